From an optimization exercise on the open Yosys and OpenROAD flow, aimed at a short achievable clock period and few clock cycles; shortcuts taken in it are not production practice. Only simulation tests tie the RTL to the original design; equivalence was not proved. Order is by start time. A run may have started before the one above it ended, and the first run may already hold edits. Some runs may be left out. An edit can pass the tests and still lose a function that they never use.

File: run.sh
#!/bin/bash
# synth_recipe.tcl (not shown) runs the flow's synth.tcl, then flattens the netlist and writes it again
# the make line also repeats each setting of config.mk as NAME=value (left out here)
make -C /OpenROAD-flow-scripts/flow DESIGN_CONFIG=/design/flow/config.mk WORK_HOME=/design/flow/orfs CLKGATE_MAP_FILE= SYNTH_SCRIPT=/design/flow/synth_recipe.tcl finish
File: config.mk
export PLATFORM = sky130hd
export DESIGN_NAME = ws_core
export DESIGN_NICKNAME = ws_core
export VERILOG_FILES = /design/flow/design.v
export SDC_FILE = /design/flow/constraint.sdc
export NUM_CORES = 4
export LEC_CHECK = 0
export CAP_MARGIN = 20
export CORE_MARGIN = 2
export CORE_UTILIZATION = 25
export PLACE_DENSITY = 0.4
export SLEW_MARGIN = 20
File: constraint.sdc
create_clock -name core_clock -period 60.0 [get_ports {clk}]
set_input_delay 12.0000 -clock core_clock [delete_from_list [all_inputs] [get_ports {clk}]]
set_output_delay 12.0000 -clock core_clock [all_outputs]
set_load 0.01 [all_outputs]
File: design.v
module ws_core (
    input  wire        clk,
    input  wire        rst,           
    input  wire        cmd_valid,
    input  wire [7:0]  cmd,
    output wire        cmd_ready,
    output wire [7:0]  status,
    output wire [31:0] t_out,
    output wire [31:0] h_out,
    output wire [31:0] p_out,
    output reg         bus_req,
    output reg         bus_we,
    output reg  [7:0]  bus_addr,
    output reg  [3:0]  bus_len,
    output reg  [7:0]  bus_wdata,
    input  wire        bus_ack,
    input  wire        bus_fail,
    input  wire [63:0] bus_rdata
);
    localparam integer NSTG = 6;
    localparam [1:0] E_NONE = 2'd0;
    localparam [1:0] E_ILL  = 2'd1;
    localparam [1:0] E_SEQ  = 2'd2;
    localparam [1:0] E_BUS  = 2'd3;
    localparam [4:0] TI_LAST_INIT = 5'd22;
    localparam [4:0] TI_TRIG      = 5'd23;
    localparam [4:0] TI_RAW       = 5'd24;
    reg        busy;
    reg        rdy;           
    reg        lc;
    reg        rvalid;
    reg        esticky;
    reg [1:0]  err;
    reg [4:0]  ti;            
    reg        ld;            
    reg [4:0]  ldi;
    reg [NSTG-1:0] pv;        
    reg [63:0] rdq;           
    assign cmd_ready = rdy;
    assign status    = {2'b00, err, esticky, rvalid, lc, busy};
    function [20:0] tx;       
        input [4:0] i;
        begin
            case (i)
                5'd0:  tx = {1'b1, 8'hF5, 4'd1, 8'h10};
                5'd1:  tx = {1'b1, 8'hF4, 4'd1, 8'h24};
                5'd2:  tx = {1'b1, 8'hF2, 4'd1, 8'h01};
                5'd3:  tx = {1'b0, 8'h88, 4'd2, 8'h00};
                5'd4:  tx = {1'b0, 8'h8A, 4'd2, 8'h00};
                5'd5:  tx = {1'b0, 8'h8C, 4'd2, 8'h00};
                5'd6:  tx = {1'b0, 8'h8E, 4'd2, 8'h00};
                5'd7:  tx = {1'b0, 8'h90, 4'd2, 8'h00};
                5'd8:  tx = {1'b0, 8'h92, 4'd2, 8'h00};
                5'd9:  tx = {1'b0, 8'h94, 4'd2, 8'h00};
                5'd10: tx = {1'b0, 8'h96, 4'd2, 8'h00};
                5'd11: tx = {1'b0, 8'h98, 4'd2, 8'h00};
                5'd12: tx = {1'b0, 8'h9A, 4'd2, 8'h00};
                5'd13: tx = {1'b0, 8'h9C, 4'd2, 8'h00};
                5'd14: tx = {1'b0, 8'h9E, 4'd2, 8'h00};
                5'd15: tx = {1'b0, 8'hA1, 4'd1, 8'h00};
                5'd16: tx = {1'b0, 8'hE1, 4'd2, 8'h00};
                5'd17: tx = {1'b0, 8'hE3, 4'd1, 8'h00};
                5'd18: tx = {1'b0, 8'hE4, 4'd1, 8'h00};
                5'd19: tx = {1'b0, 8'hE5, 4'd1, 8'h00};
                5'd20: tx = {1'b0, 8'hE6, 4'd1, 8'h00};
                5'd21: tx = {1'b0, 8'hE5, 4'd1, 8'h00};
                5'd22: tx = {1'b0, 8'hE7, 4'd1, 8'h00};
                5'd23: tx = {1'b1, 8'hF4, 4'd1, 8'h25};
                default: tx = {1'b0, 8'hF7, 4'd8, 8'h00};
            endcase
        end
    endfunction
    wire        is_last = (ti == TI_LAST_INIT) || (ti == TI_RAW);
    wire [4:0]  ti_n    = ti + 5'd1;
    wire [20:0] tx_n    = tx(ti_n);
    wire        done    = pv[NSTG-1];
    wire cmd_init = cmd_valid && (cmd == 8'h01);
    wire cmd_get  = cmd_valid && (cmd == 8'h02);
    wire accept   = (cmd_init && !lc) || (cmd_get && lc);
    always @(posedge clk) begin
        rdq <= bus_rdata;
        if (rst) begin
            busy    <= 1'b0;
            rdy     <= 1'b1;
            lc      <= 1'b0;
            rvalid  <= 1'b0;
            esticky <= 1'b0;
            err     <= E_NONE;
            bus_req <= 1'b0;
            ld      <= 1'b0;
            pv      <= {NSTG{1'b0}};
        end else begin
            ld  <= 1'b0;
            pv  <= {pv[NSTG-2:0], 1'b0};
            if (!busy) begin
                ti        <= cmd[0] ? 5'd0 : TI_TRIG;
                bus_we    <= 1'b1;
                bus_addr  <= cmd[0] ? 8'hF5 : 8'hF4;
                bus_len   <= 4'd1;
                bus_wdata <= cmd[0] ? 8'h10 : 8'h25;
                if (cmd_valid) begin
                    if (accept) begin
                        busy    <= 1'b1;
                        rdy     <= 1'b0;
                        bus_req <= 1'b1;
                        if (cmd[1])
                            rvalid <= 1'b0;
                    end else if (cmd_init || cmd_get) begin
                        err     <= E_SEQ;
                        esticky <= 1'b1;
                    end else begin
                        err     <= E_ILL;
                        esticky <= 1'b1;
                    end
                end
            end else if (bus_req) begin
                if (bus_ack) begin
                    if (bus_fail) begin
                        err     <= E_BUS;
                        esticky <= 1'b1;
                        busy    <= 1'b0;
                        rdy     <= 1'b1;
                        bus_req <= 1'b0;
                    end else begin
                        ld  <= 1'b1;
                        ldi <= ti;
                        ti  <= ti_n;
                        {bus_we, bus_addr, bus_len, bus_wdata} <= tx_n;
                        if (is_last) begin
                            bus_req <= 1'b0;
                            if (ti == TI_RAW) begin
                                pv[0] <= 1'b1;
                            end else begin
                                busy <= 1'b0;
                                rdy  <= 1'b1;
                                lc   <= 1'b1;
                                err  <= E_NONE;
                            end
                        end
                    end
                end
            end else if (done) begin
                busy   <= 1'b0;
                rdy    <= 1'b1;
                rvalid <= 1'b1;
                err    <= E_NONE;
            end
        end
    end
    reg [15:0] cal_t1, cal_t2, cal_t3;
    reg [15:0] cal_p1, cal_p2, cal_p3, cal_p4, cal_p5, cal_p6, cal_p7, cal_p8, cal_p9;
    reg [7:0]  cal_h1;
    reg [15:0] cal_h2;
    reg [7:0]  cal_h3;
    reg [11:0] cal_h4, cal_h5;
    reg [7:0]  cal_h6;
    wire [15:0] r16 = rdq[15:0];
    wire [7:0]  r8  = rdq[7:0];
    always @(posedge clk) begin
        if (ld) begin
            case (ldi)
                5'd3:  cal_t1 <= r16;
                5'd4:  cal_t2 <= r16;
                5'd5:  cal_t3 <= r16;
                5'd6:  cal_p1 <= r16;
                5'd7:  cal_p2 <= r16;
                5'd8:  cal_p3 <= r16;
                5'd9:  cal_p4 <= r16;
                5'd10: cal_p5 <= r16;
                5'd11: cal_p6 <= r16;
                5'd12: cal_p7 <= r16;
                5'd13: cal_p8 <= r16;
                5'd14: cal_p9 <= r16;
                5'd15: cal_h1 <= r8;
                5'd16: cal_h2 <= r16;
                5'd17: cal_h3 <= r8;
                5'd18: cal_h4[11:4] <= r8;
                5'd19: cal_h4[3:0]  <= r8[3:0];
                5'd20: cal_h5[11:4] <= r8;
                5'd21: cal_h5[3:0]  <= r8[7:4];
                5'd22: cal_h6 <= r8;
                default: ;
            endcase
        end
    end
    wire signed [16:0] T1 = {1'b0, cal_t1};
    wire signed [15:0] T2 = cal_t2;
    wire signed [15:0] T3 = cal_t3;
    wire signed [16:0] P1 = {1'b0, cal_p1};
    wire signed [15:0] P2 = cal_p2;
    wire signed [15:0] P3 = cal_p3;
    wire signed [15:0] P4 = cal_p4;
    wire signed [15:0] P5 = cal_p5;
    wire signed [15:0] P6 = cal_p6;
    wire signed [15:0] P7 = cal_p7;
    wire signed [15:0] P8 = cal_p8;
    wire signed [15:0] P9 = cal_p9;
    wire signed [8:0]  H1 = {1'b0, cal_h1};
    wire signed [15:0] H2 = cal_h2;
    wire signed [8:0]  H3 = {1'b0, cal_h3};
    wire signed [12:0] H4 = {1'b0, cal_h4};
    wire signed [12:0] H5 = {1'b0, cal_h5};
    wire signed [7:0]  H6 = cal_h6;
    wire [19:0] adc_p0 = {rdq[7:0], rdq[15:8], rdq[23:20]};
    wire [19:0] adc_t0 = {rdq[31:24], rdq[39:32], rdq[47:44]};
    wire [15:0] adc_h0 = {rdq[55:48], rdq[63:56]};
    wire signed [17:0] t_a   = $signed({1'b0, adc_t0[19:3]}) - $signed({T1, 1'b0});
    wire signed [33:0] t_ap  = t_a * T2;
    wire signed [16:0] t_d   = $signed({1'b0, adc_t0[19:4]}) - T1;
    wire signed [33:0] t_sq  = t_d * t_d;
    wire signed [19:0] t_sqs = t_sq[31:12];
    wire signed [35:0] t_v2p = t_sqs * T3;
    reg signed [20:0] s1_var1;
    reg signed [17:0] s1_var2;
    reg [19:0] s1_adcp;
    reg [15:0] s1_adch;
    always @(posedge clk) begin
        s1_var1 <= t_ap[31:11];
        s1_var2 <= t_v2p[31:14];
        s1_adcp <= adc_p0;
        s1_adch <= adc_h0;
    end
    wire signed [22:0] s1_tf  = s1_var1 + s1_var2;                  
    wire signed [23:0] s1_pv  = s1_var1 + s1_var2 - 24'sd128000;    
    wire signed [21:0] p_var1 = s1_pv[22:1];                        
    wire signed [19:0] p_h    = s1_pv[22:3];                        
    wire signed [39:0] p_hh   = p_h * p_h;
    wire signed [37:0] p_y    = P2 * p_var1;
    wire signed [37:0] p_v2b  = p_var1 * P5;
    wire signed [22:0] h_x    = s1_var1 + s1_var2 - 23'sd76800;
    wire signed [25:0] t_5    = s1_tf * 4'sd5 + 26'sd128;
    wire signed [35:0] h_h5x  = h_x * H5;
    wire [31:0] h_asum = {s1_adch, 14'd0} - {cal_h4, 20'd0} - h_h5x[31:0] + 32'd16384;
    wire signed [30:0] h_bp   = h_x * H6;
    wire signed [31:0] h_cp   = h_x * H3;
    wire signed [20:0] h_c    = $signed(h_cp[30:11]) + 21'sd32768;
    reg [31:0] s2_t;
    reg signed [31:0] s2_hh;
    reg signed [30:0] s2_y;
    reg [31:0] s2_v2b;
    reg signed [16:0] s2_ha;
    reg signed [20:0] s2_hb, s2_hc;
    reg [19:0] s2_adcp;
    always @(posedge clk) begin
        s2_t    <= {{15{t_5[25]}}, t_5[24:8]};
        s2_hh   <= p_hh[31:0];
        s2_y    <= p_y[31:1];
        s2_v2b  <= {p_v2b[30:0], 1'b0};
        s2_ha   <= h_asum[31:15];
        s2_hb   <= h_bp[30:10];
        s2_hc   <= h_c;
        s2_adcp <= s1_adcp;
    end
    wire signed [18:0] hh13  = s2_hh[31:13];
    wire signed [20:0] hh11  = s2_hh[31:11];
    wire signed [34:0] p_x   = P3 * hh13;
    wire signed [31:0] p_v1s = $signed(p_x[31:3]) + s2_y;
    wire signed [13:0] p_v1  = p_v1s[31:18];
    wire [15:0] p_v1o        = {~p_v1[13], p_v1[13], p_v1[13:0]};   
    wire [31:0] p_dp         = p_v1o * cal_p1;
    wire signed [16:0] p_d   = p_dp[31:15];                         
    wire signed [36:0] p_v2a = hh11 * P6;
    wire [31:0] p_v2         = p_v2a[31:0] + s2_v2b;
    wire [31:0] p_v2c        = {{2{p_v2[31]}}, p_v2[31:2]} + {cal_p4, 16'd0};
    wire signed [21:0] p_ab  = $signed({1'b0, 21'h100000 - {1'b0, s2_adcp}}) - $signed(p_v2c[31:12]);
    wire [31:0] p_p0         = {{10{p_ab[21]}}, p_ab} * 32'd3125;
    wire signed [41:0] h_bc  = s2_hb * s2_hc;
    wire signed [22:0] h_d   = $signed(h_bc[31:10]) + 23'sd2097152;
    wire signed [38:0] h_dh2 = h_d * H2;
    wire [31:0] h_es         = h_dh2[31:0] + 32'd8192;
    reg [31:0] s3_t;
    reg signed [16:0] s3_d;
    reg [31:0] s3_n;
    reg        s3_nb;
    reg signed [16:0] s3_ha;
    reg signed [17:0] s3_he;
    always @(posedge clk) begin
        s3_t  <= s2_t;
        s3_d  <= p_d;
        s3_n  <= p_p0[31] ? p_p0 : {p_p0[30:0], 1'b0};
        s3_nb <= p_p0[31];
        s3_ha <= s2_ha;
        s3_he <= h_es[31:14];
    end
    wire [15:0] dv = s3_d[15:0];
    reg  [19:0] s4_m [1:15];
    wire [19:0] m_c [1:15];
    wire [299:0] m_all, s4_mall;
    genvar gj;
    generate
        for (gj = 1; gj < 16; gj = gj + 1) begin : g_mul
            assign m_c[gj] = {4'd0, dv} * gj;
            assign m_all[20*gj-1 -: 20] = m_c[gj];
            assign s4_mall[20*gj-1 -: 20] = s4_m[gj];
        end
    endgenerate
    wire [19:0] q0;
    ws_dstep u_q0 (.r(16'd0), .nib(s3_n[31:28]), .m(m_all), .q(q0));
    wire [19:0] q1;
    ws_dstep u_q1 (.r(q0[15:0]), .nib(s3_n[27:24]), .m(m_all), .q(q1));
    wire [19:0] q2;
    ws_dstep u_q2 (.r(q1[15:0]), .nib(s3_n[23:20]), .m(m_all), .q(q2));
    reg [31:0] s4_t;
    reg signed [16:0] s4_d;
    reg [19:0] s4_n;
    reg        s4_nb;
    reg [11:0] s4_q;
    reg [15:0] s4_r;
    reg        s4_big;      
    integer mi;
    always @(posedge clk) begin
        s4_t  <= s3_t;
        s4_d  <= s3_d;
        s4_n  <= s3_n[19:0];
        s4_nb <= s3_nb;
        s4_q  <= {q0[19:16], q1[19:16], q2[19:16]};
        s4_r  <= q2[15:0];
        s4_big <= (s3_n[31:16] == 16'hFFFF) && (s3_n[15:0] >= s3_d[15:0]);
        for (mi = 1; mi < 16; mi = mi + 1)
            s4_m[mi] <= m_c[mi];
    end
    wire [19:0] q3;
    ws_dstep u_q3 (.r(s4_r), .nib(s4_n[19:16]), .m(s4_mall), .q(q3));
    wire [19:0] q4;
    ws_dstep u_q4 (.r(q3[15:0]), .nib(s4_n[15:12]), .m(s4_mall), .q(q4));
    wire [19:0] q5;
    ws_dstep u_q5 (.r(q4[15:0]), .nib(s4_n[11:8]), .m(s4_mall), .q(q5));
    wire [19:0] q6;
    ws_dstep u_q6 (.r(q5[15:0]), .nib(s4_n[7:4]), .m(s4_mall), .q(q6));
    wire [19:0] q7;
    ws_dstep u_q7 (.r(q6[15:0]), .nib(s4_n[3:0]), .m(s4_mall), .q(q7));
    wire [31:0] p_q = s4_d[16] ? {31'd0, s4_big} :
                      {s4_q, q3[19:16], q4[19:16], q5[19:16], q6[19:16], q7[19:16]};
    reg [31:0] s5_t;
    reg [31:0] s5_p;
    reg        s5_z;
    always @(posedge clk) begin
        s5_t <= s4_t;
        s5_p <= s4_nb ? {p_q[30:0], 1'b0} : p_q;
        s5_z <= (s4_d == 17'sd0);
    end
    wire [28:0] pp3 = s5_p[31:3];
    wire [31:0] p_sq = {3'd0, pp3} * {3'd0, pp3};
    wire signed [19:0] p_s = {1'b0, p_sq[31:13]};
    wire signed [35:0] p_w1p = P9 * p_s;
    wire signed [30:0] p_p2 = {1'b0, s5_p[31:2]};
    wire signed [46:0] p_w2p = p_p2 * P8;
    wire [31:0] p_wsum = {{12{p_w1p[31]}}, p_w1p[31:12]} + {{13{p_w2p[31]}}, p_w2p[31:13]} + {{16{P7[15]}}, P7};
    wire [31:0] p_fin  = s5_p + {{4{p_wsum[31]}}, p_wsum[31:4]};
    wire signed [34:0] h_v   = s3_ha * s3_he;
    wire signed [16:0] h_q   = h_v[31:15];
    wire signed [33:0] h_qq  = h_q * h_q;
    reg [31:0] s4_hv;
    reg signed [24:0] s4_hqq;
    always @(posedge clk) begin
        s4_hv  <= h_v[31:0];
        s4_hqq <= h_qq[31:7];
    end
    wire signed [33:0] h_qh  = s4_hqq * H1;
    wire [31:0] h_w          = s4_hv - {{4{h_qh[31]}}, h_qh[31:4]};
    wire [31:0] h_cl         = h_w[31] ? 32'd0 :
                               (h_w > 32'd419430400) ? 32'd419430400 : h_w;
    reg [31:0] s5_h;
    always @(posedge clk)
        s5_h <= {12'd0, h_cl[31:12]};
    reg [31:0] t_res, h_res, p_res;
    always @(posedge clk) begin
        if (done) begin
            t_res <= s5_t;
            h_res <= s5_h;
            p_res <= s5_z ? 32'd0 : p_fin;
        end
    end
    assign t_out = t_res;
    assign h_out = h_res;
    assign p_out = p_res;
endmodule
module ws_dstep (
    input  wire [15:0]  r,
    input  wire [3:0]   nib,
    input  wire [299:0] m,
    output wire [19:0]  q         
);
    wire [19:0] t = {r, nib};
    wire [20:0] df [1:15];
    wire [15:0] ge;
    assign ge[0] = 1'b1;
    genvar j;
    generate
        for (j = 1; j < 16; j = j + 1) begin : g_cmp
            assign df[j] = {1'b0, t} - {1'b0, m[20*j-1 -: 20]};
            assign ge[j] = !df[j][20];
        end
    endgenerate
    reg [15:0] res;
    reg [3:0]  dig;
    integer k;
    always @(*) begin
        res = ge[1] ? 16'd0 : t[15:0];
        dig = 4'd0;
        for (k = 1; k < 15; k = k + 1)
            if (ge[k] && !ge[k+1]) begin
                res = res | df[k][15:0];
                dig = dig | k[3:0];
            end
        if (ge[15]) begin
            res = res | df[15][15:0];
            dig = dig | 4'd15;
        end
    end
    assign q = {dig, res};
endmodule
==> results of run 1 <==
-- kinds of logic (layout without fill, tap and decap cells) --
kind of cell	Yosys count	count (layout)	share of synthesized area
simple gates	10080	10080	0.1557
fa+ha+maj	9519	9519	0.5079
buf+inv	8015	8249	0.09597
compound gates	5028	5028	0.1067
xor+xnor	1789	1789	0.04984
flops	1106	1106	0.08125
mux	76	76	0.002558
other cells	2	151	0.00002380
-- worst register-to-register path: cells and delay by family, from the launching register on --
| family | cells | cell delay, ps |
|---|---|---|
| compound gates | 48 | 13250 |
| fa+ha+maj | 5 | 1880 |
| buf+inv | 7 | 2610 |
| flops | 1 | 320 |
| simple gates | 25 | 7530 |
-- cell usage after synthesis, drive strengths merged, types with 263 or more instances --
cell	count
o21ai	1016
nor2	1631
xor2	490
o21a	407
clkbuf	998
xnor2	1295
nand2	3743
nand3	346
fa	5482
a21o	631
ha	4037
nand2b	404
a21oi	1106
nor2b	343
a21boi	263
and2	2187
nor3	531
dfxtp	757
inv	6907
edfxtp	349
-- how the worst min path moves through the flow --
| stage | from | end | slack (ps) | cells after the start |
|---|---|---|---|---|
| finish | rdq[23] | s1_adcp[3] | 310 | 0 |
| global route | rdq[23] | s1_adcp[3] | 330 | 0 |
| CTS | rdq[23] | s1_adcp[3] | 320 | 0 |
| detailed placement | s3_d[16] | s4_d[16] | 310 | 0 |
| global placement | s2_ha[14] | s3_ha[14] | 310 | 0 |
| floorplan | rdq[56] | s1_adch[0] | 310 | 0 |
-- flip-flops by register name, indices dropped and copies added (netlist names), 25 cells and up --
register / count
s4_m: 122
rdq: 53
p_res: 32
s3_n: 32
s4_hv: 32
s5_p: 32
s2_v2b: 31
s2_y: 31
s4_hqq: 25
-- per-stage QoR --
stage	util	cells	worst slack, ps	instance area [µm²]
2_1_floorplan	-	35640	39830	315600
3_3_place_gp	0.2710	52300	34020	341000
3_5_place_dp	0.2711	52310	34180	341100
4_1_cts	0.2760	52640	34090	347300
5_1_grt	0.2762	52700	32820	347600
6_report	0.2764	52770	34240	347700
-- cell usage in the layout, fill, tap and decap left out, types with 125 or more instances in the layout --
cell type and count:
and3_1 160, a21oi_1 1100, fa_1 5480, nand2b_1 404, xnor2_1 1257, inv_1 6884, a22oi_1 138, o21bai_1 184
xor2_1 471, clkdlybuf4s50_1 171, edfxtp_1 349, diode_2 125, nor2b_1 343, o21ai_0 997, and2_1 2182, or3_1 167
o21a_1 407, a21o_1 631, ha_1 4037, buf_4 820, clkbuf_16 195, nand3_1 346, nor3_1 515, dfxtp_1 715
a211oi_1 150, nand2_1 3743, nand4_1 128, a21boi_0 258, nor2_1 1616
-- area by class of cell --
class | count | area [µm²]
antenna | 125 | 312.8
clock buffer | 229 | 5147
clock inverter | 103 | 1102
fill | 134400 | 910600
inverter | 6919 | 25970
multi-input combinational | 26520 | 260500
sequential | 1106 | 25720
tap | 16770 | 20980
timing repair buffer | 998 | 7963
-- per-layer routing --
layer	global-route usage	vias up	routed length (µm)
li1	-	113600	-
met1	0.2672	128600	563700
met2	0.3118	6852	558800
met3	0.02300	1288	68790
met4	0.05731	24	40670
met5	0	-	143
==> notes.md, run 1 <==
outcome finished clean; final hold vios 0; P&R area growth vs syn 10.22%; worst reg2reg path startpoint s4_d[3]; Distinct cells, synth 120; Final Setup Violations 0; CTS tree built; Synth Flop Type dfxtp_1; Max Cap Viol 0; Worst Max-Slew Pin Slew 1328 ps; Clock transition at path regs 50 ps; Critical Setup Path Class reg2reg; CP arrival between 20000 and 30000 ps; Die W between 1000 and 1500 µm; initial cell density of the core 0.2507; fin crit share 0.4294; vias per inst between 4 and 5; average wire per standard cell 23.35 µm; skew final between 100 and 150 ps; post-route DRC violation count 0; grt total ovfl 0; CTS Buf Count 186; first-pass GRT wire length 1812000 µm; R2R setup slack between 30000 and 40000 ps; chip height between 1000 and 1500 µm; Final ANT Viol Nets 0; nature of the critical path startpoint flip-flop; Slew Limit Fails 0; Post-Syn Instances about 36000; area of the mapped netlist around 320000 µm²; CP Capture Type flip-flop; # resized after CTS 0; CP max stage cell a41oi_1; gpl congestion between 0.9 and 1; die area roughly 1300000 µm²; Rows between 400 and 500; Post-synth EDFFs 349; crit-path leading delay family compound AO/OA/AOI/OAI gates; Total Neg Setup Slack 0 ps; Clock Latency Late Sink about 1100 ps; top cell type by total area after synthesis fa_1; maximum fanout along the worst path 17; r2r endpoint s5_p[2]; worst path bufs/invs 7; HPWL after DPL about 970000 µm; Clock Path Buffers 5; vias ~250k; min Tclk post-route between 20000 and 30000 ps; Slew headroom 0.1081; Hold Crit Class reg2reg; fraction of final layout cells sized beyond drive strength 1 0.04323; critical path required time about 61000 ps; crit-path most repeated cell o21ai_0; Hold WS ~310 ps; Routed WL 1232000 µm; Post-CTS Setup Inserts 0; fmax about 0.039 GHz; io pins 204; number of global-route vias before repair between 200k and 300k; clock root cell clkbuf_16; #FFs+latches synth 1106; worst setup path start s4_d[3]; Async S/R FF share, synth 0; hold_buf cts 0; maximum number of pins on one net before global-route repair 46; synth warn 3; Pre-Repair DR Iteration Count 8; Reg2Reg Depth 85; CP Capture Point s5_p[2]; crit-path max cell delay approximately 990 ps; NumNets Final about 45000; post-synth top area share 0.3478; H-tree depth 4; RSZ-0062 raised after global routing false; CTS sink cnt around 1100; Total GRT Usage 0.1919; largest cells by area after synthesis fa_1 (35%), ha_1 (16%), inv_1 (8.2%); register area share after synthesis 0.08125; 1st-iter DRT viols ~18000; core region area between 1000000 and 1500000 µm²; initial antenna violation count between 150 and 200; cell depth of the worst setup path 85; Mean Syn Cell Area 8.858 µm²; # port buffers between 150 and 200
Testbench counts, summed over its fixed seeds: cycles 12,336.
Power of run 1 is left out: the tool's default activity adds up to more than one toggle a clock period on the data nets, which glitch-free logic cannot reach.
==> run 2, diff against run 1 <==
==> design.v (replaced) <==
module ws_core (
    input  wire        clk,
    input  wire        rst,           
    input  wire        cmd_valid,
    input  wire [7:0]  cmd,
    output wire        cmd_ready,
    output wire [7:0]  status,
    output wire [31:0] t_out,
    output wire [31:0] h_out,
    output wire [31:0] p_out,
    output reg         bus_req,
    output reg         bus_we,
    output reg  [7:0]  bus_addr,
    output reg  [3:0]  bus_len,
    output reg  [7:0]  bus_wdata,
    input  wire        bus_ack,
    input  wire        bus_fail,
    input  wire [63:0] bus_rdata
);
    localparam integer NSTG = 7;
    localparam [1:0] E_NONE = 2'd0;
    localparam [1:0] E_ILL  = 2'd1;
    localparam [1:0] E_SEQ  = 2'd2;
    localparam [1:0] E_BUS  = 2'd3;
    localparam [4:0] TI_LAST_INIT = 5'd22;
    localparam [4:0] TI_TRIG      = 5'd23;
    localparam [4:0] TI_RAW       = 5'd24;
    reg        busy;
    reg        rdy;           
    reg        lc;
    reg        rvalid;
    reg        esticky;
    reg [1:0]  err;
    reg [4:0]  ti;            
    reg        last;          
    reg [20:0] txn;           
    reg        ld;            
    reg [4:0]  ldi;
    reg [NSTG-1:0] pv;        
    reg [63:0] rdq;           
    assign cmd_ready = rdy;
    assign status    = {2'b00, err, esticky, rvalid, lc, busy};
    function [20:0] tx;       
        input [4:0] i;
        begin
            case (i)
                5'd0:  tx = {1'b1, 8'hF5, 4'd1, 8'h10};
                5'd1:  tx = {1'b1, 8'hF4, 4'd1, 8'h24};
                5'd2:  tx = {1'b1, 8'hF2, 4'd1, 8'h01};
                5'd3:  tx = {1'b0, 8'h88, 4'd2, 8'h00};
                5'd4:  tx = {1'b0, 8'h8A, 4'd2, 8'h00};
                5'd5:  tx = {1'b0, 8'h8C, 4'd2, 8'h00};
                5'd6:  tx = {1'b0, 8'h8E, 4'd2, 8'h00};
                5'd7:  tx = {1'b0, 8'h90, 4'd2, 8'h00};
                5'd8:  tx = {1'b0, 8'h92, 4'd2, 8'h00};
                5'd9:  tx = {1'b0, 8'h94, 4'd2, 8'h00};
                5'd10: tx = {1'b0, 8'h96, 4'd2, 8'h00};
                5'd11: tx = {1'b0, 8'h98, 4'd2, 8'h00};
                5'd12: tx = {1'b0, 8'h9A, 4'd2, 8'h00};
                5'd13: tx = {1'b0, 8'h9C, 4'd2, 8'h00};
                5'd14: tx = {1'b0, 8'h9E, 4'd2, 8'h00};
                5'd15: tx = {1'b0, 8'hA1, 4'd1, 8'h00};
                5'd16: tx = {1'b0, 8'hE1, 4'd2, 8'h00};
                5'd17: tx = {1'b0, 8'hE3, 4'd1, 8'h00};
                5'd18: tx = {1'b0, 8'hE4, 4'd1, 8'h00};
                5'd19: tx = {1'b0, 8'hE5, 4'd1, 8'h00};
                5'd20: tx = {1'b0, 8'hE6, 4'd1, 8'h00};
                5'd21: tx = {1'b0, 8'hE5, 4'd1, 8'h00};
                5'd22: tx = {1'b0, 8'hE7, 4'd1, 8'h00};
                5'd23: tx = {1'b1, 8'hF4, 4'd1, 8'h25};
                default: tx = {1'b0, 8'hF7, 4'd8, 8'h00};
            endcase
        end
    endfunction
    reg  s4_fast;             
    wire done = s4_fast ? pv[NSTG-2] : pv[NSTG-1];
    wire cmd_ok  = (cmd[7:2] == 6'd0) && (cmd[1] != cmd[0]);    
    wire accept  = cmd_ok && (cmd[1] == lc);
    wire advance = bus_req && bus_ack && !bus_fail;
    always @(posedge clk) begin
        rdq <= bus_rdata;
        if (rst) begin
            busy    <= 1'b0;
            rdy     <= 1'b1;
            lc      <= 1'b0;
            rvalid  <= 1'b0;
            esticky <= 1'b0;
            err     <= E_NONE;
            bus_req <= 1'b0;
            ld      <= 1'b0;
            pv      <= {NSTG{1'b0}};
        end else begin
            ld  <= advance;
            pv  <= {pv[NSTG-2:0], advance && ti[4] && ti[3]};
            if (!busy) begin
                if (cmd_valid) begin
                    if (accept) begin
                        busy    <= 1'b1;
                        rdy     <= 1'b0;
                        bus_req <= 1'b1;
                        if (cmd[1])
                            rvalid <= 1'b0;
                    end else begin
                        err     <= cmd_ok ? E_SEQ : E_ILL;
                        esticky <= 1'b1;
                    end
                end
            end else begin
                if (bus_req && bus_ack) begin
                    if (bus_fail) begin
                        err     <= E_BUS;
                        esticky <= 1'b1;
                        busy    <= 1'b0;
                        rdy     <= 1'b1;
                        bus_req <= 1'b0;
                    end else begin
                        if (last) begin
                            bus_req <= 1'b0;
                            if (!ti[4] || !ti[3]) begin
                                busy <= 1'b0;
                                rdy  <= 1'b1;
                                lc   <= 1'b1;
                                err  <= E_NONE;
                            end
                        end
                    end
                end
                if (done) begin
                    busy   <= 1'b0;
                    rdy    <= 1'b1;
                    rvalid <= 1'b1;
                    err    <= E_NONE;
                end
            end
        end
    end
    always @(posedge clk) begin
        if (!busy) begin
            ti        <= cmd[0] ? 5'd0 : TI_TRIG;
            last      <= 1'b0;
            txn       <= cmd[0] ? tx(5'd1) : tx(TI_RAW);
            bus_we    <= 1'b1;
            bus_addr  <= cmd[0] ? 8'hF5 : 8'hF4;
            bus_len   <= 4'd1;
            bus_wdata <= cmd[0] ? 8'h10 : 8'h25;
        end else if (advance) begin
            ldi  <= ti;
            ti   <= ti + 5'd1;
            last <= (ti == TI_LAST_INIT - 5'd1) || (ti == TI_TRIG);
            txn  <= tx(ti + 5'd2);
            {bus_we, bus_addr, bus_len, bus_wdata} <= txn;
        end
    end
    reg [15:0] cal_t1, cal_t2, cal_t3;
    reg [15:0] cal_p1, cal_p2, cal_p3, cal_p4, cal_p5, cal_p6, cal_p7, cal_p8, cal_p9;
    reg [7:0]  cal_h1;
    reg [15:0] cal_h2;
    reg [7:0]  cal_h3;
    reg [11:0] cal_h4, cal_h5;
    reg [7:0]  cal_h6;
    wire [15:0] r16 = rdq[15:0];
    wire [7:0]  r8  = rdq[7:0];
    always @(posedge clk) begin
        if (ld) begin
            case (ldi)
                5'd3:  cal_t1 <= r16;
                5'd4:  cal_t2 <= r16;
                5'd5:  cal_t3 <= r16;
                5'd6:  cal_p1 <= r16;
                5'd7:  cal_p2 <= r16;
                5'd8:  cal_p3 <= r16;
                5'd9:  cal_p4 <= r16;
                5'd10: cal_p5 <= r16;
                5'd11: cal_p6 <= r16;
                5'd12: cal_p7 <= r16;
                5'd13: cal_p8 <= r16;
                5'd14: cal_p9 <= r16;
                5'd15: cal_h1 <= r8;
                5'd16: cal_h2 <= r16;
                5'd17: cal_h3 <= r8;
                5'd18: cal_h4[11:4] <= r8;
                5'd19: cal_h4[3:0]  <= r8[3:0];
                5'd20: cal_h5[11:4] <= r8;
                5'd21: cal_h5[3:0]  <= r8[7:4];
                5'd22: cal_h6 <= r8;
                default: ;
            endcase
        end
    end
    wire [19:0] adc_p0 = {rdq[7:0], rdq[15:8], rdq[23:20]};
    wire [19:0] adc_t0 = {rdq[31:24], rdq[39:32], rdq[47:44]};
    wire [15:0] adc_h0 = {rdq[55:48], rdq[63:56]};
    wire [20:0] t_var1;
    wire [28:0] t_vlo;
    wire [23:0] t_vhi;
    ws_temp u_temp (.adc(adc_t0), .t1(cal_t1), .t2(cal_t2), .t3(cal_t3),
                    .var1(t_var1), .vlo(t_vlo), .vhi(t_vhi));
    reg [20:0] s1_var1;
    reg [28:0] s1_vlo;
    reg [23:0] s1_vhi;
    reg [19:0] s1_adcp;
    reg [15:0] s1_adch;
    always @(posedge clk) begin
        if (pv[0]) begin
            s1_var1 <= t_var1;
            s1_vlo  <= t_vlo;
            s1_vhi  <= t_vhi;
            s1_adcp <= adc_p0;
            s1_adch <= adc_h0;
        end
    end
    wire [31:0] tf_t;
    wire [21:0] tf_pv1;
    wire [19:0] tf_h;
    wire [22:0] tf_x;
    ws_tfine u_tf (.var1(s1_var1), .vlo(s1_vlo), .vhi(s1_vhi), .t_o(tf_t), .pv1(tf_pv1), .h(tf_h), .x(tf_x));
    wire [31:0] p_hh;
    ws_sq20 u_hh (.h(tf_h), .hh(p_hh));
    wire [30:0] p_y;
    wire [31:0] p_v2b;
    ws_pv1 u_pv1 (.pv1(tf_pv1), .p2(cal_p2), .p5(cal_p5), .y(p_y), .v2b(p_v2b));
    wire [16:0] h_a;
    wire [20:0] h_b, h_c;
    ws_hum1 u_h1 (.x(tf_x), .adch(s1_adch), .h3(cal_h3), .h4(cal_h4), .h5(cal_h5), .h6(cal_h6),
                  .a(h_a), .b(h_b), .c(h_c));
    wire [31:0] p_k = (32'd1048576 - {12'd0, s1_adcp}) * 32'd3125;
    reg [31:0] s2_t;
    reg [31:0] s2_k;
    reg [31:0] s2_hh;
    reg [30:0] s2_y;
    reg [31:0] s2_v2b;
    reg [16:0] s2_ha;
    reg [20:0] s2_hb, s2_hc;
    always @(posedge clk) begin
        s2_t   <= tf_t;
        s2_k   <= p_k;
        s2_hh  <= p_hh;
        s2_y   <= p_y;
        s2_v2b <= p_v2b;
        s2_ha  <= h_a;
        s2_hb  <= h_b;
        s2_hc  <= h_c;
    end
    wire [16:0] p_d;
    ws_pdiv u_pd (.hh(s2_hh), .y(s2_y), .p1(cal_p1), .p3(cal_p3), .d(p_d));
    wire [31:0] p_p0;
    ws_pnum u_pn (.hh(s2_hh), .v2b(s2_v2b), .k(s2_k), .p4(cal_p4), .p6(cal_p6), .p0(p_p0));
    wire [17:0] h_e;
    ws_hum2 u_h2 (.b(s2_hb), .c(s2_hc), .h2(cal_h2), .e(h_e));
    reg [16:0] s3_d;
    reg [31:0] s3_n;
    reg        s3_nb;
    reg [17:0] s3_he;
    always @(posedge clk) begin
        s3_d  <= p_d;
        s3_n  <= p_p0[31] ? p_p0 : {p_p0[30:0], 1'b0};
        s3_nb <= p_p0[31];
        s3_he <= h_e;
    end
    wire [239:0] m_hn;        
    wire [59:0]  m_lo;        
    ws_dmul u_dm (.d(s3_d[15:0]), .mhn(m_hn), .mlo(m_lo));
    wire d_neg  = s3_d[16];
    wire d_zero = (s3_d == 17'd0);
    wire fast   = d_neg || d_zero || ({4'd0, s3_n[31:20]} < s3_d[15:0]);
    wire [19:0] q0, q1, q2;
    ws_dstepn u_q0 (.r(16'd0), .nib(s3_n[31:28]), .mhn(m_hn), .mlo(m_lo), .q(q0));
    ws_dstepn u_q1 (.r(q0[15:0]), .nib(s3_n[27:24]), .mhn(m_hn), .mlo(m_lo), .q(q1));
    ws_dstepn u_q2 (.r(q1[15:0]), .nib(s3_n[23:20]), .mhn(m_hn), .mlo(m_lo), .q(q2));
    reg [15:0] pre_r;
    reg [11:0] pre_q;
    always @(posedge clk) begin
        pre_r <= q2[15:0];
        pre_q <= {q0[19:16], q1[19:16], q2[19:16]};
    end
    wire [15:0] r3 = fast ? {4'd0, s3_n[31:20]} : pre_r;
    wire [19:0] q3, q4, q5;
    ws_dstepn u_q3 (.r(r3), .nib(s3_n[19:16]), .mhn(m_hn), .mlo(m_lo), .q(q3));
    ws_dstepn u_q4 (.r(q3[15:0]), .nib(s3_n[15:12]), .mhn(m_hn), .mlo(m_lo), .q(q4));
    ws_dstepn u_q5 (.r(q4[15:0]), .nib(s3_n[11:8]), .mhn(m_hn), .mlo(m_lo), .q(q5));
    wire [14:0] c6, c7; wire [59:0] l6, l7;
    ws_dnib u_n6 (.nib(s3_n[7:4]), .mlo(m_lo), .cin(c6), .lo(l6));
    ws_dnib u_n7 (.nib(s3_n[3:0]), .mlo(m_lo), .cin(c7), .lo(l7));
    reg [239:0] s4_mhn;
    reg [14:0]  s4_c6, s4_c7;
    reg [59:0]  s4_l6, s4_l7;
    reg [23:0]  s4_qh;        
    reg [15:0]  s4_r;
    reg         s4_big;       
    reg         s4_neg;
    reg         s4_zero;
    always @(posedge clk) begin
        s4_mhn  <= m_hn;
        s4_c6   <= c6;
        s4_c7   <= c7;
        s4_l6   <= l6;
        s4_l7   <= l7;
        s4_qh   <= {fast ? 12'd0 : pre_q, q3[19:16], q4[19:16], q5[19:16]};
        s4_r    <= q5[15:0];
        s4_big  <= (s3_n[31:16] == 16'hFFFF) && (s3_n[15:0] >= s3_d[15:0]);
        s4_neg  <= d_neg;
        s4_zero <= d_zero;
        s4_fast <= fast;
    end
    wire [19:0] q6, q7;
    ws_dstep u_q6 (.r(s4_r), .nib(s3_n[7:4]), .mhn(s4_mhn), .cin(s4_c6), .lo(s4_l6), .q(q6));
    ws_dstep u_q7 (.r(q6[15:0]), .nib(s3_n[3:0]), .mhn(s4_mhn), .cin(s4_c7), .lo(s4_l7), .q(q7));
    wire [31:0] p_p;
    wire [18:0] p_s;
    ws_psq u_ps (.qh(s4_qh), .ql({q6[19:16], q7[19:16]}), .nb(s3_nb), .neg(s4_neg), .big(s4_big),
                 .p(p_p), .s(p_s));
    reg [31:0] s5_p;
    reg [18:0] s5_s;
    always @(posedge clk) begin
        s5_p <= p_p;
        s5_s <= p_s;
    end
    wire [31:0] p_fin;
    ws_ppost u_pp (.p(s5_p), .s(s5_s), .p7(cal_p7), .p8(cal_p8), .p9(cal_p9), .pout(p_fin));
    wire [31:0] h_v;
    wire [24:0] h_qq;
    ws_hum3 u_h3 (.a(s2_ha), .e(s3_he), .v(h_v), .qq(h_qq));
    reg [31:0] s4_hv;
    reg [24:0] s4_hqq;
    always @(posedge clk) begin
        s4_hv  <= h_v;
        s4_hqq <= h_qq;
    end
    wire [31:0] h_fin;
    ws_hum4 u_h4 (.v(s4_hv), .qq(s4_hqq), .h1(cal_h1), .hout(h_fin));
    reg [31:0] s5_h;
    always @(posedge clk)
        s5_h <= h_fin;
    reg [31:0] t_res, h_res, p_res;
    always @(posedge clk) begin
        if (done) begin
            t_res <= s2_t;
            h_res <= s5_h;
            p_res <= s4_zero ? 32'd0 : p_fin;
        end
    end
    assign t_out = t_res;
    assign h_out = h_res;
    assign p_out = p_res;
endmodule
module ws_temp (
    input  wire [19:0] adc,
    input  wire [15:0] t1, t2, t3,
    output wire [20:0] var1,
    output wire [28:0] vlo,       
    output wire [23:0] vhi        
);
    wire signed [17:0] a   = $signed({1'b0, adc[19:3]}) - $signed({1'b0, t1, 1'b0});
    wire signed [33:0] ap  = a * $signed(t2);
    wire signed [16:0] d   = $signed({1'b0, adc[19:4]}) - $signed({1'b0, t1});
    wire signed [33:0] sq  = d * d;
    wire signed [19:0] sqs = sq[31:12];
    wire signed [28:0] pl  = sqs * $signed({1'b0, t3[7:0]});
    wire signed [27:0] ph  = sqs * $signed(t3[15:8]);
    assign var1 = ap[31:11];
    assign vlo  = pl;
    assign vhi  = ph[23:0];
endmodule
module ws_tfine (
    input  wire [20:0] var1,
    input  wire [28:0] vlo,
    input  wire [23:0] vhi,
    output wire [31:0] t_o,       
    output wire [21:0] pv1,       
    output wire [19:0] h,         
    output wire [22:0] x          
);
    wire [31:0] v2p = {vhi, 8'd0} + {{3{vlo[28]}}, vlo};
    wire signed [20:0] v1 = var1;
    wire signed [17:0] v2 = v2p[31:14];
    wire signed [25:0] t5 = (v1 + v2) * 4'sd5 + 26'sd128;
    wire signed [23:0] pv = v1 + v2 - 24'sd128000;
    assign t_o = {{15{t5[25]}}, t5[24:8]};
    assign pv1 = pv[22:1];
    assign h   = pv[22:3];
    assign x   = v1 + v2 - 23'sd76800;
endmodule
module ws_sq20 (
    input  wire [19:0] h,
    output wire [31:0] hh
);
    wire signed [39:0] p = $signed(h) * $signed(h);
    assign hh = p[31:0];
endmodule
module ws_pv1 (
    input  wire [21:0] pv1,
    input  wire [15:0] p2, p5,
    output wire [30:0] y,         
    output wire [31:0] v2b        
);
    wire signed [37:0] yp = $signed(p2) * $signed(pv1);
    wire signed [37:0] bp = $signed(pv1) * $signed(p5);
    assign y   = yp[31:1];
    assign v2b = {bp[30:0], 1'b0};
endmodule
module ws_hum1 (
    input  wire [22:0] x,
    input  wire [15:0] adch,
    input  wire [7:0]  h3,
    input  wire [11:0] h4, h5,
    input  wire [7:0]  h6,
    output wire [16:0] a,
    output wire [20:0] b,
    output wire [20:0] c
);
    wire signed [22:0] sx  = x;
    wire signed [35:0] h5x = sx * $signed({1'b0, h5});
    wire [31:0] asum = {adch, 14'd0} - {h4, 20'd0} - h5x[31:0] + 32'd16384;
    wire signed [30:0] bp  = sx * $signed(h6);
    wire signed [31:0] cp  = sx * $signed({1'b0, h3});
    assign a = asum[31:15];
    assign b = bp[30:10];
    assign c = $signed(cp[30:11]) + 21'sd32768;
endmodule
module ws_hum2 (
    input  wire [20:0] b, c,
    input  wire [15:0] h2,
    output wire [17:0] e
);
    wire signed [41:0] bc  = $signed(b) * $signed(c);
    wire signed [22:0] d   = $signed(bc[31:10]) + 23'sd2097152;
    wire signed [38:0] dh2 = d * $signed(h2);
    wire [31:0] es = dh2[31:0] + 32'd8192;
    assign e = es[31:14];
endmodule
module ws_hum3 (
    input  wire [16:0] a,
    input  wire [17:0] e,
    output wire [31:0] v,
    output wire [24:0] qq
);
    wire signed [34:0] vp = $signed(a) * $signed(e);
    wire signed [16:0] q  = vp[31:15];
    wire signed [33:0] qp = q * q;
    assign v  = vp[31:0];
    assign qq = qp[31:7];
endmodule
module ws_hum4 (
    input  wire [31:0] v,
    input  wire [24:0] qq,
    input  wire [7:0]  h1,
    output wire [31:0] hout
);
    wire signed [33:0] qh = $signed(qq) * $signed({1'b0, h1});
    wire [31:0] w  = v - {{4{qh[31]}}, qh[31:4]};
    wire [31:0] cl = w[31] ? 32'd0 : (w > 32'd419430400) ? 32'd419430400 : w;
    assign hout = {12'd0, cl[31:12]};
endmodule
module ws_pdiv (
    input  wire [31:0] hh,
    input  wire [30:0] y,
    input  wire [15:0] p1, p3,
    output wire [16:0] d
);
    wire signed [18:0] hh13 = hh[31:13];
    wire signed [34:0] x    = $signed(p3) * hh13;
    wire signed [31:0] s    = $signed(x[31:3]) + $signed(y);
    wire [13:0] v1 = s[31:18];
    wire [15:0] u  = {~v1[13], v1[13], v1[13:0]};
    wire [31:0] dp = u * p1;
    assign d = dp[31:15];
endmodule
module ws_pnum (
    input  wire [31:0] hh,
    input  wire [31:0] v2b,
    input  wire [31:0] k,
    input  wire [15:0] p4, p6,
    output wire [31:0] p0
);
    wire signed [20:0] hh11 = hh[31:11];
    wire signed [36:0] v2a  = hh11 * $signed(p6);
    wire [31:0] v2 = v2a[31:0] + v2b;
    wire [19:0] b  = {{2{v2[31]}}, v2[31:14]} + {p4, 4'd0};
    assign p0 = k - {{12{b[19]}}, b} * 32'd3125;
endmodule
module ws_dmul (
    input  wire [15:0]  d,
    output wire [239:0] mhn,
    output wire [59:0]  mlo
);
    genvar j;
    generate
        for (j = 1; j < 16; j = j + 1) begin : g_m
            wire [19:0] m = {4'd0, d} * j;
            assign mhn[16*j-1 -: 16] = ~m[19:4];
            assign mlo[4*j-1 -: 4]   = m[3:0];
        end
    endgenerate
endmodule
module ws_dnib (
    input  wire [3:0]  nib,
    input  wire [59:0] mlo,
    output wire [14:0] cin,       
    output wire [59:0] lo
);
    genvar j;
    generate
        for (j = 1; j < 16; j = j + 1) begin : g_n
            wire [3:0] ml = mlo[4*j-1 -: 4];
            assign cin[j-1]         = (nib >= ml);
            assign lo[4*j-1 -: 4]   = nib - ml;
        end
    endgenerate
endmodule
module ws_dstep (
    input  wire [15:0]  r,
    input  wire [3:0]   nib,
    input  wire [239:0] mhn,
    input  wire [14:0]  cin,
    input  wire [59:0]  lo,
    output wire [19:0]  q         
);
    wire [15:0]  ge;
    wire [255:0] rem;
    assign ge[0]     = 1'b1;
    assign rem[15:0] = {r[11:0], nib};
    genvar j;
    generate
        for (j = 1; j < 16; j = j + 1) begin : g_c
            wire [16:0] s = {1'b0, r} + {1'b0, mhn[16*j-1 -: 16]} + {16'd0, cin[j-1]};
            assign ge[j] = s[16];
            assign rem[16*j +: 16] = {s[11:0], lo[4*j-1 -: 4]};
        end
    endgenerate
    reg [15:0] res;
    reg [3:0]  dig;
    integer k;
    always @(*) begin
        res = 16'd0;
        dig = 4'd0;
        for (k = 0; k < 15; k = k + 1)
            if (ge[k] && !ge[k+1]) begin
                res = res | rem[16*k +: 16];
                dig = dig | k[3:0];
            end
        if (ge[15]) begin
            res = res | rem[255:240];
            dig = dig | 4'd15;
        end
    end
    assign q = {dig, res};
endmodule
module ws_dstepn (
    input  wire [15:0]  r,
    input  wire [3:0]   nib,
    input  wire [239:0] mhn,
    input  wire [59:0]  mlo,
    output wire [19:0]  q         
);
    wire [15:0] ge;
    wire [255:0] rem;
    assign ge[0]  = 1'b1;
    assign rem[15:0] = {r[11:0], nib};
    genvar j;
    generate
        for (j = 1; j < 16; j = j + 1) begin : g_c
            wire [3:0]  ml  = mlo[4*j-1 -: 4];
            wire        cin = (nib >= ml);
            wire [4:0]  lo  = {1'b0, nib} - {1'b0, ml};
            wire [16:0] s   = {1'b0, r} + {1'b0, mhn[16*j-1 -: 16]} + {16'd0, cin};
            assign ge[j]  = s[16];
            assign rem[16*j +: 16] = {s[11:0], lo[3:0]};
        end
    endgenerate
    reg [15:0] res;
    reg [3:0]  dig;
    integer k;
    always @(*) begin
        res = 16'd0;
        dig = 4'd0;
        for (k = 0; k < 15; k = k + 1)
            if (ge[k] && !ge[k+1]) begin
                res = res | rem[16*k +: 16];
                dig = dig | k[3:0];
            end
        if (ge[15]) begin
            res = res | rem[255:240];
            dig = dig | 4'd15;
        end
    end
    assign q = {dig, res};
endmodule
module ws_psq (
    input  wire [23:0] qh,
    input  wire [7:0]  ql,
    input  wire        nb,
    input  wire        neg,       
    input  wire        big,
    output wire [31:0] p,
    output wire [18:0] s
);
    wire [21:0] a2  = qh[21:0] * qh[21:0];
    wire [4:0]  b0  = ql[7:3];
    wire [9:0]  bb0 = b0 * b0;
    wire [31:0] sq0 = {a2[21:0], 10'd0} + {22'd0, bb0}
                    + (b0[0] ? {2'd0, qh, 6'd0}     : 32'd0) + (b0[1] ? {1'd0, qh, 7'd0}     : 32'd0)
                    + (b0[2] ? {qh, 8'd0}           : 32'd0) + (b0[3] ? {qh[22:0], 9'd0}     : 32'd0)
                    + (b0[4] ? {qh[21:0], 10'd0}    : 32'd0);
    wire [5:0]  b1  = ql[7:2];
    wire [11:0] bb1 = b1 * b1;
    wire [31:0] sq1 = {a2[19:0], 12'd0} + {20'd0, bb1}
                    + (b1[0] ? {2'd0, qh[22:0], 7'd0} : 32'd0) + (b1[1] ? {1'd0, qh[22:0], 8'd0} : 32'd0)
                    + (b1[2] ? {qh[22:0], 9'd0}       : 32'd0) + (b1[3] ? {qh[21:0], 10'd0}      : 32'd0)
                    + (b1[4] ? {qh[20:0], 11'd0}      : 32'd0) + (b1[5] ? {qh[19:0], 12'd0}      : 32'd0);
    wire [31:0] q = {qh, ql};
    assign p = neg ? (nb ? {30'd0, big, 1'b0} : {31'd0, big}) :
               (nb ? {q[30:0], 1'b0} : q);
    assign s = neg ? 19'd0 : (nb ? sq1[31:13] : sq0[31:13]);
endmodule
module ws_ppost (
    input  wire [31:0] p,
    input  wire [18:0] s,
    input  wire [15:0] p7, p8, p9,
    output wire [31:0] pout
);
    wire signed [35:0] w1p = $signed(p9) * $signed({1'b0, s});
    wire signed [30:0] p2  = {1'b0, p[31:2]};
    wire signed [46:0] w2p = p2 * $signed(p8);
    wire signed [19:0] w1  = w1p[31:12];
    wire signed [18:0] w2  = w2p[31:13];
    wire [35:0] tot = {p, 4'd0} + {{16{w1[19]}}, w1} + {{17{w2[18]}}, w2} + {{20{p7[15]}}, p7};
    assign pout = tot[35:4];
endmodule
==> flow/run.sh (new file) <==
#!/bin/bash
# The standard layout (standard.sh: standard synthesis, then ORFS through
# finish), with two changes to how the layout is optimised:
#  - repair_timing is asked for extra setup slack. The 60 ns clock is met
#    with a wide margin, so without this the resizer never works on the
#    critical paths. The SDC, clock period and IO constraints stay as given.
#  - the port buffers are buf_4 cells rather than the default delay buffers.
set -euo pipefail
export SETUP_SLACK_MARGIN=47
export BUFFER_PORTS_ARGS="-buffer_cell sky130_fd_sc_hd__buf_4"
bash standard.sh > standard.log 2>&1
==> standard.sh (new file) <==
#!/bin/bash
# synth_recipe.tcl (not shown) runs the flow's synth.tcl, then flattens the netlist and writes it again
# the make line also repeats each setting of config.mk as NAME=value (left out here)
make -C /OpenROAD-flow-scripts/flow DESIGN_CONFIG=/design/flow/config.mk WORK_HOME=/design/flow/orfs CLKGATE_MAP_FILE= SYNTH_SCRIPT=/design/flow/synth_recipe.tcl "${@:-finish}"
--- a/config.mk
+++ b/config.mk
@@ -7,6 +7,7 @@
 export LEC_CHECK = 0
 export CAP_MARGIN = 20
 export CORE_MARGIN = 2
-export CORE_UTILIZATION = 25
-export PLACE_DENSITY = 0.4
+export CORE_UTILIZATION = 40
+export PLACE_DENSITY = 0.55
 export SLEW_MARGIN = 20
+export SYNTH_HIERARCHICAL = 1
removed: run.sh
==> notes.md, run 2 <==
Most flops, register s4_mhn (was s4_m); Inst Count DP 53230 (was 52310); Slew headroom 0.2121 (was 0.1081); WL met3 129400 µm (was 68790 µm); Pre-Repair DR Iteration Count 8 (unchanged); biggest regs s4_mhn x240, s4_l6 x60, rdq x53 (was s4_m x122, rdq x53); Util after Layout 0.4464 (was 0.2764); maximum fanout along the worst path 2 (was 17); Post-Layout Inst Area 407800 µm² (was 347700 µm²); Largest register FFs 240 (was 122); Non-Filler Instances 54540 (was 52770); Slew Limit Fails 0 (unchanged); Clock Latency Late Sink 980 ps (was 1100 ps); Worst Max-Slew Pin Slew 1173 ps (was 1328 ps); Clock Path Buffers 4 (was 5); nature of the critical path startpoint flip-flop (unchanged); commonest cells after routing, fill and taps aside inv_1 (7873), fa_1 (5706), ha_1 (4749), nand2_1 (3632), and2_1 (2665) (was inv_1 (6884), fa_1 (5480), ha_1 (4037), nand2_1 (3743), and2_1 (2182)); min Tclk post-route 13560 ps (was 25760 ps); H-tree depth 4 (unchanged); Routed WL 1370000 µm (was 1232000 µm); RSZ-0062 raised after global routing true (was false); Final Setup Violations 0 (unchanged); critical path required time 48000 ps (was 60850 ps); Clock transition at path regs 70 ps (was 50 ps); M1 WL 565600 µm (was 563700 µm); clock root cell clkbuf_16 (unchanged); maximum number of pins on one net before global-route repair 61 (was 46); fin crit share 0.2259 (was 0.4294); NumNets Final 52770 (was 45330); die area 923900 µm² (was 1271000 µm²); commonest non-fill, non-tap cell in the layout inv_1 (unchanged); initial antenna violation count 185 (was 162); grt total ovfl 0 (unchanged); placed cell area 385000 µm² (was 341100 µm²); Critical Setup Path Class reg2out (was reg2reg); CP Capture Type output pin (was flip-flop); CTS Buf Count 191 (was 186); Hold Crit Class reg2reg (unchanged); Max Cap Viol 0 (unchanged); vias per inst 5.567 (was 4.744); WL met2 592300 µm (was 558800 µm); 1st-iter DRT viols 27200 (was 18140); CP arrival 1560 ps (was 26610 ps); HPWL after DPL 1038000 µm (was 966600 µm); number of global-route vias before repair 310400 (was 265800); Total Neg Setup Slack 0 ps (unchanged); fmax 0.07377 GHz (was 0.03881 GHz); final hold vios 0 (unchanged); skew final 111.5 ps (was 126.9 ps); core region area 913500 µm² (was 1258000 µm²); Final ANT Viol Nets 0 (unchanged); first-pass GRT wire length 2007000 µm (was 1812000 µm); gpl congestion 1.033 (was 0.9311); CTS tree built (unchanged); synth warn 9 (was 3); average wire per standard cell 25.11 µm (was 23.35 µm); # port buffers 184 (was 171); chip height 961.2 µm (was 1127 µm); fraction of final layout cells sized beyond drive strength 1 0.08887 (was 0.04323); Total GRT Usage 0.2896 (was 0.1919); Rows 351 (was 412); P&R area growth vs syn 11.28% (was 10.22%); Post-Syn Instances 41250 (was 35620); initial cell density of the core 0.4012 (was 0.2507); outcome finished clean (unchanged); post-route DRC violation count 0 (unchanged); io pins 204 (unchanged); highest metal used met5 (unchanged); CTS sink cnt 1379 (was 1106); Mean Syn Cell Area 8.885 µm² (was 8.858 µm²); area of the mapped netlist 366500 µm² (was 315500 µm²); Die W 961.2 µm (was 1127 µm); vias 303600 (was 250300)
==> run 2: changes by cell type in the layout (fill, tap and decap cells not counted), sizes merged, moves of 444 or more <==
cell   previous run  this run
inv            6947      7987
ha             4037      4847
buf             827      1623
a21oi          1106      1768
and2           2187      2697
xor2            490       934
==> run 2: path summary, 6_finish.rpt <==
path / from / to / slack [ps] / cells past startpoint
worst max register to register: cal_p3[5] / s3_d[10] / 46800 / 54
worst min register to register: s3_d[16] / s4_neg / 340 / 0
worst max-delay path: busy / status[0] / 46440 / 2
worst min-delay path: s3_d[16] / s4_neg / 340 / 0
==> run 2: through the flow <==
stage               hold slack, ps  worst slack (ps)
finish                       342.5             46440
global route                 351.1             46350
CTS                          343.3             46370
detailed placement           334.5             42880
global placement             335.9             42910
floorplan                    322.7             46960
==> run 2: worst max-delay path: stages, from the launching register on <==
cell	delay, ps
dfxtp_4	350
buf_12	120
buf_6	110
==> run 2: repair_timing <==
item | CTS | global route
resized for setup | 1037 | 880
setup buffers | 420 | 284
pin swaps | 285 | 409
cloned | 23 | 26
hold buffers | 0 | 0
setup endpoints to repair | 246 | 258
==> run 2: cell type report <==
class	instances	area, µm²
Antenna cell	194	485.5
Clock buffer	227	5180
Clock inverter	127	1558
Fill cell	88770	505700
Inverter	7968	30030
Multi-Input combinational cell	30800	306300
Sequential cell	1379	32750
Tap cell	12180	15240
Timing Repair Buffer	1660	16250
Timing Repair inverter	2	11.26
==> run 2: layer usage <==
metal | global-route usage | up-vias
met3 | 0.06230 | 2809
li1 | - | 134500
met2 | 0.4467 | 13120
met1 | 0.3857 | 153100
met4 | 0.1437 | 74
met5 | 0 | -
Testbench counts for the RTL of run 2, summed over its fixed seeds: cycles 12,336.
Power of run 2 is left out for the same reason.
==> run 3, diff against run 2 <==
--- a/design.v
+++ b/design.v
@@ -17,7 +17,7 @@
     input  wire        bus_fail,
     input  wire [63:0] bus_rdata
 );
-    localparam integer NSTG = 7;
+    localparam integer NSTG = 9;    
     localparam [1:0] E_NONE = 2'd0;
     localparam [1:0] E_ILL  = 2'd1;
     localparam [1:0] E_SEQ  = 2'd2;
@@ -37,6 +37,7 @@
     reg        ld;            
     reg [4:0]  ldi;
     reg [NSTG-1:0] pv;        
+    reg        slow;          
     reg [63:0] rdq;           
     assign cmd_ready = rdy;
     assign status    = {2'b00, err, esticky, rvalid, lc, busy};
@@ -73,7 +74,7 @@
         end
     endfunction
     reg  s4_fast;             
-    wire done = s4_fast ? pv[NSTG-2] : pv[NSTG-1];
+    wire done = s4_fast ? pv[5] : pv[8];
     wire cmd_ok  = (cmd[7:2] == 6'd0) && (cmd[1] != cmd[0]);    
     wire accept  = cmd_ok && (cmd[1] == lc);
     wire advance = bus_req && bus_ack && !bus_fail;
@@ -89,7 +90,12 @@
             bus_req <= 1'b0;
             ld      <= 1'b0;
             pv      <= {NSTG{1'b0}};
+            slow    <= 1'b0;
         end else begin
+            if (pv[0])
+                slow <= 1'b0;
+            else if (pv[5] && !s4_fast)
+                slow <= 1'b1;
             ld  <= advance;
             pv  <= {pv[NSTG-2:0], advance && ti[4] && ti[3]};
             if (!busy) begin
@@ -247,13 +253,18 @@
     ws_pnum u_pn (.hh(s2_hh), .v2b(s2_v2b), .k(s2_k), .p4(cal_p4), .p6(cal_p6), .p0(p_p0));
     wire [17:0] h_e;
     ws_hum2 u_h2 (.b(s2_hb), .c(s2_hc), .h2(cal_h2), .e(h_e));
+    wire [31:0] p_n = p_p0[31] ? p_p0 : {p_p0[30:0], 1'b0};
+    wire [15:0] s_pd;         
+    wire        ld_pre;
     reg [16:0] s3_d;
     reg [31:0] s3_n;
+    reg [15:0] s3_r0;         
     reg        s3_nb;
     reg [17:0] s3_he;
     always @(posedge clk) begin
         s3_d  <= p_d;
-        s3_n  <= p_p0[31] ? p_p0 : {p_p0[30:0], 1'b0};
+        s3_n  <= p_n;
+        s3_r0 <= ld_pre ? s_pd : {1'b0, p_n[31:17]};
         s3_nb <= p_p0[31];
         s3_he <= h_e;
     end
@@ -262,28 +273,22 @@
     ws_dmul u_dm (.d(s3_d[15:0]), .mhn(m_hn), .mlo(m_lo));
     wire d_neg  = s3_d[16];
     wire d_zero = (s3_d == 17'd0);
-    wire fast   = d_neg || d_zero || ({4'd0, s3_n[31:20]} < s3_d[15:0]);
-    wire [19:0] q0, q1, q2;
-    ws_dstepn u_q0 (.r(16'd0), .nib(s3_n[31:28]), .mhn(m_hn), .mlo(m_lo), .q(q0));
-    ws_dstepn u_q1 (.r(q0[15:0]), .nib(s3_n[27:24]), .mhn(m_hn), .mlo(m_lo), .q(q1));
-    ws_dstepn u_q2 (.r(q1[15:0]), .nib(s3_n[23:20]), .mhn(m_hn), .mlo(m_lo), .q(q2));
-    reg [15:0] pre_r;
-    reg [11:0] pre_q;
-    always @(posedge clk) begin
-        pre_r <= q2[15:0];
-        pre_q <= {q0[19:16], q1[19:16], q2[19:16]};
-    end
-    wire [15:0] r3 = fast ? {4'd0, s3_n[31:20]} : pre_r;
-    wire [19:0] q3, q4, q5;
-    ws_dstepn u_q3 (.r(r3), .nib(s3_n[19:16]), .mhn(m_hn), .mlo(m_lo), .q(q3));
-    ws_dstepn u_q4 (.r(q3[15:0]), .nib(s3_n[15:12]), .mhn(m_hn), .mlo(m_lo), .q(q4));
-    ws_dstepn u_q5 (.r(q4[15:0]), .nib(s3_n[11:8]), .mhn(m_hn), .mlo(m_lo), .q(q5));
-    wire [14:0] c6, c7; wire [59:0] l6, l7;
-    ws_dnib u_n6 (.nib(s3_n[7:4]), .mlo(m_lo), .cin(c6), .lo(l6));
-    ws_dnib u_n7 (.nib(s3_n[3:0]), .mlo(m_lo), .cin(c7), .lo(l7));
+    wire fast   = d_neg || d_zero || ({1'b0, s3_n[31:17]} < s3_d[15:0]);
+    reg  [14:0] pre_q;        
+    wire [15:0] rq16 = s3_r0;
+    wire [17:0] t16 = {1'b0, rq16, s3_n[16]} - {2'b00, s3_d[15:0]};
+    wire        q16 = !t16[17];
+    wire [15:0] r15 = q16 ? t16[15:0] : {rq16[14:0], s3_n[16]};
+    wire [19:0] qa, qb;
+    ws_dstepn u_qa (.r(r15),      .nib(s3_n[15:12]), .mhn(m_hn), .mlo(m_lo), .q(qa));
+    ws_dstepn u_qb (.r(qa[15:0]), .nib(s3_n[11:8]),  .mhn(m_hn), .mlo(m_lo), .q(qb));
+    wire [14:0] cc, cd; wire [59:0] lc_, ld_;
+    ws_dnib u_nc (.nib(s3_n[7:4]), .mlo(m_lo), .cin(cc), .lo(lc_));
+    ws_dnib u_nd (.nib(s3_n[3:0]), .mlo(m_lo), .cin(cd), .lo(ld_));
     reg [239:0] s4_mhn;
-    reg [14:0]  s4_c6, s4_c7;
-    reg [59:0]  s4_l6, s4_l7;
+    reg [59:0]  s4_mlo;
+    reg [14:0]  s4_cc, s4_cd;
+    reg [59:0]  s4_lc, s4_ld;
     reg [23:0]  s4_qh;        
     reg [15:0]  s4_r;
     reg         s4_big;       
@@ -291,23 +296,38 @@
     reg         s4_zero;
     always @(posedge clk) begin
         s4_mhn  <= m_hn;
-        s4_c6   <= c6;
-        s4_c7   <= c7;
-        s4_l6   <= l6;
-        s4_l7   <= l7;
-        s4_qh   <= {fast ? 12'd0 : pre_q, q3[19:16], q4[19:16], q5[19:16]};
-        s4_r    <= q5[15:0];
+        s4_mlo  <= m_lo;
+        s4_cc   <= cc;
+        s4_cd   <= cd;
+        s4_lc   <= lc_;
+        s4_ld   <= ld_;
+        s4_qh   <= {fast ? 15'd0 : pre_q, q16, qa[19:16], qb[19:16]};
+        s4_r    <= qb[15:0];
         s4_big  <= (s3_n[31:16] == 16'hFFFF) && (s3_n[15:0] >= s3_d[15:0]);
         s4_neg  <= d_neg;
         s4_zero <= d_zero;
         s4_fast <= fast;
     end
-    wire [19:0] q6, q7;
-    ws_dstep u_q6 (.r(s4_r), .nib(s3_n[7:4]), .mhn(s4_mhn), .cin(s4_c6), .lo(s4_l6), .q(q6));
-    ws_dstep u_q7 (.r(q6[15:0]), .nib(s3_n[3:0]), .mhn(s4_mhn), .cin(s4_c7), .lo(s4_l7), .q(q7));
+    wire [19:0] pa, pb, pc, pd;
+    reg  [15:0] pre_r1;
+    reg  [7:0]  pre_q1;
+    ws_dstepn u_sa (.r(16'd0),    .nib({1'b0, s3_n[31:29]}), .mhn(s4_mhn), .mlo(s4_mlo), .q(pa));
+    ws_dstepn u_sb (.r(pa[15:0]), .nib(s3_n[28:25]),         .mhn(s4_mhn), .mlo(s4_mlo), .q(pb));
+    ws_dstepn u_sc (.r(pre_r1),   .nib(s3_n[24:21]),         .mhn(s4_mhn), .mlo(s4_mlo), .q(pc));
+    ws_dstepn u_sd (.r(pc[15:0]), .nib(s3_n[20:17]),         .mhn(s4_mhn), .mlo(s4_mlo), .q(pd));
+    always @(posedge clk) begin
+        pre_r1 <= pb[15:0];
+        pre_q1 <= {pa[19:16], pb[19:16]};
+        pre_q  <= {pre_q1[6:0], pc[19:16], pd[19:16]};
+    end
+    assign s_pd   = pd[15:0];
+    assign ld_pre = slow || (pv[5] && !s4_fast);
+    wire [19:0] qc, qd;
+    ws_dstep u_qc (.r(s4_r),      .nib(s3_n[7:4]), .mhn(s4_mhn), .cin(s4_cc), .lo(s4_lc), .q(qc));
+    ws_dstep u_qd (.r(qc[15:0]),  .nib(s3_n[3:0]), .mhn(s4_mhn), .cin(s4_cd), .lo(s4_ld), .q(qd));
     wire [31:0] p_p;
     wire [18:0] p_s;
-    ws_psq u_ps (.qh(s4_qh), .ql({q6[19:16], q7[19:16]}), .nb(s3_nb), .neg(s4_neg), .big(s4_big),
+    ws_psq u_ps (.qh(s4_qh), .ql({qc[19:16], qd[19:16]}), .nb(s3_nb), .neg(s4_neg), .big(s4_big),
                  .p(p_p), .s(p_s));
     reg [31:0] s5_p;
     reg [18:0] s5_s;
@@ -331,16 +351,11 @@
     reg [31:0] s5_h;
     always @(posedge clk)
         s5_h <= h_fin;
-    reg [31:0] t_res, h_res, p_res;
-    always @(posedge clk) begin
-        if (done) begin
-            t_res <= s2_t;
-            h_res <= s5_h;
-            p_res <= s4_zero ? 32'd0 : p_fin;
-        end
-    end
-    assign t_out = t_res;
-    assign h_out = h_res;
+    reg [31:0] p_res;
+    always @(posedge clk)
+        p_res <= s4_zero ? 32'd0 : p_fin;
+    assign t_out = s2_t;
+    assign h_out = s5_h;
     assign p_out = p_res;
 endmodule
 module ws_temp (
@@ -522,9 +537,9 @@
     genvar j;
     generate
         for (j = 1; j < 16; j = j + 1) begin : g_c
-            wire [16:0] s = {1'b0, r} + {1'b0, mhn[16*j-1 -: 16]} + {16'd0, cin[j-1]};
-            assign ge[j] = s[16];
-            assign rem[16*j +: 16] = {s[11:0], lo[4*j-1 -: 4]};
+            wire [17:0] s = {1'b0, r, 1'b1} + {1'b0, mhn[16*j-1 -: 16], cin[j-1]};
+            assign ge[j] = s[17];
+            assign rem[16*j +: 16] = {s[12:1], lo[4*j-1 -: 4]};
         end
     endgenerate
     reg [15:0] res;
@@ -561,10 +576,10 @@
         for (j = 1; j < 16; j = j + 1) begin : g_c
             wire [3:0]  ml  = mlo[4*j-1 -: 4];
             wire        cin = (nib >= ml);
-            wire [4:0]  lo  = {1'b0, nib} - {1'b0, ml};
-            wire [16:0] s   = {1'b0, r} + {1'b0, mhn[16*j-1 -: 16]} + {16'd0, cin};
-            assign ge[j]  = s[16];
-            assign rem[16*j +: 16] = {s[11:0], lo[3:0]};
+            wire [3:0]  lo  = nib - ml;
+            wire [17:0] s   = {1'b0, r, 1'b1} + {1'b0, mhn[16*j-1 -: 16], cin};
+            assign ge[j]  = s[17];
+            assign rem[16*j +: 16] = {s[12:1], lo};
         end
     endgenerate
     reg [15:0] res;
==> notes.md, run 3 <==
average wire per standard cell 29.46 µm (was 25.11 µm); Mean Syn Cell Area 8.800 µm² (was 8.885 µm²); Largest register FFs 240 (unchanged); crit-path max cell delay 510 ps (was 350 ps); vias 318300 (was 303600); Most flops, register s4_mhn (unchanged); CP arrival 1700 ps (was 1560 ps); Slew Limit Fails 0 (unchanged); M1 WL 641600 µm (was 565600 µm); CTS Buf Count 201 (was 191); cell depth of the worst setup path 1 (was 2); worst path bufs/invs 1 (was 2); WL met3 153900 µm (was 129400 µm); min Tclk post-route 13700 ps (was 13560 ps); Routed WL 1644000 µm (was 1370000 µm); r2r endpoint s3_d[10] (unchanged); critical path required time 48000 ps (about the same); H-tree depth 4 (unchanged); post-route DRC violation count 0 (unchanged); die area 931800 µm² (was 923900 µm²); Die W 965.3 µm (was 961.2 µm); commonest cells after routing, fill and taps aside inv_1 (7867), fa_1 (5669), ha_1 (4913), nand2_1 (3785), and2_1 (2685) (was inv_1 (7873), fa_1 (5706), ha_1 (4749), nand2_1 (3632), and2_1 (2665)); fmax 0.07299 GHz (was 0.07377 GHz); commonest non-fill, non-tap cell in the layout inv_1 (unchanged); number of global-route vias before repair 319200 (was 310400); gpl congestion 1.042 (was 1.033); WL met2 713300 µm (was 592300 µm); CTS sink cnt 1404 (was 1379); RSZ-0062 raised after global routing true (unchanged); # port buffers 184 (unchanged); area of the mapped netlist 369600 µm² (was 366500 µm²); Total Neg Setup Slack 0 ps (unchanged); Total GRT Usage 0.3455 (was 0.2896); P&R area growth vs syn 10.24% (was 11.28%); CTS tree built (unchanged); Worst Max-Slew Pin Slew 1347 ps (was 1173 ps); vias per inst 5.702 (was 5.567); clock root cell clkbuf_16 (unchanged); HPWL after DPL 1278000 µm (was 1038000 µm); highest metal used met5 (unchanged); initial cell density of the core 0.4006 (was 0.4012); chip height 965.3 µm (was 961.2 µm); biggest regs s4_mhn x240, s4_lc x60, s4_mlo x60 (was s4_mhn x240, s4_l6 x60, rdq x53); Rows 353 (was 351); skew final 86.96 ps (was 111.5 ps); crit-path leading delay family flip-flops (unchanged); final hold vios 0 (unchanged); Hold Crit Class reg2reg (unchanged); NumNets Final 53520 (was 52770); Reg2Reg Depth 57 (was 54); maximum number of pins on one net before global-route repair 84 (was 61); Slew headroom 0.07861 (was 0.2121); CP max stage cell edfxtp_1 (was dfxtp_4); worst slack, placed 44630 ps (was 42880 ps); Final Worst Setup Slack 46300 ps (was 46440 ps); Critical Setup Path Class reg2out (unchanged); worst setup path start bus_wdata[2] (was busy); Final ANT Viol Nets 0 (unchanged); io pins 204 (unchanged); Max Cap Viol 0 (unchanged); fraction of final layout cells sized beyond drive strength 1 0.08177 (was 0.08887); 1st-iter DRT viols 31600 (was 27200); fin crit share 0.2283 (was 0.2259); synth warn 9 (unchanged); Post-Syn Instances 42000 (was 41250); CP Capture Type output pin (unchanged); Pre-Repair DR Iteration Count 9 (was 8); Clock transition at path regs 60 ps (was 70 ps); initial antenna violation count 341 (was 185); CP cell instances buf_4 (was buf_12 > buf_6); worst reg2reg path startpoint s2_hh[19] (was cal_p3[5]); Final Setup Violations 0 (unchanged); Clock Path Buffers 4 (unchanged); nature of the critical path startpoint flip-flop (unchanged); outcome finished clean (unchanged); Clock Latency Late Sink 1000 ps (was 980 ps); grt total ovfl 0 (unchanged); CP Capture Point bus_wdata[5] (was status[0]); core region area 922700 µm² (was 913500 µm²); maximum fanout along the worst path 2 (unchanged); first-pass GRT wire length 2304000 µm (was 2007000 µm); R2R setup slack 46580 ps (was 46800 ps)
## run 3: worst min path at each step
stage,start,to,slack (ps),depth (start not counted)
after floorplan,pre_q1[2],pre_q[10],310,0
after global placement,pre_q1[4],pre_q[12],310,0
after detailed placement,pre_q1[4],pre_q[12],310,0
after CTS,pre_q1[4],pre_q[12],330,0
after global routing,pre_q1[0],pre_q[8],330,0
final,pre_q1[4],pre_q[12],330,0
## run 3: worst reg2reg max path: cells and delay by family, from the launching register on
kind                     cells  cell delay, ps
adder cells (fa/ha/maj)     15            6530
AO/OA/AOI/OAI               16            3350
buffers and inverters       17            1750
AND/OR/NAND/NOR              7            1100
flip-flops                   1             350
XOR/XNOR                     2             300
## run 3: final cells by class
cell class                      instances  area, µm²
Inverter                             7955      29930
Timing Repair inverter                  1      6.256
Sequential cell                      1404      32650
Tap cell                            12250      15320
Antenna cell                          657       1644
Clock buffer                          248       5487
Clock inverter                        127       1530
Fill cell                           90440     515200
Timing Repair Buffer                 1571      13800
Multi-Input combinational cell      31610     307100
## run 3: metrics by stage
| stage | utilization | cell area (µm²) | hold slack, ps | cells |
|---|---|---|---|---|
| detailed placement | 0.4232 | 390500 | 312.1 | 54390 |
| global route | 0.4408 | 406700 | 332.3 | 55490 |
| floorplan | - | 371000 | 309.6 | 42330 |
| CTS | 0.4361 | 402400 | 326.2 | 55000 |
| finish | 0.4417 | 407500 | 328.1 | 55820 |
| global placement | 0.4231 | 390400 | 312.8 | 54390 |
## run 3: repair_timing
item / CTS / global route
setup endpoints to repair: 248 / 258
hold buffers: 0 / 0
endpoints found under the hold margin: 0 / 0
cloned: 10 / 11
setup buffers: 221 / 145
pin swaps: 157 / 318
resized for setup: 712 / 474
## run 3: per-layer routing
layer / track usage / vias to the layer above
li1: - / 138400
met1: 0.4334 / 160800
met2: 0.5223 / 15460
met3: 0.07946 / 3574
met4: 0.2524 / 92
met5: 0 / -
Testbench counts for the RTL of run 3, summed over its fixed seeds: cycles 12,336.
Power of run 3 is left out for the same reason.

==> port drivers added, routing unchanged <==
No port has a modelled driver above. Below, the same layouts with a new extraction and two added sets of constraints. Step 1, drivers: a clkbuf_16 drives clk and a buf_2 each remaining input, both assumed. Step 2 times the ports against the registers' clock, not the clock port: input delays grow and output delays shrink by t, the midpoint of the rising clock arrivals with the driver on. Three values: no drivers, after step 1, after step 2; two values: the first two.
run	t, ns	slack for setup (ns)	worst setup path at the end	worst data-port slew with drivers (ns)
run 1	1.195	34.235 / 34.235 / 34.235	register to register	0.26
run 2	1.080	46.444 / 46.287 / 46.771	input to register	0.05
run 3	1.142	46.300 / 46.117 / 46.049	input to register	0.32
After both steps every run listed still meets setup and hold. For run 3, which loses most, drivers alone change the setup slack by -0.183 ns; drivers and shift together by -0.251 ns.
